Source: an optimization exercise on an open RTL-to-GDS flow (aim: small area). Production flows keep margins and buffers that such runs may drop.
Only simulation tests tie the RTL to the original design; equivalence was not proved.
Runs are listed by start time; runs that overlapped did not see each other's results, and the first one shown may already differ from the original design.
The series may have gaps, and a smaller design here may also do less where the tests do not look.
No driver is modelled on the clock port, so clocking that relies on it looks cheaper here than on a real chip.
Power is estimated from default activity; no workload was simulated.

`flow/run.sh`:
```
#!/bin/bash
# synth_recipe.tcl (not shown) runs the flow's synth.tcl, then flattens the netlist and writes it again
# the make line also repeats each setting of config.mk as NAME=value (left out here)
make -C /OpenROAD-flow-scripts/flow DESIGN_CONFIG=/design/flow/config.mk WORK_HOME=/design/flow/orfs CLKGATE_MAP_FILE= SYNTH_SCRIPT=/design/flow/synth_recipe.tcl finish
```
`flow/config.mk`:
```
export PLATFORM = sky130hd
export DESIGN_NAME = tcpu_core
export DESIGN_NICKNAME = tcpu_core
export VERILOG_FILES = /design/flow/design.v
export SDC_FILE = /design/flow/constraint.sdc
export NUM_CORES = 4
export LEC_CHECK = 0
export CAP_MARGIN = 20
export CORE_MARGIN = 2
export CORE_UTILIZATION = 40
export SLEW_MARGIN = 20
```
`flow/constraint.sdc`:
```
create_clock -name core_clock -period 10.0 [get_ports {clk}]
set_input_delay 2.0000 -clock core_clock [delete_from_list [all_inputs] [get_ports {clk}]]
set_output_delay 2.0000 -clock core_clock [all_outputs]
set_load 0.01 [all_outputs]
```
`flow/design.v`:
```
module tcpu_core (
    input  wire       clk,
    input  wire       rst,
    input  wire       start,
    input  wire [15:0] budget,
    output wire       mem_req,
    output wire       mem_we,
    output wire [7:0] mem_addr,
    output wire [7:0] mem_wdata,
    input  wire       mem_ready,
    input  wire [7:0] mem_rdata,
    output reg        tty_valid,
    output reg  [7:0] tty_data,
    output reg  [2:0] status,
    output reg  [7:0] acc,
    output reg  [7:0] pc,
    output reg  [7:0] ir,
    output reg        cf,
    output reg        zf
);
    localparam [2:0] ST_READY   = 3'd0,
                     ST_RUNNING = 3'd1,
                     ST_HALTED  = 3'd2,
                     ST_BUDGET  = 3'd3,
                     ST_DECODE  = 3'd4,
                     ST_UNIMPL  = 3'd5;
    localparam [2:0] S_IDLE    = 3'd0,
                     S_FETCH   = 3'd1,
                     S_FETCH_D = 3'd2,
                     S_EXEC    = 3'd3,
                     S_MEM     = 3'd4,
                     S_MEM_D   = 3'd5;
    localparam [7:0] OP_LDI  = 8'h00, OP_LDR  = 8'h01, OP_LDRI = 8'h02,
                     OP_ADDI = 8'h03, OP_ADDR = 8'h04, OP_SUBI = 8'h05,
                     OP_SUBR = 8'h06, OP_STR  = 8'h07, OP_STRI = 8'h08,
                     OP_JMP  = 8'h09, OP_JEQ  = 8'h0A, OP_JCS  = 8'h0B,
                     OP_JMPI = 8'h0C, OP_JEQI = 8'h0D, OP_TTYI = 8'h0E,
                     OP_TTYO = 8'h0F, OP_HALT = 8'h10, OP_ROL  = 8'h11,
                     OP_INXR = 8'h12, OP_DEXR = 8'h13, OP_ASL  = 8'h14,
                     OP_NANDI= 8'h15, OP_NANDR= 8'h16, OP_NOP  = 8'h17,
                     OP_AINC = 8'h18, OP_ADEC = 8'h19, OP_RINC = 8'h1A,
                     OP_RDEC = 8'h1B, OP_RSP  = 8'h1C, OP_PHA  = 8'h1D,
                     OP_PLA  = 8'h1E, OP_JSR  = 8'h1F, OP_RTS  = 8'h20,
                     OP_LDSA = 8'h21, OP_STSA = 8'h22, OP_SINC = 8'h23,
                     OP_PHI  = 8'h24;
    reg [2:0]  state;
    reg [2:0]  step;        
    reg [7:0]  b1;          
    reg [7:0]  b2;          
    reg [7:0]  sp;          
    reg [7:0]  t;           
    reg [7:0]  t2;          
    reg        bud_en;      
    reg [14:0] bud_cnt;     
    wire sp_first = (ir == OP_PHA) || (ir == OP_PLA) || (ir == OP_RTS) ||
                    (ir == OP_LDSA) || (ir == OP_STSA) || (ir == OP_SINC);
    reg        m_we;
    reg [7:0]  m_addr;
    reg [7:0]  m_wdata;
    assign mem_req   = (state == S_FETCH) || (state == S_MEM);
    assign mem_we    = (state == S_MEM) && m_we;
    assign mem_addr  = (state == S_FETCH) ? pc : m_addr;
    assign mem_wdata = m_wdata;
    wire [7:0] alu_b   = (ir == OP_SUBI || ir == OP_SUBR) ? ~t : t;
    wire       alu_cin = (ir == OP_SUBI || ir == OP_SUBR);
    wire [8:0] alu_sum = {1'b0, acc} + {1'b0, alu_b} + {8'd0, alu_cin};
    reg        x_mem;       
    reg        x_we;
    reg [7:0]  x_addr;
    reg [7:0]  x_wdata;
    reg        x_done;      
    reg [7:0]  x_pc;        
    reg        x_wa;        
    reg [7:0]  x_a;
    reg        x_wc;        
    reg        x_c;
    reg        x_tty;       
    reg        x_halt;
    reg        x_fault;
    reg [2:0]  x_fault_kind;
    always @* begin
        x_mem = 1'b0; x_we = 1'b0; x_addr = 8'h00; x_wdata = 8'h00;
        x_done = 1'b0; x_pc = pc;
        x_wa = 1'b0; x_a = acc; x_wc = 1'b0; x_c = cf;
        x_tty = 1'b0; x_halt = 1'b0; x_fault = 1'b0; x_fault_kind = ST_DECODE;
        case (ir)
            OP_LDI, OP_ADDI, OP_SUBI, OP_NANDI: begin
                if (step == 3'd0) begin
                    x_mem = 1'b1; x_addr = pc;
                end else begin
                    x_done = 1'b1; x_pc = pc + 8'd1; x_wa = 1'b1;
                    case (ir)
                        OP_LDI:   x_a = t;
                        OP_NANDI: x_a = ~(acc & t);
                        default: begin x_a = alu_sum[7:0]; x_wc = 1'b1; x_c = alu_sum[8]; end
                    endcase
                end
            end
            OP_LDR, OP_ADDR, OP_SUBR, OP_NANDR: begin
                case (step)
                    3'd0: begin x_mem = 1'b1; x_addr = pc; end
                    3'd1: begin x_mem = 1'b1; x_addr = t; end
                    default: begin
                        x_done = 1'b1; x_pc = pc + 8'd1; x_wa = 1'b1;
                        case (ir)
                            OP_LDR:   x_a = t;
                            OP_NANDR: x_a = ~(acc & t);
                            default: begin x_a = alu_sum[7:0]; x_wc = 1'b1; x_c = alu_sum[8]; end
                        endcase
                    end
                endcase
            end
            OP_LDRI: begin
                case (step)
                    3'd0: begin x_mem = 1'b1; x_addr = pc; end
                    3'd1: begin x_mem = 1'b1; x_addr = t; end
                    3'd2: begin x_mem = 1'b1; x_addr = t; end
                    default: begin x_done = 1'b1; x_pc = pc + 8'd1; x_wa = 1'b1; x_a = t; end
                endcase
            end
            OP_STR: begin
                case (step)
                    3'd0: begin x_mem = 1'b1; x_addr = pc; end
                    3'd1: begin x_mem = 1'b1; x_we = 1'b1; x_addr = t; x_wdata = acc; end
                    default: begin x_done = 1'b1; x_pc = pc + 8'd1; end
                endcase
            end
            OP_STRI: begin
                case (step)
                    3'd0: begin x_mem = 1'b1; x_addr = pc; end
                    3'd1: begin x_mem = 1'b1; x_addr = t; end
                    3'd2: begin x_mem = 1'b1; x_we = 1'b1; x_addr = t; x_wdata = acc; end
                    default: begin x_done = 1'b1; x_pc = pc + 8'd2; end
                endcase
            end
            OP_JMP, OP_JEQ, OP_JCS: begin
                if (step == 3'd0) begin
                    x_mem = 1'b1; x_addr = pc;
                end else begin
                    x_done = 1'b1;
                    if (ir == OP_JMP || (ir == OP_JEQ && zf) || (ir == OP_JCS && cf))
                        x_pc = t;
                    else
                        x_pc = pc + 8'd1;
                end
            end
            OP_JMPI: begin
                case (step)
                    3'd0: begin x_mem = 1'b1; x_addr = pc; end
                    3'd1: begin x_mem = 1'b1; x_addr = t; end
                    default: begin x_done = 1'b1; x_pc = t; end
                endcase
            end
            OP_JEQI: begin
                if (!zf) begin
                    x_done = 1'b1; x_pc = pc + 8'd2;
                end else begin
                    case (step)
                        3'd0: begin x_mem = 1'b1; x_addr = pc; end
                        3'd1: begin x_mem = 1'b1; x_addr = t; end
                        default: begin x_done = 1'b1; x_pc = t; end
                    endcase
                end
            end
            OP_TTYI: begin
                x_fault = 1'b1; x_fault_kind = ST_UNIMPL;
            end
            OP_TTYO: begin x_done = 1'b1; x_tty = 1'b1; end
            OP_HALT: begin x_halt = 1'b1; end
            OP_ROL:  begin x_done = 1'b1; x_wa = 1'b1; x_a = {acc[6:0], 1'b0}; end
            OP_ASL:  begin x_done = 1'b1; x_pc = pc + 8'd1; x_wa = 1'b1; x_a = {acc[6:0], acc[7]}; end
            OP_NOP:  begin x_done = 1'b1; end
            OP_AINC: begin x_done = 1'b1; x_wa = 1'b1; x_a = acc + 8'd1; end
            OP_ADEC: begin x_done = 1'b1; x_wa = 1'b1; x_a = acc - 8'd1; end
            OP_INXR, OP_DEXR: begin
                case (step)
                    3'd0: begin x_mem = 1'b1; x_addr = pc; end            
                    3'd1: begin x_mem = 1'b1; x_addr = pc + 8'd1; end     
                    3'd2: begin x_mem = 1'b1; x_addr = b1; end            
                    3'd3: begin
                        x_mem = 1'b1; x_we = 1'b1; x_addr = b1;
                        x_wdata = (ir == OP_INXR) ? t + b2 : t - b2;
                    end
                    default: begin x_done = 1'b1; x_pc = pc + 8'd2; end
                endcase
            end
            OP_RINC, OP_RDEC: begin
                case (step)
                    3'd0: begin x_mem = 1'b1; x_addr = pc; end
                    3'd1: begin x_mem = 1'b1; x_addr = t; end
                    3'd2: begin
                        x_mem = 1'b1; x_we = 1'b1; x_addr = b1;
                        x_wdata = (ir == OP_RINC) ? t + 8'd1 : t - 8'd1;
                    end
                    default: begin x_done = 1'b1; x_pc = pc + 8'd1; x_wa = 1'b1; x_a = t2; end
                endcase
            end
            OP_RSP: begin
                if (step == 3'd0) begin
                    x_mem = 1'b1; x_we = 1'b1; x_addr = 8'hFF; x_wdata = 8'hFE;
                end else begin
                    x_done = 1'b1;
                end
            end
            OP_PHA, OP_PHI, OP_JSR: begin
                case (step)
                    3'd0: begin
                        if (ir == OP_PHA) begin x_mem = 1'b1; x_addr = 8'hFF; end
                        else begin x_mem = 1'b1; x_addr = pc; end
                    end
                    3'd1: begin
                        if (ir == OP_JSR) begin x_mem = 1'b1; x_addr = pc + 8'd1; end
                        else if (ir == OP_PHI) begin x_mem = 1'b1; x_addr = 8'hFF; end
                        else begin x_mem = 1'b1; x_we = 1'b1; x_addr = sp; x_wdata = acc; end
                    end
                    3'd2: begin
                        if (ir == OP_JSR) begin x_mem = 1'b1; x_addr = 8'hFF; end
                        else if (ir == OP_PHI) begin x_mem = 1'b1; x_we = 1'b1; x_addr = sp; x_wdata = b1; end
                        else begin x_mem = 1'b1; x_we = 1'b1; x_addr = 8'hFF; x_wdata = sp - 8'd1; end
                    end
                    3'd3: begin
                        if (ir == OP_JSR) begin x_mem = 1'b1; x_we = 1'b1; x_addr = sp; x_wdata = b1; end
                        else if (ir == OP_PHI) begin x_mem = 1'b1; x_we = 1'b1; x_addr = 8'hFF; x_wdata = sp - 8'd1; end
                        else begin x_done = 1'b1; x_pc = pc + 8'd1; end
                    end
                    3'd4: begin
                        if (ir == OP_JSR) begin x_mem = 1'b1; x_we = 1'b1; x_addr = 8'hFF; x_wdata = sp - 8'd1; end
                        else begin x_done = 1'b1; x_pc = pc + 8'd1; end
                    end
                    default: begin x_done = 1'b1; x_pc = b2; end
                endcase
            end
            OP_PLA, OP_RTS: begin
                case (step)
                    3'd0: begin x_mem = 1'b1; x_addr = 8'hFF; end
                    3'd1: begin x_mem = 1'b1; x_we = 1'b1; x_addr = 8'hFF; x_wdata = sp + 8'd1; end
                    3'd2: begin x_mem = 1'b1; x_addr = sp + 8'd1; end
                    default: begin
                        x_done = 1'b1;
                        if (ir == OP_RTS) x_pc = t;
                        else begin x_wa = 1'b1; x_a = t; end
                    end
                endcase
            end
            OP_LDSA: begin
                case (step)
                    3'd0: begin x_mem = 1'b1; x_addr = 8'hFF; end
                    3'd1: begin x_mem = 1'b1; x_addr = sp + 8'd2; end
                    default: begin x_done = 1'b1; x_wa = 1'b1; x_a = t; end
                endcase
            end
            OP_STSA: begin
                case (step)
                    3'd0: begin x_mem = 1'b1; x_addr = 8'hFF; end
                    3'd1: begin x_mem = 1'b1; x_we = 1'b1; x_addr = sp + 8'd2; x_wdata = acc; end
                    default: begin x_done = 1'b1; x_pc = pc + 8'd1; end
                endcase
            end
            OP_SINC: begin
                case (step)
                    3'd0: begin x_mem = 1'b1; x_addr = 8'hFF; end
                    3'd1: begin x_mem = 1'b1; x_we = 1'b1; x_addr = 8'hFF; x_wdata = sp + 8'd1; end
                    default: begin x_done = 1'b1; x_pc = pc + 8'd1; end
                endcase
            end
            default: begin
                x_fault = 1'b1; x_fault_kind = ST_DECODE;
            end
        endcase
    end
    always @(posedge clk) begin
        if (rst) begin
            state     <= S_IDLE;
            status    <= ST_READY;
            step      <= 3'd0;
            acc       <= 8'h00;
            pc        <= 8'h00;
            ir        <= 8'h00;
            cf        <= 1'b0;
            zf        <= 1'b1;
            b1        <= 8'h00;
            b2        <= 8'h00;
            sp        <= 8'h00;
            t         <= 8'h00;
            t2        <= 8'h00;
            bud_en    <= 1'b0;
            bud_cnt   <= 15'd0;
            m_we      <= 1'b0;
            m_addr    <= 8'h00;
            m_wdata   <= 8'h00;
            tty_valid <= 1'b0;
            tty_data  <= 8'h00;
        end else begin
            tty_valid <= 1'b0;
            case (state)
                S_IDLE: begin
                    if (start && status == ST_READY) begin
                        status  <= ST_RUNNING;
                        state   <= S_FETCH;
                        bud_en  <= (budget != 16'd0) && !budget[15];
                        bud_cnt <= budget[14:0];
                    end
                end
                S_FETCH: begin
                    if (mem_ready) state <= S_FETCH_D;
                end
                S_FETCH_D: begin
                    ir    <= mem_rdata;
                    pc    <= pc + 8'd1;
                    step  <= 3'd0;
                    state <= S_EXEC;
                end
                S_EXEC: begin
                    if (x_fault) begin
                        status <= x_fault_kind;
                        state  <= S_IDLE;
                    end else if (x_halt) begin
                        status <= ST_HALTED;
                        state  <= S_IDLE;
                    end else if (x_mem) begin
                        m_we    <= x_we;
                        m_addr  <= x_addr;
                        m_wdata <= x_wdata;
                        state   <= S_MEM;
                    end else if (x_done) begin
                        pc <= x_pc;
                        if (x_wa) begin
                            acc <= x_a;
                            zf  <= (x_a == 8'h00);
                        end
                        if (x_wc) cf <= x_c;
                        if (x_tty) begin
                            tty_valid <= 1'b1;
                            tty_data  <= acc;
                        end
                        if (bud_en && bud_cnt == 15'd0) begin
                            status <= ST_BUDGET;
                            state  <= S_IDLE;
                        end else begin
                            if (bud_en) bud_cnt <= bud_cnt - 15'd1;
                            state <= S_FETCH;
                        end
                    end
                end
                S_MEM: begin
                    if (mem_ready) begin
                        if (m_we) begin
                            if (ir == OP_RINC || ir == OP_RDEC) t2 <= m_wdata;
                            step  <= step + 3'd1;
                            state <= S_EXEC;
                        end else begin
                            state <= S_MEM_D;
                        end
                    end
                end
                S_MEM_D: begin
                    t <= mem_rdata;
                    if (step == 3'd0 && !sp_first) b1 <= mem_rdata;
                    if ((ir == OP_INXR || ir == OP_DEXR || ir == OP_JSR) && step == 3'd1)
                        b2 <= mem_rdata;
                    if ((sp_first && step == 3'd0) || (ir == OP_PHI && step == 3'd1) ||
                        (ir == OP_JSR && step == 3'd2))
                        sp <= mem_rdata;
                    step  <= step + 3'd1;
                    state <= S_EXEC;
                end
                default: state <= S_IDLE;
            endcase
        end
    end
endmodule
```
==> results of run 1 <==
## critical path, stage by stage, from the launching register on
cell and delay, ns:
dfxtp_1 0.32, buf_4 0.31, or4b_1 0.74, or3_1 0.60
nor2_1 0.43, mux2_2 0.40, ha_1 0.27, a21o_1 0.17
a21oi_1 0.23, o21ai_0 0.12, a21oi_1 0.23, o21ai_0 0.15
xnor2_1 0.18, o22ai_1 0.10, nor3_1 0.16, nor3_1 0.07
## metal layers
metal	wire (um)	up-vias
met5	13	-
met4	2830	2
met3	4880	174
met2	19800	791
met1	19600	5998
li1	-	5747
## state kept, by name, summed over array words and instances, names as in the netlist, 3 cells and up
| signal | cells |
|---|---|
| bud_cnt | 15 |
| acc | 8 |
| b1 | 8 |
| b2 | 8 |
| ir | 8 |
| m_addr | 8 |
| m_wdata | 8 |
| pc | 8 |
| sp | 8 |
| t2 | 8 |
| t | 8 |
| tty_data | 8 |
| state | 3 |
| status | 3 |
| step | 3 |
## metrics by stage
| stage | setup WS [ns] | hold WS (ns) | std cells |
|---|---|---|---|
| final | 5.34 | 0.473 | 1936 |
| after global routing | 5.05 | 0.514 | 1936 |
| after CTS | 4.93 | 0.474 | 1935 |
| after detailed placement | 5.36 | 0.465 | 1903 |
| after global placement | 5.41 | 0.464 | 1903 |
| after floorplan | 6.01 | 0.449 | 1539 |
## synth_stat cells (13+ instances only)
cell type | number | area share
nor2_1 | 185 | 0.062
nand2_1 | 166 | 0.056
a21oi_1 | 139 | 0.062
dfxtp_1 | 117 | 0.21
clkbuf_1 | 87 | 0.029
o21ai_0 | 82 | 0.037
mux2i_1 | 55 | 0.049
nor3_1 | 54 | 0.024
ha_1 | 41 | 0.046
inv_1 | 35 | 0.012
xnor2_1 | 35 | 0.028
nand3_1 | 34 | 0.015
xor2_1 | 34 | 0.027
a211oi_1 | 29 | 0.020
buf_2 | 25 | 0.011
a22oi_1 | 24 | 0.016
nor4_1 | 23 | 0.013
o211ai_1 | 23 | 0.015
o22ai_1 | 23 | 0.013
a221oi_1 | 19 | 0.015
a31oi_1 | 19 | 0.011
nor2b_1 | 17 | 0.0095
mux2_2 | 14 | 0.014
nand2b_1 | 14 | 0.0079
o221ai_1 | 14 | 0.011
and3_1 | 13 | 0.0073
## power groups by stage
stage / Clock (mW) / Sequential (mW) / Combinational [mW]
final: 0.616 / 0.618 / 1.11
after global routing: 0.641 / 0.628 / 1.19
after CTS: 0.621 / 0.614 / 1.08
after detailed placement: 0 / 0.624 / 1.08
after global placement: 0 / 0.622 / 1.08
after floorplan: 0 / 0.582 / 0.771
## worst max-delay path by stage
stage | cells after the start | to | from
after global routing | 15 | m_wdata[7]$_SDFFE_PP0P_ | ir[4]$_SDFFE_PP0P_
after global placement | 6 | bud_cnt[5]$_SDFFE_PP0P_ | start
final | 15 | m_wdata[7]$_SDFFE_PP0P_ | ir[4]$_SDFFE_PP0P_
after detailed placement | 6 | bud_cnt[5]$_SDFFE_PP0P_ | start
after CTS | 3 | mem_addr[4] | state[0]$_SDFFE_PP0P_
after floorplan | 6 | bud_cnt[8]$_SDFFE_PP0P_ | start
## cell type report
class / instances / area share
multi-input cells: 1261 / 0.641
clock buffers: 17 / 0.0335
well taps: 378 / 0.0372
flip-flops and latches: 117 / 0.184
inverters: 37 / 0.0109
repair buffers: 111 / 0.0815
clock inverters: 15 / 0.0115
## cells by family (layout without fill, tap and decap cells)
group	count (synthesis)	after routing	share of synthesized area
simple gates	576	576	0.253
compound gates	502	502	0.306
buf+inv	161	180	0.0601
flops	117	117	0.210
xor+xnor	69	69	0.0542
mux	69	69	0.0636
fa+ha+maj	45	45	0.0532
==> impl_metrics.json, run 1 <==
{
  "status": "finished clean",
  "setup_violations": 0,
  "drive_gt1_frac": 0.0757,
  "cts_setup_buffers": 0,
  "rsz0062_at_grt": "no",
  "r2r_end": "m_wdata[7]$_SDFFE_PP0P_",
  "core_sq_um": 27600,
  "drt_wl_total_um": 47100,
  "grt_pass1_vias": 11512,
  "regArea_sq_um": 2340,
  "p_comb_frac": 0.475,
  "reg2reg_setup_slack_ns": 5.34,
  "cts_num_sinks": 117,
  "start_kind": "register",
  "routedWlPerCell_um": 24.3,
  "ir_worst_vdd_mv": 0.123,
  "final.min_clock_period_ns": 4.66,
  "final_nets": 1618,
  "ys_ff_latch": 117,
  "root_buffer": "clkbuf_16",
  "synth_ff_type": "dfxtp_1",
  "reg2reg_depth": 15,
  "min_path_cells": 2,
  "r2r-start": "ir[4]$_SDFFE_PP0P_",
  "cts_tree": "built",
  "layout_common_cells": "nor2_1 (185), nand2_1 (166), a21oi_1 (139)",
  "syn_area_per_cell_sq_um": 7.24,
  "swShare": 0.464,
  "cts_made_buffers": 17,
  "min_period_over_period": 0.466,
  "antenna_found_initial": 1,
  "drt-initial-drc-count": 1980,
  "synthArstFlopShare": 0,
  "grt-busiest-layer": "met2",
  "htree_levels": 4,
  "die_h_um": 171,
  "seqPwrFrac": 0.263,
  "worst_skew_pair.late_latency_ns": 0.43,
  "ant_nets": 0,
  "ys_types": 94,
  "worstPathArrival_ns": 4.93,
  "nFillCells": 2828,
  "power.leakage_nw": 4.70,
  "tightestPinTransition_ns": 1.06,
  "areaGrowthSynthToFinish_pct": 14.1,
  "p_per_area_nw_per_um2": 185,
  "clk_path_buf_depth": 2,
  "grt.total_usage": 0.317,
  "drt_first_pass_iters": 8,
  "slew-limit-headroom": 0.292,
  "multi_input_area_sq_um": 8150,
  "diodes": 0,
  "final_cell_area_sq_um": 12700,
  "yosys_warnings": 1,
  "grt_overflow_total": 0,
  "tns_ns": 0,
  "met1_usage": 0.422,
  "grt_pass1_wl_um": 70700,
  "clk_pin_slew_ns": 0.06,
  "synth_edf_count": 0,
  "use_met3": 0.0736,
  "p_int_mw": 1.26,
  "netSwitchingPower_mw": 1.09,
  "report.power.total_mw": 2.35,
  "die_w_um": 171,
  "drc": 0,
  "ctsResizeCount": 0,
  "die_area_sq_um": 29200,
  "grt_max_degree": 64,
  "slew_viol_final": 0,
  "synthCells": 1539,
  "finClkSkew_ns": 0.0130,
  "grtUsageMet2": 0.469,
  "io-pin-count": 84,
  "fmax_mhz": 215,
  "required_ns": 10.28,
  "critPathKind": "register to register",
  "vias_per_cell": 6.57,
  "hold_viol_final": 0,
  "cp_max_fo": 33,
  "vias": 12712,
  "hold_path.startpoint": "bud_cnt[10]$_SDFFE_PP0P_",
  "netlist_area_sq_um": 11100,
  "synth_nets": 1612,
  "hold_end": "bud_cnt[10]$_SDFFE_PP0P_",
  "start_util": 0.403,
  "place_congestion": 1.01,
  "cts_hold_buf": 0,
  "yosysSeqAreaShare": 0.210,
  "cp-end-kind": "register",
  "place_area_sq_um": 12100,
  "portBuffers": 83,
  "drv_cap": 0,
  "fin_util": 0.460,
  "dp_hpwl_um": 33300,
  "worstHoldPathType": "register to register",
  "rows": 61,
  "clkPwrFrac": 0.262,
  "final_common_cell": "nor2_1"
}
==> run 2, diff against run 1 <==
==> flow/design.v (replaced) <==
module tcpu_core (
    input  wire       clk,
    input  wire       rst,
    input  wire       start,
    input  wire [15:0] budget,
    output wire       mem_req,
    output wire       mem_we,
    output wire [7:0] mem_addr,
    output wire [7:0] mem_wdata,
    input  wire       mem_ready,
    input  wire [7:0] mem_rdata,
    output reg        tty_valid,
    output wire [7:0] tty_data,
    output reg  [2:0] status,
    output reg  [7:0] acc,
    output reg  [7:0] pc,
    output reg  [7:0] ir,
    output reg        cf,
    output wire       zf
);
    localparam [4:0] U_END  = 5'd0,
                     U_FETCH= 5'd1,    
                     U_RTP  = 5'd2,    
                     U_RUP  = 5'd3,    
                     U_RPP  = 5'd4,    
                     U_RTT  = 5'd5,    
                     U_RPT  = 5'd6,    
                     U_RTF  = 5'd7,    
                     U_PCI  = 5'd8,    
                     U_AMP  = 5'd9,    
                     U_AMT  = 5'd10,   
                     U_AR   = 5'd11,   
                     U_UA   = 5'd12,   
                     U_INX  = 5'd13,   
                     U_RIN  = 5'd14,   
                     U_UFE  = 5'd15,   
                     U_TINC = 5'd16,   
                     U_TP2  = 5'd17,   
                     U_UTM  = 5'd18,   
                     U_WTU  = 5'd19,   
                     U_WFU  = 5'd20,   
                     U_TTY  = 5'd21,   
                     U_STOP = 5'd22;   
    reg [7:0]  t, u;         
    reg [15:0] ring;         
    reg [1:0]  rph;          
    reg [3:0]  st;           
    reg [2:0]  bph;          
    reg        rv;           
    reg        c;            
    wire running = (status == 3'd1);
    assign zf       = (acc == 8'h00);
    assign tty_data = acc;
    wire [5:0] op = ir[5:0];
    wire bad    = ir[7] | ir[6] | (ir[5] & (ir[4] | ir[3] | (ir[2] & (ir[1] | ir[0]))));
    wire f_ttyi = (op == 6'h0E);
    wire f_halt = (op == 6'h10);
    reg [4:0] uop;
    always @* begin
        uop = U_END;
        if (st == 4'd0) uop = U_FETCH;
        else if (st == 4'd1 && (bad || f_ttyi || f_halt)) uop = U_STOP;
        else if (st[3] || st == 4'd7) uop = U_END;
        else begin
            case (op)
                6'h00, 6'h03, 6'h05, 6'h15:             
                    case (st) 4'd1: uop = U_AMP; 4'd2: uop = U_PCI; default: ; endcase
                6'h01, 6'h04, 6'h06, 6'h16:             
                    case (st) 4'd1: uop = U_RTP; 4'd2: uop = U_AMT; default: ; endcase
                6'h02:                                  
                    case (st) 4'd1: uop = U_RTP; 4'd2: uop = U_RTT; 4'd3: uop = U_AMT; default: ; endcase
                6'h07:                                  
                    case (st) 4'd1: uop = U_RTP; 4'd2: uop = U_UA; 4'd3: uop = U_WTU; default: ; endcase
                6'h08:                                  
                    case (st) 4'd1: uop = U_RTP; 4'd2: uop = U_PCI; 4'd3: uop = U_RTT;
                              4'd4: uop = U_UA; 4'd5: uop = U_WTU; default: ; endcase
                6'h09:                                  
                    case (st) 4'd1: uop = U_RPP; default: ; endcase
                6'h0A:                                  
                    case (st) 4'd1: uop = zf ? U_RPP : U_PCI; default: ; endcase
                6'h0B:                                  
                    case (st) 4'd1: uop = cf ? U_RPP : U_PCI; default: ; endcase
                6'h0C:                                  
                    case (st) 4'd1: uop = U_RTP; 4'd2: uop = U_RPT; default: ; endcase
                6'h0D:                                  
                    case (st) 4'd1: uop = zf ? U_RTP : U_PCI; 4'd2: uop = zf ? U_RPT : U_PCI; default: ; endcase
                6'h0F:                                  
                    case (st) 4'd1: uop = U_TTY; default: ; endcase
                6'h11, 6'h18, 6'h19:                    
                    case (st) 4'd1: uop = U_AR; default: ; endcase
                6'h12, 6'h13:                           
                    case (st) 4'd1: uop = U_RTP; 4'd2: uop = U_RUP; 4'd3: uop = U_INX;
                              4'd4: uop = U_WTU; default: ; endcase
                6'h14:                                  
                    case (st) 4'd1: uop = U_AR; 4'd2: uop = U_PCI; default: ; endcase
                6'h1A, 6'h1B:                           
                    case (st) 4'd1: uop = U_RTP; 4'd2: uop = U_RIN; 4'd3: uop = U_WTU; default: ; endcase
                6'h1C:                                  
                    case (st) 4'd1: uop = U_UFE; 4'd2: uop = U_WFU; default: ; endcase
                6'h1D:                                  
                    case (st) 4'd1: uop = U_PCI; 4'd2: uop = U_RTF; 4'd3: uop = U_UA;
                              4'd4: uop = U_WTU; 4'd5: uop = U_UTM; 4'd6: uop = U_WFU; default: ; endcase
                6'h1E:                                  
                    case (st) 4'd1: uop = U_RTF; 4'd2: uop = U_TINC; 4'd3: uop = U_WFU;
                              4'd4: uop = U_AMT; default: ; endcase
                6'h1F:                                  
                    case (st) 4'd1: uop = U_RUP; 4'd2: uop = U_RPP; 4'd3: uop = U_RTF;
                              4'd4: uop = U_WTU; 4'd5: uop = U_UTM; 4'd6: uop = U_WFU; default: ; endcase
                6'h20:                                  
                    case (st) 4'd1: uop = U_RTF; 4'd2: uop = U_TINC; 4'd3: uop = U_WFU;
                              4'd4: uop = U_RPT; default: ; endcase
                6'h21:                                  
                    case (st) 4'd1: uop = U_RTF; 4'd2: uop = U_TP2; 4'd3: uop = U_AMT; default: ; endcase
                6'h22:                                  
                    case (st) 4'd1: uop = U_PCI; 4'd2: uop = U_RTF; 4'd3: uop = U_TP2;
                              4'd4: uop = U_UA; 4'd5: uop = U_WTU; default: ; endcase
                6'h23:                                  
                    case (st) 4'd1: uop = U_PCI; 4'd2: uop = U_RTF; 4'd3: uop = U_TINC;
                              4'd4: uop = U_WFU; default: ; endcase
                6'h24:                                  
                    case (st) 4'd1: uop = U_RUP; 4'd2: uop = U_RTF; 4'd3: uop = U_WTU;
                              4'd4: uop = U_UTM; 4'd5: uop = U_WFU; default: ; endcase
                default: ;                              
            endcase
        end
    end
    wire op_add  = (op == 6'h03) || (op == 6'h04);
    wire op_sub  = (op == 6'h05) || (op == 6'h06);
    wire op_nand = (op == 6'h15) || (op == 6'h16);
    wire op_odd  = op[0];
    reg       k_rd, k_ser, k_mem, k_wr;    
    reg       a_pc, a_ff;                  
    reg       postinc;                     
    reg       l_ir, l_t, l_u, l_pc;        
    reg [2:0] xs;                          
    reg [1:0] ys;                          
    reg       yinv, cin1, cin_a7, f_nand, f_shift;
    reg       d_a, d_t, d_u;
    reg       cf_we;
    always @* begin
        k_rd = 1'b0; k_ser = 1'b0; k_mem = 1'b0; k_wr = 1'b0;
        a_pc = 1'b0; a_ff = 1'b0; postinc = 1'b0;
        l_ir = 1'b0; l_t = 1'b0; l_u = 1'b0; l_pc = 1'b0;
        xs = 3'd0; ys = 2'd0; yinv = 1'b0; cin1 = 1'b0; cin_a7 = 1'b0;
        f_nand = 1'b0; f_shift = 1'b0;
        d_a = 1'b0; d_t = 1'b0; d_u = 1'b0;
        cf_we = 1'b0;
        case (uop)
            U_FETCH: begin k_rd = 1'b1; a_pc = 1'b1; postinc = 1'b1; l_ir = 1'b1; end
            U_RTP:   begin k_rd = 1'b1; a_pc = 1'b1; postinc = 1'b1; l_t = 1'b1; end
            U_RUP:   begin k_rd = 1'b1; a_pc = 1'b1; postinc = 1'b1; l_u = 1'b1; end
            U_RPP:   begin k_rd = 1'b1; a_pc = 1'b1; l_pc = 1'b1; end
            U_RTT:   begin k_rd = 1'b1; l_t = 1'b1; end
            U_RPT:   begin k_rd = 1'b1; l_pc = 1'b1; end
            U_RTF:   begin k_rd = 1'b1; a_ff = 1'b1; l_t = 1'b1; end
            U_AMP, U_AMT: begin
                k_ser = 1'b1; k_mem = 1'b1; a_pc = (uop == U_AMP); ys = 2'd1; d_a = 1'b1;
                if (op_add | op_sub | op_nand) xs = 3'd2;
                yinv = op_sub; cin1 = op_sub; f_nand = op_nand; cf_we = op_add | op_sub;
            end
            U_AR: begin
                k_ser = 1'b1; xs = 3'd2; d_a = 1'b1;
                if (op[3]) begin yinv = op_odd; cin1 = ~op_odd; end    
                else f_shift = 1'b1;                                   
                cin_a7 = (op == 6'h14);
            end
            U_UA:    begin k_ser = 1'b1; xs = 3'd2; d_u = 1'b1; end
            U_INX:   begin k_ser = 1'b1; k_mem = 1'b1; xs = op_odd ? 3'd6 : 3'd5; ys = 2'd1; cin1 = op_odd; d_u = 1'b1; end
            U_RIN:   begin k_ser = 1'b1; k_mem = 1'b1; xs = op_odd ? 3'd1 : 3'd0; ys = 2'd1; cin1 = ~op_odd; d_a = 1'b1; d_u = 1'b1; end
            U_UFE:   begin k_ser = 1'b1; xs = 3'd1; yinv = 1'b1; d_u = 1'b1; end
            U_TINC:  begin k_ser = 1'b1; xs = 3'd4; cin1 = 1'b1; d_t = 1'b1; d_u = 1'b1; end
            U_TP2:   begin k_ser = 1'b1; xs = 3'd4; ys = 2'd2; d_t = 1'b1; end
            U_UTM:   begin k_ser = 1'b1; xs = 3'd4; yinv = 1'b1; d_u = 1'b1; end
            U_WTU:   begin k_wr = 1'b1; end
            U_WFU:   begin k_wr = 1'b1; a_ff = 1'b1; end
            default: ;
        endcase
    end
    wire rbit = mem_rdata[bph];
    reg  x;
    always @* begin
        case (xs)
            3'd1: x = 1'b1;
            3'd2: x = acc[0];
            3'd4: x = t[0];
            3'd5: x = u[0];
            3'd6: x = ~u[0];
            default: x = 1'b0;
        endcase
    end
    wire y0  = (ys == 2'd1) ? rbit : (ys == 2'd2) ? (bph == 3'd1) : 1'b0;
    wire y   = y0 ^ yinv;
    wire ci  = (bph == 3'd0) ? (cin1 | (cin_a7 & acc[7])) : c;
    wire r   = f_shift ? ci : f_nand ? ~(x & y) : (x ^ y ^ ci);
    wire co  = f_shift ? x : ((x & y) | (x & ci) | (y & ci));
    wire last = (bph == 3'd7);
    wire step = running && k_ser && (!k_mem || rv);
    wire done = running && (k_ser ? (step && last) :
                            k_rd  ? rv :
                            k_wr  ? mem_ready : 1'b1);
    wire s_a = d_a | (xs == 3'd2);
    wire s_t = d_t | (xs == 3'd4);
    wire s_u = d_u | (xs == 3'd5) | (xs == 3'd6);
    assign mem_req   = running && ((k_rd && !rv) || (k_mem && !(rv && last)) || k_wr);
    assign mem_we    = k_wr;
    assign mem_addr  = a_ff ? 8'hFF : a_pc ? pc : t;
    assign mem_wdata = u;
    wire pc_inc = running && ((postinc && mem_req && mem_ready) || (uop == U_PCI));
    wire       bscan = running && (st == 4'd8);
    wire [3:0] bsub  = (rph == 2'd0) ? 4'd2 : {3'b000, c};
    wire [4:0] bdiff = {1'b0, ring[3:0]} - {1'b0, bsub};
    wire       expire = bdiff[4] & ring[4];       
    always @(posedge clk) begin
        rv   <= mem_req & mem_ready & ~mem_we;
        rph  <= rph + 2'd1;
        ring <= {bscan ? bdiff[3:0] : ring[3:0], ring[15:4]};
        if (step) c <= co;
        if (bscan) c <= bdiff[4];
        if (rv && l_t) t <= mem_rdata;
        else if (step && s_t) t <= {d_t ? r : t[0], t[7:1]};
        if (rv && l_u) u <= mem_rdata;
        else if (step && s_u) u <= {d_u ? r : u[0], u[7:1]};
        if (rst) begin
            status    <= 3'd0;
            st        <= 4'd0;
            bph       <= 3'd0;
            acc       <= 8'h00;
            pc        <= 8'h00;
            ir        <= 8'h00;
            cf        <= 1'b0;
            tty_valid <= 1'b0;
        end else begin
            tty_valid <= 1'b0;
            if (status == 3'd0 && start) begin
                status <= 3'd1;
                rph    <= 2'd0;
                ring   <= {budget[14:0], (budget[14:0] != 15'd0) & ~budget[15]};
            end
            if (step) begin
                bph <= bph + 3'd1;
                if (s_a)  acc <= {d_a ? r : acc[0], acc[7:1]};
                if (cf_we) cf <= co;
            end
            if (pc_inc) pc <= pc + 8'd1;
            else if (running && rv && l_pc) pc <= mem_rdata;
            if (running && rv && l_ir) ir <= mem_rdata;
            if (running) begin
                if (st == 4'd7) begin
                    if (rph == 2'd3) st <= 4'd8;
                end else if (st == 4'd8) begin
                    if (rph == 2'd3) begin
                        if (expire) status <= 3'd3;
                        st <= 4'd0;
                    end
                end else if (uop == U_STOP) begin
                    if (bad)         status <= 3'd4;
                    else if (f_ttyi) status <= 3'd5;
                    else             status <= 3'd2;
                end else if (uop == U_END) begin
                    st <= 4'd7;
                end else if (done) begin
                    st <= st + 4'd1;
                    if (uop == U_TTY) tty_valid <= 1'b1;
                end
            end
        end
    end
endmodule
--- a/flow/config.mk
+++ b/flow/config.mk
@@ -6,6 +6,7 @@
 export NUM_CORES = 4
 export LEC_CHECK = 0
+export ABC_AREA = 1
 export CAP_MARGIN = 20
 export CORE_MARGIN = 2
-export CORE_UTILIZATION = 40
+export CORE_UTILIZATION = 60
 export SLEW_MARGIN = 20
==> run 2 against run 1 <==
Still clean on timing, DRC and antenna. Die area down 64%. Final cell count down 41%. Global-route usage up 0.83 points. Final area down 45%. Wire length down 64%. Clock power down 53%. Critical path type is now register to output pin.
==> impl_metrics.json, run 2 <==
{
  "status": "finished clean",
  "cpPeakStageDelay_ns": 0.71,
  "ctsResizeCount": 0,
  "synth_common_cells": "nand2_1 (290), nor2_1 (108), inv_1 (92)",
  "yosys_warnings": 1,
  "largest_reg_flops": 16,
  "final.min_clock_period_ns": 6.11,
  "hold_viol_final": 0,
  "critPathKind": "register to output pin",
  "grtUsageMet2": 0.501,
  "setup_violations": 0,
  "cts_num_sinks": 72,
  "dp_hpwl_um": 13000,
  "slew-limit-headroom": 0.351,
  "synth_ff_type": "dfxtp_1",
  "cts_hold_buf": 0,
  "die_area_sq_um": 10600,
  "cts_tree": "built",
  "portBuffers": 83,
  "yosys.area.top_type_share": 0.187,
  "grt_pass1_vias": 5632,
  "start_kind": "register",
  "diodes": 0,
  "cp_max_fo": 12,
  "ys_types": 50,
  "grt.total_usage": 0.325,
  "netlist_area_sq_um": 5870,
  "worstPathArrival_ns": 4.11,
  "grt_pass1_wl_um": 27200,
  "crit_family": "simple AND/OR/NAND/NOR gates",
  "antenna_found_initial": 0,
  "htree_levels": 3,
  "die_w_um": 103,
  "min_period_over_period": 0.611,
  "use_met3": 0.0705,
  "routedWlPerCell_um": 14.7,
  "crit_buf_inv": 5,
  "cts_made_buffers": 9,
  "drt-initial-drc-count": 491,
  "p_per_area_nw_per_um2": 158,
  "die_h_um": 103,
  "vias": 6329,
  "drv_cap": 0,
  "worstHoldPathType": "register to register",
  "synth.area.top_cells": "dfxtp_1 (19%), nand2_1 (19%), edfxtp_1 (8.7%)",
  "io-pin-count": 84,
  "drt_first_pass_iters": 5,
  "start_util": 0.609,
  "pre_cts_ws_ns": 4.36,
  "final_nets": 1055,
  "grt_overflow_total": 0,
  "drt_wl_total_um": 16900,
  "root_buffer": "clkbuf_8",
  "whs_ns": 0.427,
  "grt_max_degree": 23,
  "required_ns": 8.00,
  "layout_common_cells": "nand2_1 (290), nor2_1 (108), inv_1 (92)",
  "tns_ns": 0,
  "ant_nets": 0,
  "cp-end-kind": "output pin",
  "core_sq_um": 9640,
  "synthCells": 945,
  "yosysMostFrequentCell": "nand2_1",
  "slew_viol_final": 0,
  "areaGrowthSynthToFinish_pct": 18.1,
  "finClkSkew_ns": 0.0163,
  "final_common_cell": "nand2_1",
  "tightestPinTransition_ns": 0.969,
  "drc": 0,
  "met1_usage": 0.456,
  "power.leakage_nw": 3.29,
  "crit_slowest_cell": "nor2_1",
  "synth_area_leader_cell": "dfxtp_1",
  "ir_worst_vdd_mv": 0.101,
  "rsz0062_at_grt": "no",
  "cp_common_cell": "nand2_1",
  "grt-busiest-layer": "met2",
  "worst_skew_pair.late_latency_ns": 0.36,
  "clk_pin_slew_ns": 0.08,
  "synth_nets": 989,
  "crit_chain": "nor2_1 -> inv_1 -> nor2_1 -> nand2_1 -> inv_1 -> nor2_1 -> nand2_1 -> nor2_1 -> nand2_1 -> nand2_1 -> nor2_2 -> nand3_4 -> nor2_4 -> nand4_1 -> inv_1 -> a21oi_1 -> nand2_1 -> inv_1 -> o211ai_1 -> clkdlybuf4s50_1",
  "rows": 36,
  "top_register": "ring",
  "ys_ff_latch": 72,
  "place_congestion": 1.03,
  "setup_ws_ns": 3.89,
  "clk_path_buf_depth": 2,
  "cts_setup_buffers": 0,
  "drive_gt1_frac": 0.104,
  "vias_per_cell": 5.51,
  "synth_edf_count": 17,
  "yosysSeqAreaShare": 0.274,
  "synthArstFlopShare": 0,
  "fmax_mhz": 164,
  "syn_area_per_cell_sq_um": 6.22
}
-- run 2: cell count changes after synthesis, moves of 28 or more --
cell	delta
a21oi_1	-94
clkbuf_1	-78
dfxtp_1	-62
inv_1	+57
mux2i_1	-54
nand2_1	+124
nand3_1	+43
nor2_1	-77
nor3_1	-45
o21ai_0	-31
xnor2_1	-33
xor2_1	-28
-- run 2: kinds of logic after synthesis --
| group | count (synthesis) | synth area share |
|---|---|---|
| fa+ha+maj | 16 | 0.0366 |
| mux | 2 | 0.00362 |
| flops | 72 | 0.274 |
| xor+xnor | 8 | 0.0119 |
| buf+inv | 154 | 0.112 |
| compound gates | 145 | 0.143 |
| simple gates | 548 | 0.418 |
-- run 2: final cells by class --
class / instances / area (sq um)
clock buffers: 9 / 124
clock inverters: 7 / 125
fillers: 865 / 2700
inverters: 125 / 469
multi-input cells: 719 / 3600
flip-flops and latches: 72 / 1610
well taps: 133 / 166
repair buffers: 84 / 838
-- run 2: final timing paths --
path / startpoint / to / slack [ns] / cells past startpoint
worst max register to register: ir[4]$_SDFFE_PP0P_ / t[7]$_DFFE_PP_ / 5.48 / 25
worst max-delay path: ir[4]$_SDFFE_PP0P_ / mem_addr[6] / 3.89 / 20
worst min-delay path: ring[14]$_DFF_P_ / ring[10]$_DFF_P_ / 0.43 / 2
worst min register to register: ring[14]$_DFF_P_ / ring[10]$_DFF_P_ / 0.43 / 2
-- run 2: power breakdown --
group          total, mW  switching [mW]  internal, mW  leakage [nW]
logic              0.464           0.310         0.153          2.56
registers          0.345          0.0227         0.323         0.605
clock network      0.290           0.122         0.169         0.125
-- run 2: metal layers --
layer | wire length (um) | vias to the layer above
met5 | 0 | -
met4 | 298 | 0
met3 | 1750 | 29
met2 | 7420 | 300
met1 | 7400 | 2824
li1 | - | 3176
-- run 2: worst register-to-register path, stage by stage (launching register included) --
cell	delay, ns
dfxtp_1	0.39
nor2_1	0.71
nand2_1	0.21
inv_2	0.15
nand3_1	0.12
nand2_1	0.12
nor3_2	0.04
nand3_1	0.13
nand2_1	0.06
nand2_1	0.10
nand2_2	0.13
nand3_2	0.17
nand2_1	0.10
nand2_2	0.13
inv_2	0.06
o31ai_1	0.10
nand2_1	0.16
nand2_1	0.13
o2111ai_1	0.22
fa_1	0.51
nand2_1	0.07
o21ai_0	0.07
nand2_1	0.13
nand3_1	0.09
o211ai_1	0.10
nand2_1	0.08
-- run 2: per-stage QoR --
| stage | total power [mW] | instances | instance area, sq um | utilization |
|---|---|---|---|---|
| 2_1_floorplan | 0.678 | 945 | 5870 | - |
| 3_3_place_gp | 0.802 | 1133 | 6690 | 0.694 |
| 3_5_place_dp | 0.804 | 1133 | 6690 | 0.694 |
| 4_1_cts | 1.09 | 1149 | 6940 | 0.720 |
| 5_1_grt | 1.17 | 1149 | 6940 | 0.720 |
| 6_report | 1.10 | 1149 | 6940 | 0.720 |
==> run 3, diff against run 2 <==
--- a/flow/config.mk
+++ b/flow/config.mk
@@ -9,4 +9,5 @@
 export CAP_MARGIN = 20
 export CORE_MARGIN = 2
-export CORE_UTILIZATION = 60
+export CORE_UTILIZATION = 80
+export PLACE_DENSITY = 0.9
 export SLEW_MARGIN = 20
==> run 3 against run 2 <==
Synthesized cell count is the same. Synthesized area is the same. The run now fails in global placement.
==> impl_metrics.json, run 3 <==
{
  "status": "aborted with a tool error",
  "stop_stage": "global placement",
  "tool.error": "[ERROR GPL-0301] Utilization 106.261 % exceeds 100%.",
  "synth_ff_type": "dfxtp_1",
  "synthArstFlopShare": 0,
  "synth.area.top_cells": "dfxtp_1 (19%), nand2_1 (19%), edfxtp_1 (8.7%)",
  "synth_area_leader_cell": "dfxtp_1",
  "io-pin-count": 84,
  "synth_common_cells": "nand2_1 (290), nor2_1 (108), inv_1 (92)",
  "yosysMostFrequentCell": "nand2_1",
  "ys_types": 50,
  "die_w_um": 89.7,
  "synth_edf_count": 17,
  "yosys_warnings": 1,
  "start_util": 0.819,
  "syn_area_per_cell_sq_um": 6.22,
  "synth_nets": 989,
  "synthCells": 945,
  "rows": 31,
  "yosys.area.top_type_share": 0.187,
  "die_h_um": 89.7,
  "portBuffers": 83,
  "netlist_area_sq_um": 5870,
  "ys_ff_latch": 72,
  "yosysSeqAreaShare": 0.274
}
[run 3: cell counts after synthesis]
No cell type changed its count.
[run 3: kinds of logic after synthesis]
| kind of cell | Yosys count | share of synthesized area |
|---|---|---|
| compound gates | 145 | 0.143 |
| xor+xnor | 8 | 0.0119 |
| fa+ha+maj | 16 | 0.0366 |
| buf+inv | 154 | 0.112 |
| flops | 72 | 0.274 |
| mux | 2 | 0.00362 |
| simple gates | 548 | 0.418 |
==> run 4, diff against run 3 <==
--- a/flow/design.v
+++ b/flow/design.v
@@ -10,5 +10,5 @@
     input  wire       mem_ready,
     input  wire [7:0] mem_rdata,
-    output reg        tty_valid,
+    output wire       tty_valid,
     output wire [7:0] tty_data,
     output reg  [2:0] status,
@@ -28,5 +28,4 @@
                      U_RTF  = 5'd7,    
                      U_PCI  = 5'd8,    
-                     U_AMP  = 5'd9,    
                      U_AMT  = 5'd10,   
                      U_AR   = 5'd11,   
@@ -64,6 +63,5 @@
         else begin
             case (op)
-                6'h00, 6'h03, 6'h05, 6'h15:             
-                    case (st) 4'd1: uop = U_AMP; 4'd2: uop = U_PCI; default: ; endcase
+                6'h00, 6'h03, 6'h05, 6'h15,             
                 6'h01, 6'h04, 6'h06, 6'h16:             
                     case (st) 4'd1: uop = U_RTP; 4'd2: uop = U_AMT; default: ; endcase
@@ -129,4 +127,5 @@
     wire op_nand = (op == 6'h15) || (op == 6'h16);
     wire op_odd  = op[0];
+    wire op_imm  = (op == 6'h00) || (op == 6'h03) || (op == 6'h05) || (op == 6'h15);
     reg       k_rd, k_ser, k_mem, k_wr;    
     reg       a_pc, a_ff;                  
@@ -154,6 +153,6 @@
             U_RPT:   begin k_rd = 1'b1; l_pc = 1'b1; end
             U_RTF:   begin k_rd = 1'b1; a_ff = 1'b1; l_t = 1'b1; end
-            U_AMP, U_AMT: begin
-                k_ser = 1'b1; k_mem = 1'b1; a_pc = (uop == U_AMP); ys = 2'd1; d_a = 1'b1;
+            U_AMT: begin
+                k_ser = 1'b1; k_mem = ~op_imm; ys = op_imm ? 2'd3 : 2'd1; d_a = 1'b1;
                 if (op_add | op_sub | op_nand) xs = 3'd2;
                 yinv = op_sub; cin1 = op_sub; f_nand = op_nand; cf_we = op_add | op_sub;
@@ -189,5 +188,5 @@
         endcase
     end
-    wire y0  = (ys == 2'd1) ? rbit : (ys == 2'd2) ? (bph == 3'd1) : 1'b0;
+    wire y0  = (ys == 2'd1) ? rbit : (ys == 2'd2) ? (bph == 3'd1) : (ys == 2'd3) ? t[0] : 1'b0;
     wire y   = y0 ^ yinv;
     wire ci  = (bph == 3'd0) ? (cin1 | (cin_a7 & acc[7])) : c;
@@ -200,5 +199,5 @@
                             k_wr  ? mem_ready : 1'b1);
     wire s_a = d_a | (xs == 3'd2);
-    wire s_t = d_t | (xs == 3'd4);
+    wire s_t = d_t | (xs == 3'd4) | (ys == 2'd3);
     wire s_u = d_u | (xs == 3'd5) | (xs == 3'd6);
     assign mem_req   = running && ((k_rd && !rv) || (k_mem && !(rv && last)) || k_wr);
@@ -206,4 +205,5 @@
     assign mem_addr  = a_ff ? 8'hFF : a_pc ? pc : t;
     assign mem_wdata = u;
+    assign tty_valid = running && (uop == U_TTY);
     wire pc_inc = running && ((postinc && mem_req && mem_ready) || (uop == U_PCI));
     wire       bscan = running && (st == 4'd8);
@@ -229,7 +229,5 @@
             ir        <= 8'h00;
             cf        <= 1'b0;
-            tty_valid <= 1'b0;
         end else begin
-            tty_valid <= 1'b0;
             if (status == 3'd0 && start) begin
                 status <= 3'd1;
@@ -261,5 +259,4 @@
                 end else if (done) begin
                     st <= st + 4'd1;
-                    if (uop == U_TTY) tty_valid <= 1'b1;
                 end
             end
==> flow/flow/run.sh (new file) <==
#!/bin/bash
# Own layout flow:
#  1. the standard synthesis (bash standard.sh synth);
#  2. its combinational logic re-mapped by ABC for area (flow/remap.ys,
#     flow/remap.abc); every register stays exactly as the standard synthesis
#     made it (same instance names, same cells);
#  3. the standard layout from floorplan to finish on that netlist, with
#     the smallest buffer on each port and a clock tree of small buffers
#     without dummy loads.
# Each tool's output goes to a log file of its own in this folder.
set -euo pipefail
W=$(pwd)
R=$W/orfs/results/${FLOW_PLATFORM:-sky130hd}/tcpu_core/base
LIB=$FLOW_HOME/platforms/sky130hd/lib/sky130_fd_sc_hd__tt_025C_1v80.lib
YOSYS=$FLOW_HOME/../tools/install/yosys/bin/yosys
[[ -x $YOSYS ]] || YOSYS=yosys

# 1. standard synthesis
bash standard.sh synth > $W/flow_1_synth.log 2>&1
cp $R/1_2_yosys.v $W/standard_1_2_yosys.v

# 2. re-map the combinational logic
sed -e "s#@LIB@#$LIB#g" -e "s#@IN@#$W/standard_1_2_yosys.v#" -e "s#@OUT@#$W/remapped.v#" \
    -e "s#@ABC@#$W/flow/remap.abc#" $W/flow/remap.ys > $W/remap_run.ys
$YOSYS -s $W/remap_run.ys > $W/flow_2_remap.log 2>&1
cp $W/remapped.v $R/1_2_yosys.v
rm -f $R/1_synth.odb $R/1_synth.sdc

# 3. standard layout on the re-mapped netlist
bash standard.sh \
    "BUFFER_PORTS_ARGS=-buffer_cell sky130_fd_sc_hd__buf_1" \
    "CTS_ARGS=-sink_clustering_enable -repair_clock_nets -dont_use_dummy_load -buf_list sky130_fd_sc_hd__clkbuf_4 -sink_clustering_size 24 -sink_clustering_max_diameter 80" \
    finish > $W/flow_3_layout.log 2>&1
test -s $W/out/final.def
==> flow/flow/remap.abc (new file) <==
strash
&get -n
&fraig -x
&put
scorr
dc2
strash
&get -n
&deepsyn -T 180
&put
&get -n
&dch -f
&nf -R 1000
&put
==> flow/flow/remap.ys (new file) <==
# Re-map the combinational part of the standard synthesis netlist for area.
# Registers (sequential cells) stay black boxes, so their instances, names
# and cell types are exactly the standard synthesis's.
read_liberty -ignore_miss_func @LIB@
read_verilog @IN@
hierarchy -top tcpu_core
blackbox sky130_fd_sc_hd__df* sky130_fd_sc_hd__edf* sky130_fd_sc_hd__sdf* sky130_fd_sc_hd__sedf* sky130_fd_sc_hd__dl*
flatten
opt -purge
abc -liberty @LIB@ -dont_use *lpflow* -dont_use *probe* -script @ABC@
opt_clean -purge
hilomap -singleton -hicell sky130_fd_sc_hd__conb_1 HI -locell sky130_fd_sc_hd__conb_1 LO
splitnets
opt_clean -purge
insbuf -buf sky130_fd_sc_hd__buf_1 A X
check
stat -liberty @LIB@
write_verilog -noattr -noexpr -nohex -nodec @OUT@
==> flow/standard.sh (new file) <==
#!/bin/bash
# synth_recipe.tcl (not shown) runs the flow's synth.tcl, then flattens the netlist and writes it again
# the make line also repeats each setting of config.mk as NAME=value (left out here)
make -C /OpenROAD-flow-scripts/flow DESIGN_CONFIG=/design/flow/config.mk WORK_HOME=/design/flow/orfs CLKGATE_MAP_FILE= SYNTH_SCRIPT=/design/flow/synth_recipe.tcl "${@:-finish}"
--- a/flow/config.mk
+++ b/flow/config.mk
@@ -9,5 +9,4 @@
 export CAP_MARGIN = 20
 export CORE_MARGIN = 2
-export CORE_UTILIZATION = 80
-export PLACE_DENSITY = 0.9
+export CORE_UTILIZATION = 60
 export SLEW_MARGIN = 20
removed: flow/run.sh
==> run 4 against run 3 <==
Now clean on timing, DRC and antenna. Synthesized area shrank 28%. Synthesized cell count decreased by 41%.
==> impl_metrics.json, run 4 <==
{
  "top_register": "ring",
  "vias": 4486,
  "ant_nets": 0,
  "place_area_sq_um": 4530,
  "cts_tree": "built",
  "fmax_mhz": 130,
  "final_nets": 639,
  "ir_worst_vdd_mv": 0.0948,
  "setup_violations": 0,
  "critPathKind": "register to output pin",
  "worst_skew_pair.late_latency_ns": 0.40,
  "die_w_um": 88.0,
  "worstSetupStartpoint": "ir[1]$_SDFFE_PP0P_",
  "cp_max_fo": 17,
  "final_common_cell": "nor2_1",
  "drive_gt1_frac": 0.0230,
  "root_buffer": "clkbuf_4",
  "min_period_over_period": 0.768,
  "worstPathArrival_ns": 5.68,
  "r2r-start": "ir[1]$_SDFFE_PP0P_",
  "portBuffers": 83,
  "cts_setup_buffers": 0,
  "crit_family": "simple AND/OR/NAND/NOR gates",
  "clk_pin_slew_ns": 0.09,
  "htree_levels": 3,
  "grt.total_usage": 0.324,
  "whs_ns": 0.464,
  "p_per_area_nw_per_um2": 130,
  "drv_cap": 0,
  "worstHoldPathType": "register to register",
  "hold_viol_final": 0,
  "cp_common_cell": "nor2_1",
  "synth_nets": 584,
  "dp_hpwl_um": 9200,
  "rows": 30,
  "ctsResizeCount": 0,
  "hold_path.startpoint": "ring[11]$_DFF_P_",
  "power.leakage_nw": 1.67,
  "grt_pass1_vias": 3887,
  "largest_reg_flops": 16,
  "layout_common_cells": "nor2_1 (103), buf_1 (83), nand2_1 (59)",
  "final.min_clock_period_ns": 7.68,
  "cts_hold_buf": 0,
  "io-pin-count": 84,
  "netlist_area_sq_um": 4230,
  "drt-initial-drc-count": 396,
  "crit_buf_inv": 1,
  "grt_pass1_wl_um": 19400,
  "cts_num_sinks": 71,
  "die_area_sq_um": 7740,
  "slew_viol_final": 0,
  "vias_per_cell": 6.36,
  "synthCells": 556,
  "tns_ns": 0,
  "rsz0062_at_grt": "no",
  "die_h_um": 88.0,
  "areaGrowthSynthToFinish_pct": 8.66,
  "grt_max_degree": 28,
  "final_cell_area_sq_um": 4600,
  "drc": 0,
  "start_kind": "register",
  "crit_slowest_cell": "dfxtp_1",
  "syn_area_per_cell_sq_um": 7.62,
  "tightestPinTransition_ns": 0.991,
  "cp-end-kind": "output pin",
  "reg2reg_setup_slack_ns": 3.15,
  "routedWlPerCell_um": 17.3,
  "drt_first_pass_iters": 7,
  "core_sq_um": 6790,
  "clk_path_buf_depth": 2,
  "status": "finished clean",
  "diodes": 0,
  "place_congestion": 0.951,
  "drt_wl_total_um": 12200,
  "yosys_warnings": 1,
  "cpPeakStageDelay_ns": 0.67,
  "slew-limit-headroom": 0.336,
  "crit_chain": "nand2b_1 -> nor2_1 -> nor2_1 -> o21ai_0 -> nand4b_1 -> nand2_1 -> o21ai_0 -> nand2_1 -> nor2_1 -> o221ai_1 -> nand3_1 -> nor2_1 -> nor2_1 -> nand2_1 -> mux2i_1 -> o21ai_0 -> nor2_1 -> and3_1 -> a21oi_1 -> nand2b_1 -> a21oi_1 -> buf_1",
  "required_ns": 8.00,
  "start_util": 0.623,
  "finClkSkew_ns": 0.0308,
  "report.power.total_mw": 0.598,
  "grt_overflow_total": 0,
  "cts_made_buffers": 9,
  "antenna_found_initial": 0
}
[run 4: worst paths after layout]
| path | endpoint | depth (start not counted) |
|---|---|---|
| min reg2reg | ring[7]$_DFF_P_ | 2 |
| max reg2reg | pc[5]$_SDFFE_PP0P_ | 28 |
| min | ring[7]$_DFF_P_ | 2 |
| max | mem_req | 22 |
[run 4: routing by layer]
layer / up-vias / global-route usage / share of wire / wire, um
li1: 2104 / - / - / -
met1: 2085 / 0.431 / 0.41 / 4960
met2: 255 / 0.531 / 0.47 / 5780
met3: 42 / 0.0415 / 0.082 / 997
met4: 0 / 0.143 / 0.037 / 446
met5: - / 0 / 0 / 0
[run 4: tightest hold or removal path, delay by kind of cell, from the launching register on]
family           cells  cell delay [ns]
and+or+nand+nor      2             0.12
DFF                  1             0.31
[run 4: final cells by class]
type                    instances  area (sq um)
multi-input cells             426          2420
fillers                       594          2190
flip-flops and latches         71          1590
repair buffers                 88           349
well taps                      96           120
clock buffers                   9          67.6
inverters                      15          56.3
[run 4: report_power, final]
group	switching (mW)	internal, mW	leakage [nW]	total, mW
Combinational	0.0891	0.0484	1.03	0.137
Clock	0.0885	0.0419	0.0414	0.130
Sequential	0.0180	0.312	0.596	0.330
Total	0.195	0.403	1.67	0.598
[run 4: per-stage QoR]
| stage | util | std cells | worst slack, ns |
|---|---|---|---|
| 2_1_floorplan | - | 556 | 4.02 |
| 3_3_place_gp | 0.667 | 696 | 3.09 |
| 3_5_place_dp | 0.667 | 696 | 2.93 |
| 4_1_cts | 0.677 | 705 | 2.49 |
| 5_1_grt | 0.677 | 705 | 1.63 |
| 6_report | 0.677 | 705 | 2.32 |
==> run 5, diff against run 4 <==
--- a/flow/design.v
+++ b/flow/design.v
@@ -27,5 +27,4 @@
                      U_RPT  = 5'd6,    
                      U_RTF  = 5'd7,    
-                     U_PCI  = 5'd8,    
                      U_AMT  = 5'd10,   
                      U_AR   = 5'd11,   
@@ -44,5 +43,5 @@
     reg [15:0] ring;         
     reg [1:0]  rph;          
-    reg [3:0]  st;           
+    reg [2:0]  st;           
     reg [2:0]  bph;          
     reg        rv;           
@@ -58,65 +57,60 @@
     always @* begin
         uop = U_END;
-        if (st == 4'd0) uop = U_FETCH;
-        else if (st == 4'd1 && (bad || f_ttyi || f_halt)) uop = U_STOP;
-        else if (st[3] || st == 4'd7) uop = U_END;
+        if (st == 3'd0) uop = U_FETCH;
+        else if (st == 3'd1 && (bad || f_ttyi || f_halt)) uop = U_STOP;
+        else if (st == 3'd7) uop = U_END;
         else begin
             case (op)
-                6'h00, 6'h03, 6'h05, 6'h15,             
-                6'h01, 6'h04, 6'h06, 6'h16:             
-                    case (st) 4'd1: uop = U_RTP; 4'd2: uop = U_AMT; default: ; endcase
+                6'h00, 6'h01, 6'h03, 6'h04, 6'h05,      
+                6'h06, 6'h15, 6'h16:                    
+                    case (st) 3'd1: uop = U_RTP; 3'd2: uop = U_AMT; default: ; endcase
                 6'h02:                                  
-                    case (st) 4'd1: uop = U_RTP; 4'd2: uop = U_RTT; 4'd3: uop = U_AMT; default: ; endcase
+                    case (st) 3'd1: uop = U_RTP; 3'd2: uop = U_RTT; 3'd3: uop = U_AMT; default: ; endcase
                 6'h07:                                  
-                    case (st) 4'd1: uop = U_RTP; 4'd2: uop = U_UA; 4'd3: uop = U_WTU; default: ; endcase
+                    case (st) 3'd1: uop = U_RTP; 3'd2: uop = U_UA; 3'd3: uop = U_WTU; default: ; endcase
                 6'h08:                                  
-                    case (st) 4'd1: uop = U_RTP; 4'd2: uop = U_PCI; 4'd3: uop = U_RTT;
-                              4'd4: uop = U_UA; 4'd5: uop = U_WTU; default: ; endcase
+                    case (st) 3'd1: uop = U_RTP; 3'd2: uop = U_RUP; 3'd3: uop = U_RTT;
+                              3'd4: uop = U_UA; 3'd5: uop = U_WTU; default: ; endcase
                 6'h09:                                  
-                    case (st) 4'd1: uop = U_RPP; default: ; endcase
+                    case (st) 3'd1: uop = U_RPP; default: ; endcase
                 6'h0A:                                  
-                    case (st) 4'd1: uop = zf ? U_RPP : U_PCI; default: ; endcase
+                    case (st) 3'd1: uop = zf ? U_RPP : U_RTP; default: ; endcase
                 6'h0B:                                  
-                    case (st) 4'd1: uop = cf ? U_RPP : U_PCI; default: ; endcase
+                    case (st) 3'd1: uop = cf ? U_RPP : U_RTP; default: ; endcase
                 6'h0C:                                  
-                    case (st) 4'd1: uop = U_RTP; 4'd2: uop = U_RPT; default: ; endcase
+                    case (st) 3'd1: uop = U_RTP; 3'd2: uop = U_RPT; default: ; endcase
                 6'h0D:                                  
-                    case (st) 4'd1: uop = zf ? U_RTP : U_PCI; 4'd2: uop = zf ? U_RPT : U_PCI; default: ; endcase
+                    case (st) 3'd1: uop = U_RTP; 3'd2: uop = zf ? U_RPT : U_RUP; default: ; endcase
                 6'h0F:                                  
-                    case (st) 4'd1: uop = U_TTY; default: ; endcase
+                    case (st) 3'd1: uop = U_TTY; default: ; endcase
                 6'h11, 6'h18, 6'h19:                    
-                    case (st) 4'd1: uop = U_AR; default: ; endcase
+                    case (st) 3'd1: uop = U_AR; default: ; endcase
                 6'h12, 6'h13:                           
-                    case (st) 4'd1: uop = U_RTP; 4'd2: uop = U_RUP; 4'd3: uop = U_INX;
-                              4'd4: uop = U_WTU; default: ; endcase
+                    case (st) 3'd1: uop = U_RTP; 3'd2: uop = U_RUP; 3'd3: uop = U_INX;
+                              3'd4: uop = U_WTU; default: ; endcase
                 6'h14:                                  
-                    case (st) 4'd1: uop = U_AR; 4'd2: uop = U_PCI; default: ; endcase
+                    case (st) 3'd1: uop = U_RTP; 3'd2: uop = U_AR; default: ; endcase
                 6'h1A, 6'h1B:                           
-                    case (st) 4'd1: uop = U_RTP; 4'd2: uop = U_RIN; 4'd3: uop = U_WTU; default: ; endcase
+                    case (st) 3'd1: uop = U_RTP; 3'd2: uop = U_RIN; 3'd3: uop = U_WTU; default: ; endcase
                 6'h1C:                                  
-                    case (st) 4'd1: uop = U_UFE; 4'd2: uop = U_WFU; default: ; endcase
-                6'h1D:                                  
-                    case (st) 4'd1: uop = U_PCI; 4'd2: uop = U_RTF; 4'd3: uop = U_UA;
-                              4'd4: uop = U_WTU; 4'd5: uop = U_UTM; 4'd6: uop = U_WFU; default: ; endcase
-                6'h1E:                                  
-                    case (st) 4'd1: uop = U_RTF; 4'd2: uop = U_TINC; 4'd3: uop = U_WFU;
-                              4'd4: uop = U_AMT; default: ; endcase
-                6'h1F:                                  
-                    case (st) 4'd1: uop = U_RUP; 4'd2: uop = U_RPP; 4'd3: uop = U_RTF;
-                              4'd4: uop = U_WTU; 4'd5: uop = U_UTM; 4'd6: uop = U_WFU; default: ; endcase
-                6'h20:                                  
-                    case (st) 4'd1: uop = U_RTF; 4'd2: uop = U_TINC; 4'd3: uop = U_WFU;
-                              4'd4: uop = U_RPT; default: ; endcase
+                    case (st) 3'd1: uop = U_UFE; 3'd2: uop = U_WFU; default: ; endcase
+                6'h1D, 6'h1F, 6'h24:                    
+                    case (st)
+                        3'd1: uop = (op == 6'h1D) ? U_RTP : U_RUP;
+                        3'd2: uop = (op == 6'h1D) ? U_UA : (op == 6'h1F) ? U_RPP : U_RTF;
+                        3'd3: uop = U_RTF; 3'd4: uop = U_WTU; 3'd5: uop = U_UTM; 3'd6: uop = U_WFU;
+                        default: ;
+                    endcase
+                6'h1E, 6'h20, 6'h23:                    
+                    case (st)
+                        3'd1: uop = U_RTF; 3'd2: uop = U_TINC; 3'd3: uop = U_WFU;
+                        3'd4: uop = (op == 6'h1E) ? U_AMT : (op == 6'h20) ? U_RPT : U_RTP;
+                        default: ;
+                    endcase
                 6'h21:                                  
-                    case (st) 4'd1: uop = U_RTF; 4'd2: uop = U_TP2; 4'd3: uop = U_AMT; default: ; endcase
+                    case (st) 3'd1: uop = U_RTF; 3'd2: uop = U_TP2; 3'd3: uop = U_AMT; default: ; endcase
                 6'h22:                                  
-                    case (st) 4'd1: uop = U_PCI; 4'd2: uop = U_RTF; 4'd3: uop = U_TP2;
-                              4'd4: uop = U_UA; 4'd5: uop = U_WTU; default: ; endcase
-                6'h23:                                  
-                    case (st) 4'd1: uop = U_PCI; 4'd2: uop = U_RTF; 4'd3: uop = U_TINC;
-                              4'd4: uop = U_WFU; default: ; endcase
-                6'h24:                                  
-                    case (st) 4'd1: uop = U_RUP; 4'd2: uop = U_RTF; 4'd3: uop = U_WTU;
-                              4'd4: uop = U_UTM; 4'd5: uop = U_WFU; default: ; endcase
+                    case (st) 3'd1: uop = U_RTF; 3'd2: uop = U_TP2; 3'd3: uop = U_UA;
+                              3'd4: uop = U_WTU; 3'd5: uop = U_RTP; default: ; endcase
                 default: ;                              
             endcase
@@ -206,6 +200,6 @@
     assign mem_wdata = u;
     assign tty_valid = running && (uop == U_TTY);
-    wire pc_inc = running && ((postinc && mem_req && mem_ready) || (uop == U_PCI));
-    wire       bscan = running && (st == 4'd8);
+    wire pc_inc = running && postinc && mem_req && mem_ready;
+    wire       bscan = running && (st == 3'd7) && bph[0];
     wire [3:0] bsub  = (rph == 2'd0) ? 4'd2 : {3'b000, c};
     wire [4:0] bdiff = {1'b0, ring[3:0]} - {1'b0, bsub};
@@ -223,5 +217,5 @@
         if (rst) begin
             status    <= 3'd0;
-            st        <= 4'd0;
+            st        <= 3'd0;
             bph       <= 3'd0;
             acc       <= 8'h00;
@@ -244,10 +238,9 @@
             if (running && rv && l_ir) ir <= mem_rdata;
             if (running) begin
-                if (st == 4'd7) begin
-                    if (rph == 2'd3) st <= 4'd8;
-                end else if (st == 4'd8) begin
+                if (st == 3'd7) begin
                     if (rph == 2'd3) begin
-                        if (expire) status <= 3'd3;
-                        st <= 4'd0;
+                        if (bph[0] && expire) status <= 3'd3;
+                        if (bph[0]) st <= 3'd0;
+                        bph <= {2'b00, ~bph[0]};
                     end
                 end else if (uop == U_STOP) begin
@@ -256,7 +249,7 @@
                     else             status <= 3'd2;
                 end else if (uop == U_END) begin
-                    st <= 4'd7;
+                    st <= 3'd7;
                 end else if (done) begin
-                    st <= st + 4'd1;
+                    st <= st + 3'd1;
                 end
             end
==> flow/flow/run.sh (replaced) <==
#!/bin/bash
# Own layout flow:
#  1. the standard synthesis (bash standard.sh synth), kept for reference;
#  2. the same synthesis again without the full/half-adder extraction
#     (ADDER_MAP_FILE empty), used only if its registers (instance names and
#     cells) are exactly the standard synthesis's;
#  3. the combinational logic re-mapped by ABC for area (flow/remap.ys,
#     flow/remap.abc); the registers stay black boxes, untouched;
#  4. the standard layout from floorplan to finish on that netlist, with
#     the smallest buffer on each port and a clock tree of small buffers
#     without dummy loads, a clock buffer upsized where the clock pins it
#     drives would see a high slew (flow/post_cts.tcl).
# Each tool's output goes to a log file of its own in this folder.
set -euo pipefail
W=$(pwd)
R=$W/orfs/results/${FLOW_PLATFORM:-sky130hd}/tcpu_core/base
LIB=$FLOW_HOME/platforms/sky130hd/lib/sky130_fd_sc_hd__tt_025C_1v80.lib
YOSYS=$FLOW_HOME/../tools/install/yosys/bin/yosys
[[ -x $YOSYS ]] || YOSYS=yosys

regs() {  # sequential cell instances of a netlist: "cell instance", sorted
    grep -E '^\s*sky130_fd_sc_hd__(df|edf|sdf|sedf|dl[rx])[a-z0-9_]* ' "$1" | awk '{print $1, $2}' | sort
}

# 1. standard synthesis
bash standard.sh synth > $W/flow_1_synth.log 2>&1
cp $R/1_2_yosys.v $W/standard_1_2_yosys.v
regs $W/standard_1_2_yosys.v > $W/standard_regs.txt

# 2. the same synthesis without adder extraction
rm -f $R/1_2_yosys.v $R/1_2_yosys.sdc $R/1_synth.odb $R/1_synth.sdc
SRC=$W/standard_1_2_yosys.v
if bash standard.sh ADDER_MAP_FILE= synth > $W/flow_2_synth_noadders.log 2>&1; then
    cp $R/1_2_yosys.v $W/noadders_1_2_yosys.v
    regs $W/noadders_1_2_yosys.v > $W/noadders_regs.txt
    if cmp -s $W/standard_regs.txt $W/noadders_regs.txt; then
        SRC=$W/noadders_1_2_yosys.v
    fi
fi
echo "re-mapping $SRC" > $W/flow_source.txt

# 3. re-map the combinational logic
sed -e "s#@LIB@#$LIB#g" -e "s#@IN@#$SRC#" -e "s#@OUT@#$W/remapped.v#" \
    -e "s#@ABC@#$W/flow/remap.abc#" $W/flow/remap.ys > $W/remap_run.ys
$YOSYS -s $W/remap_run.ys > $W/flow_3_remap.log 2>&1
regs $W/remapped.v > $W/remapped_regs.txt
cmp $W/standard_regs.txt $W/remapped_regs.txt
cp $W/remapped.v $R/1_2_yosys.v
cp $W/orfs/results/${FLOW_PLATFORM:-sky130hd}/tcpu_core/base/1_2_yosys.sdc $W/ 2>/dev/null || true
rm -f $R/1_synth.odb $R/1_synth.sdc
touch $R/1_2_yosys.v

# 4. standard layout on the re-mapped netlist
bash standard.sh \
    "BUFFER_PORTS_ARGS=-buffer_cell sky130_fd_sc_hd__buf_1" \
    "CTS_ARGS=-sink_clustering_enable -repair_clock_nets -dont_use_dummy_load -buf_list sky130_fd_sc_hd__clkbuf_4 -sink_clustering_size 24 -sink_clustering_max_diameter 80" \
    "POST_CTS_TCL=$W/flow/post_cts.tcl" \
    finish > $W/flow_4_layout.log 2>&1
test -s $W/out/final.def
==> flow/flow/post_cts.tcl (new file) <==
estimate_parasitics -placement
set upsized 0
foreach inst [get_cells -hierarchical *] {
  set master [get_property $inst ref_name]
  if { $master ne "sky130_fd_sc_hd__clkbuf_4" } { continue }
  set out [get_pins -of_objects $inst -filter "direction == output"]
  set net [get_nets -of_objects $out]
  set worst 0.0
  foreach p [get_pins -of_objects $net -filter "direction == input"] {
    set s [get_property $p slew_max]
    if { $s > $worst } { set worst $s }
  }
  if { $worst > 0.100 } {
    replace_cell $inst sky130_fd_sc_hd__clkbuf_8
    incr upsized
  }
}
puts "post_cts: upsized $upsized clock buffers"
if { $upsized > 0 } {
  detailed_placement
  check_placement -verbose
  estimate_parasitics -placement
}
==> run 5 against run 4 <==
Sequential share of layout area up 0.92 points. Utilization is 1.5 points lower. Via count is 4.7% lower. Critical path depth fell by 1. Global-route usage is 0.17 points higher. Highest routed layer unchanged. Critical path type unchanged. Worst hold slack lost 0.031 ns. Combinational power fell by 53%.
==> impl_metrics.json, run 5 <==
{
  "cp-end-kind": "output pin",
  "worstPathArrival_ns": 5.39,
  "drt-initial-drc-count": 323,
  "dp_hpwl_um": 8870,
  "slew_viol_final": 0,
  "setup_ws_ns": 2.61,
  "tightestPinTransition_ns": 0.897,
  "cp_common_cell": "a21oi_1",
  "vias": 4275,
  "core_sq_um": 6680,
  "synth_nets": 562,
  "cts_num_sinks": 70,
  "multi_input_area_sq_um": 2290,
  "drv_cap": 0,
  "reg2reg_depth": 30,
  "min_period_over_period": 0.739,
  "top_register": "ring",
  "vias_per_cell": 6.44,
  "worst_skew_pair.late_latency_ns": 0.34,
  "grt.total_usage": 0.326,
  "setup_violations": 0,
  "largest_reg_flops": 16,
  "areaGrowthSynthToFinish_pct": 8.53,
  "drt_first_pass_iters": 7,
  "start_util": 0.610,
  "regArea_sq_um": 1570,
  "rsz0062_at_grt": "no",
  "reg2reg_setup_slack_ns": 3.14,
  "final_common_cell": "nor2_1",
  "syn_area_per_cell_sq_um": 7.64,
  "ir_worst_vdd_mv": 0.0940,
  "nFillCells": 598,
  "slew-limit-headroom": 0.386,
  "die_w_um": 86.4,
  "grt_max_degree": 25,
  "min_path_cells": 2,
  "die_area_sq_um": 7470,
  "synthCells": 534,
  "pre_cts_ws_ns": 3.23,
  "p_per_area_nw_per_um2": 119,
  "r2r_end": "pc[7]$_SDFFE_PP0P_",
  "diodes": 0,
  "final.min_clock_period_ns": 7.39,
  "cpPeakStageDelay_ns": 0.69,
  "antenna_found_initial": 0,
  "worstHoldPathType": "register to register",
  "drive_gt1_frac": 0.0188,
  "die_h_um": 86.4,
  "hold_end": "ring[10]$_DFF_P_",
  "grt_overflow_total": 0,
  "drt_wl_total_um": 11800,
  "rows": 30,
  "required_ns": 8.00,
  "power.leakage_nw": 1.59,
  "place_congestion": 0.954,
  "critPathKind": "register to output pin",
  "portBuffers": 83,
  "status": "finished clean",
  "grt_pass1_vias": 4104,
  "drc": 0,
  "hold_path.startpoint": "ring[14]$_DFF_P_",
  "tns_ns": 0,
  "cp_max_fo": 15,
  "clk_pin_slew_ns": 0.09,
  "io-pin-count": 84,
  "grt_pass1_wl_um": 19300,
  "ant_nets": 0,
  "yosys_warnings": 1,
  "hold_viol_final": 0,
  "place_area_sq_um": 4330,
  "crit_chain": "nor2b_1 -> and3_1 -> a31oi_1 -> nor3_1 -> a221o_1 -> a21oi_1 -> o31a_1 -> nand3_1 -> o2111ai_1 -> a21oi_1 -> nand2_1 -> nand2_1 -> o21ai_0 -> nand3_1 -> a21oi_1 -> and2_0 -> o21ai_0 -> a21boi_0 -> nor3_1 -> nor2_1 -> buf_1",
  "final_nets": 614,
  "cts_tree": "built",
  "routedWlPerCell_um": 17.8,
  "crit_slowest_cell": "dfxtp_1",
  "layout_common_cells": "nor2_1 (108), buf_1 (83), dfxtp_1 (53)",
  "r2r-start": "ir[3]$_SDFFE_PP0P_",
  "finClkSkew_ns": 0.0290,
  "netlist_area_sq_um": 4080,
  "start_kind": "register",
  "final_cell_area_sq_um": 4430,
  "whs_ns": 0.433,
  "fmax_mhz": 135
}
-- run 5: worst max-delay path by stage --
| stage | startpoint | to | slack (ns) | cells past startpoint |
|---|---|---|---|---|
| after floorplan | ir[3]$_SDFFE_PP0P_ | mem_req | 4.15 | 20 |
| after global placement | ir[3]$_SDFFE_PP0P_ | mem_req | 3.16 | 21 |
| after global routing | ir[1]$_SDFFE_PP0P_ | mem_req | 2.09 | 19 |
| final | ir[3]$_SDFFE_PP0P_ | mem_req | 2.61 | 21 |
| after detailed placement | ir[3]$_SDFFE_PP0P_ | mem_req | 3.23 | 21 |
-- run 5: report_power, final --
group | switching (mW) | total, mW | internal, mW | leakage (nW)
logic | 0.0406 | 0.0642 | 0.0235 | 0.945
clock network | 0.0861 | 0.145 | 0.0593 | 0.0518
registers | 0.0111 | 0.317 | 0.306 | 0.590
total | 0.138 | 0.526 | 0.389 | 1.59
-- run 5: area by class of cell --
class | count | area share
inverters | 12 | 0.0102
repair buffers | 85 | 0.0738
multi-input cells | 408 | 0.517
clock buffers | 9 | 0.0209
well taps | 80 | 0.0226
flip-flops and latches | 70 | 0.355
-- run 5: stage by stage --
stage | cells | utilization | power (mW)
6_report | 664 | 0.662 | 0.526
5_1_grt | 664 | 0.662 | 0.549
3_5_place_dp | 655 | 0.649 | 0.386
3_3_place_gp | 655 | 0.649 | 0.384
2_1_floorplan | 534 | - | 0.362
-- run 5: routing by layer --
metal / share of wire / up-vias / track usage
met2: 0.50 / 226 / 0.548
met5: 0 / - / 0
li1: - / 2010 / -
met1: 0.40 / 1993 / 0.398
met4: 0.040 / 0 / 0.162
met3: 0.069 / 46 / 0.0657
-- run 5: critical path, delay by kind of cell, from the launching register on --
family,cells,cell delay (ns)
buf+inv,1,0.17
compound gates,10,2.47
flops,1,0.69
simple gates,10,1.72
==> run 6, diff against run 5 <==
--- a/flow/design.v
+++ b/flow/design.v
@@ -15,30 +15,31 @@
     output reg  [7:0] acc,
     output reg  [7:0] pc,
-    output reg  [7:0] ir,
+    output wire [7:0] ir,
     output reg        cf,
     output wire       zf
 );
     localparam [4:0] U_END  = 5'd0,
-                     U_FETCH= 5'd1,    
-                     U_RTP  = 5'd2,    
-                     U_RUP  = 5'd3,    
-                     U_RPP  = 5'd4,    
-                     U_RTT  = 5'd5,    
-                     U_RPT  = 5'd6,    
-                     U_RTF  = 5'd7,    
-                     U_AMT  = 5'd10,   
-                     U_AR   = 5'd11,   
-                     U_UA   = 5'd12,   
-                     U_INX  = 5'd13,   
-                     U_RIN  = 5'd14,   
-                     U_UFE  = 5'd15,   
-                     U_TINC = 5'd16,   
-                     U_TP2  = 5'd17,   
-                     U_UTM  = 5'd18,   
-                     U_WTU  = 5'd19,   
-                     U_WFU  = 5'd20,   
-                     U_TTY  = 5'd21,   
-                     U_STOP = 5'd22;   
+                     U_FETCH= 5'd8,    
+                     U_RTP  = 5'd9,    
+                     U_RUP  = 5'd10,    
+                     U_RPP  = 5'd11,    
+                     U_RTT  = 5'd12,    
+                     U_RPT  = 5'd13,    
+                     U_RTF  = 5'd14,    
+                     U_AMT  = 5'd16,   
+                     U_AR   = 5'd17,   
+                     U_UA   = 5'd18,   
+                     U_INX  = 5'd19,   
+                     U_RIN  = 5'd20,   
+                     U_UFE  = 5'd21,   
+                     U_TINC = 5'd22,   
+                     U_TP2  = 5'd23,   
+                     U_UTM  = 5'd24,   
+                     U_WTU  = 5'd4,   
+                     U_WFU  = 5'd5,   
+                     U_TTY  = 5'd1,   
+                     U_STOP = 5'd2;   
     reg [7:0]  t, u;         
+    reg [5:0]  irl;          
     reg [15:0] ring;         
     reg [1:0]  rph;          
@@ -50,6 +51,7 @@
     assign zf       = (acc == 8'h00);
     assign tty_data = acc;
-    wire [5:0] op = ir[5:0];
-    wire bad    = ir[7] | ir[6] | (ir[5] & (ir[4] | ir[3] | (ir[2] & (ir[1] | ir[0]))));
+    wire [5:0] op = irl;
+    assign ir = {(status == 3'd4) ? t[7:6] : 2'b00, irl};
+    wire bad    = t[7] | t[6] | (op[5] & (op[4] | op[3] | (op[2] & (op[1] | op[0]))));
     wire f_ttyi = (op == 6'h0E);
     wire f_halt = (op == 6'h10);
@@ -140,5 +142,5 @@
         cf_we = 1'b0;
         case (uop)
-            U_FETCH: begin k_rd = 1'b1; a_pc = 1'b1; postinc = 1'b1; l_ir = 1'b1; end
+            U_FETCH: begin k_rd = 1'b1; a_pc = 1'b1; postinc = 1'b1; l_ir = 1'b1; l_t = 1'b1; end
             U_RTP:   begin k_rd = 1'b1; a_pc = 1'b1; postinc = 1'b1; l_t = 1'b1; end
             U_RUP:   begin k_rd = 1'b1; a_pc = 1'b1; postinc = 1'b1; l_u = 1'b1; end
@@ -221,5 +223,5 @@
             acc       <= 8'h00;
             pc        <= 8'h00;
-            ir        <= 8'h00;
+            irl       <= 6'h00;
             cf        <= 1'b0;
         end else begin
@@ -236,5 +238,5 @@
             if (pc_inc) pc <= pc + 8'd1;
             else if (running && rv && l_pc) pc <= mem_rdata;
-            if (running && rv && l_ir) ir <= mem_rdata;
+            if (running && rv && l_ir) irl <= mem_rdata[5:0];
             if (running) begin
                 if (st == 3'd7) begin
==> run 6 against run 5 <==
Clock-buffer cell count is the same. Still clean. Sequential power grew 1%. Critical endpoint unchanged. Combinational power grew 5.9%. Synthesized cell count shrank 4.1%.
==> impl_metrics.json, run 6 <==
{
  "start_kind": "register",
  "reg2reg_setup_slack_ns": 3.25,
  "vias": 4210,
  "hold_viol_final": 0,
  "grt_max_degree": 20,
  "p_int_mw": 0.392,
  "slew-limit-headroom": 0.308,
  "status": "finished clean",
  "die_area_sq_um": 7300,
  "drv_cap": 0,
  "grt_pass1_vias": 3780,
  "crit_end": "mem_req",
  "routedWlPerCell_um": 19.0,
  "antenna_found_initial": 0,
  "largest_reg_flops": 16,
  "netlist_area_sq_um": 3980,
  "cts_tree": "built",
  "fmax_mhz": 130,
  "top_register": "ring",
  "io-pin-count": 84,
  "worstSetupStartpoint": "irl[4]$_SDFFE_PP0P_",
  "drive_gt1_frac": 0.0177,
  "cp-end-kind": "output pin",
  "power.leakage_nw": 1.57,
  "setup_violations": 0,
  "synthCells": 512,
  "ant_nets": 0,
  "required_ns": 8.00,
  "slew_viol_final": 0,
  "drc": 0,
  "tightestPinTransition_ns": 1.03,
  "worstPathArrival_ns": 5.67,
  "seqPwrFrac": 0.590,
  "clk_pin_slew_ns": 0.09,
  "clkPwrFrac": 0.285,
  "drt_wl_total_um": 12200,
  "die_h_um": 85.4,
  "grt_pass1_wl_um": 19100,
  "drt-initial-drc-count": 437,
  "place_congestion": 0.996,
  "layout_common_cells": "buf_1 (83), nand2_1 (79), nor2_1 (52)",
  "finClkSkew_ns": 0.0217,
  "netSwitchingPower_mw": 0.152,
  "cts_num_sinks": 68,
  "drt_first_pass_iters": 6,
  "rows": 29,
  "r2r-start": "irl[4]$_SDFFE_PP0P_",
  "critPathKind": "register to output pin",
  "worstHoldPathType": "register to register",
  "reg2reg_depth": 27,
  "yosys_warnings": 1,
  "synth_nets": 540,
  "syn_area_per_cell_sq_um": 7.77,
  "p_per_area_nw_per_um2": 125,
  "final_nets": 594,
  "p_comb_frac": 0.125,
  "diodes": 0,
  "dp_hpwl_um": 8980,
  "cp_max_fo": 15,
  "r2r_end": "t[7]$_DFFE_PP_",
  "final.min_clock_period_ns": 7.67,
  "ir_worst_vdd_mv": 0.108,
  "rsz0062_at_grt": "no",
  "grt_overflow_total": 0,
  "start_util": 0.623,
  "areaGrowthSynthToFinish_pct": 9.05,
  "whs_ns": 0.408,
  "portBuffers": 83,
  "swShare": 0.279,
  "worst_skew_pair.late_latency_ns": 0.35,
  "grt.total_usage": 0.333,
  "vias_per_cell": 6.57,
  "tns_ns": 0,
  "die_w_um": 85.4,
  "final_common_cell": "buf_1",
  "min_period_over_period": 0.767,
  "report.power.total_mw": 0.544,
  "core_sq_um": 6390
}
## run 6: area by class of cell
class / instances / area [sq um]
multi-input cells: 387 / 2230
fillers: 552 / 2050
flip-flops and latches: 68 / 1530
repair buffers: 84 / 319
clock buffers: 9 / 98.8
well taps: 77 / 96.3
inverters: 16 / 60.1
## run 6: routing by layer
metal / up-vias / track usage / routed length, um
li1: 1945 / - / -
met1: 1934 / 0.440 / 4830
met2: 288 / 0.513 / 5530
met3: 43 / 0.0963 / 1400
met4: 0 / 0.139 / 395
met5: - / 0 / 0
## run 6: worst min path at each step
stage                                 from               end  slack, ns  cells after the start
final                      ring[5]$_DFF_P_   ring[1]$_DFF_P_       0.41                      2
after global routing       ring[6]$_DFF_P_   ring[2]$_DFF_P_       0.43                      2
after detailed placement  ring[11]$_DFF_P_   ring[7]$_DFF_P_       0.41                      2
after global placement    ring[12]$_DFF_P_   ring[8]$_DFF_P_       0.41                      2
after floorplan           ring[14]$_DFF_P_  ring[10]$_DFF_P_       0.40                      2
## run 6: power by group through the flow
| stage | Combinational [mW] | Sequential (mW) | Clock [mW] |
|---|---|---|---|
| final | 0.0680 | 0.321 | 0.155 |
| after floorplan | 0.0453 | 0.321 | 0 |
| after global routing | 0.0754 | 0.324 | 0.165 |
| after global placement | 0.0648 | 0.326 | 0 |
| after detailed placement | 0.0658 | 0.327 | 0 |
## run 6: worst max-delay path, cell delays in order (launching register included)
cell      delay [ns]
dfxtp_1         0.65
clkinv_1        0.36
nor2_1          0.35
nand2_1         0.09
o21ai_0         0.49
a21o_1          0.16
o221ai_1        0.28
a21oi_1         0.26
a21boi_0        0.20
o31ai_1         0.10
nand4_1         0.15
o22ai_1         0.15
or2_0           0.29
nor2b_1         0.19
and2_0          0.25
nand2_1         0.18
o31ai_1         0.43
o21a_1          0.21
a41oi_1         0.05
o31a_1          0.35
buf_1           0.15
## run 6: per-stage QoR
step | cell area (sq um) | std cells | setup WS, ns | utilization
2_1_floorplan | 3980 | 512 | 3.80 | -
3_3_place_gp | 4240 | 632 | 3.03 | 0.664
3_5_place_dp | 4240 | 632 | 2.88 | 0.664
5_1_grt | 4340 | 641 | 2.01 | 0.680
6_report | 4340 | 641 | 2.33 | 0.680
==> run 7, diff against run 6 <==
--- a/flow/config.mk
+++ b/flow/config.mk
@@ -9,4 +9,5 @@
 export CAP_MARGIN = 20
 export CORE_MARGIN = 2
-export CORE_UTILIZATION = 60
+export CORE_UTILIZATION = 70
+export PLACE_DENSITY = 0.75
 export SLEW_MARGIN = 20
==> run 7 against run 6 <==
Combinational power rose by 71%. Wire length rose by 0.66%. Fmax fell by 4.4%. Via count rose by 4.2%. Sequential power rose by 2%. Non-clock buffer count fell by 1. Critical endpoint unchanged. Register-to-register slack got worse by 0.18 ns. Still clean. Clock power fell by 6%. Worst hold slack improved by 0.049 ns. Sequential cell count did not move. Synthesized area rose by 0.69%. Highest routed layer unchanged.
==> impl_metrics.json, run 7 <==
{
  "areaGrowthSynthToFinish_pct": 8.34,
  "worst_skew_pair.late_latency_ns": 0.36,
  "die_w_um": 79.7,
  "synthCells": 520,
  "min_path_cells": 2,
  "drt-initial-drc-count": 772,
  "reg2reg_depth": 24,
  "rsz0062_at_grt": "no",
  "syn_area_per_cell_sq_um": 7.71,
  "min_period_over_period": 0.802,
  "power.leakage_nw": 1.58,
  "critPathKind": "register to output pin",
  "cp_max_fo": 20,
  "drt_wl_total_um": 12200,
  "fmax_mhz": 125,
  "tightestPinTransition_ns": 0.853,
  "rows": 27,
  "clk_pin_slew_ns": 0.09,
  "dp_hpwl_um": 8780,
  "grt_pass1_vias": 3977,
  "drt_first_pass_iters": 5,
  "tns_ns": 0,
  "grt_pass1_wl_um": 19500,
  "largest_reg_flops": 16,
  "die_area_sq_um": 6350,
  "slew_viol_final": 0,
  "final.min_clock_period_ns": 8.02,
  "ant_nets": 0,
  "status": "finished clean",
  "io-pin-count": 84,
  "antenna_found_initial": 0,
  "layout_common_cells": "nor2_1 (93), buf_1 (83), nand2_1 (52)",
  "ir_worst_vdd_mv": 0.104,
  "finClkSkew_ns": 0.0292,
  "setup_violations": 0,
  "vias_per_cell": 6.82,
  "synth_nets": 548,
  "fin_util": 0.788,
  "routedWlPerCell_um": 19.0,
  "grt.total_usage": 0.397,
  "worstPathArrival_ns": 6.02,
  "hold_viol_final": 0,
  "final_nets": 601,
  "drc": 0,
  "cts_tree": "built",
  "vias": 4388,
  "crit_slowest_cell": "dfxtp_1",
  "slew-limit-headroom": 0.427,
  "cts_num_sinks": 68,
  "grt_overflow_total": 0,
  "portBuffers": 83,
  "die_h_um": 79.7,
  "dp.cells": 634,
  "netlist_area_sq_um": 4010,
  "report.power.total_mw": 0.591,
  "setup_ws_ns": 1.98,
  "pre_cts_ws_ns": 2.67,
  "drive_gt1_frac": 0.0158,
  "final_common_cell": "nor2_1",
  "diodes": 0,
  "drv_cap": 0,
  "top_register": "ring",
  "start_kind": "register",
  "crit_chain": "or2_0 -> o22ai_1 -> o32ai_1 -> and2_0 -> clkinv_1 -> o21ai_0 -> o22a_1 -> o221ai_1 -> a21oi_1 -> o32ai_1 -> o311ai_0 -> o21bai_1 -> nor3_1 -> nand2_1 -> nor2_1 -> a21oi_1 -> a21boi_0 -> a41oi_1 -> o31a_1 -> buf_1",
  "final_cells": 643,
  "start_util": 0.728,
  "cp-end-kind": "output pin",
  "required_ns": 8.00,
  "core_sq_um": 5510,
  "cpPeakStageDelay_ns": 0.75,
  "grt_max_degree": 21,
  "worstHoldPathType": "register to register",
  "p_per_area_nw_per_um2": 136,
  "place_congestion": 1.01,
  "yosys_warnings": 1
}
[run 7: final timing paths]
path                    endpoint  slack, ns           startpoint
max                      mem_req       1.98  irl[1]$_SDFFE_PP0P_
min reg2reg      ring[4]$_DFF_P_       0.46      ring[8]$_DFF_P_
min              ring[4]$_DFF_P_       0.46      ring[8]$_DFF_P_
max reg2reg  acc[7]$_SDFFE_PP0P_       3.07  irl[1]$_SDFFE_PP0P_
[run 7: area by class of cell]
| type | count | area (sq um) |
|---|---|---|
| clock buffers | 9 | 86.3 |
| fillers | 361 | 1160 |
| inverters | 17 | 63.8 |
| multi-input cells | 394 | 2260 |
| flip-flops and latches | 68 | 1530 |
| well taps | 72 | 90.1 |
| repair buffers | 83 | 312 |
[run 7: worst max-delay path, delay by kind of cell (launching register included)]
kind                   cells  cell delay, ns
AOI/OAI and AO/OA         13            3.26
buffers and inverters      2            0.24
DFF                        1            0.75
and+or+nand+nor            5            1.42
[run 7: metrics by stage]
step / hold WS (ns) / cell area, sq um
2_1_floorplan: 0.426 / 4010
3_3_place_gp: 0.435 / 4260
3_5_place_dp: 0.444 / 4260
5_1_grt: 0.488 / 4340
6_report: 0.456 / 4340
[run 7: per-layer routing]
metal  part of all wire  GRT usage  up-vias
li1                   -          -     1955
met1               0.38      0.530     1991
met2               0.45      0.622      378
met3               0.12     0.0792       64
met4              0.042      0.181        0
met5                  0          0        -
[run 7: power by group]
part | internal (mW) | switching [mW]
clock | 0.0551 | 0.0907
combinational | 0.0425 | 0.0740
sequential | 0.308 | 0.0214

[afterwards: timing with drivers on the ports]
The flow's constraints put no driver on any port. The routed layouts listed below were extracted and timed again, unchanged, in two steps. Step 1: set_driving_cell puts a clkbuf_16 on clk and a buf_2 on each other input, an assumption about the parent block. Step 2, shift: input delay + t, output delay - t, t = (earliest + latest rising clock arrival at the registers) / 2. This alone moves slack from input paths to output paths. a / b / c = ideal / step 1 / step 2; a / b = the first two.
run | t, ns | slack for setup (ns) | worst hold slack (ns) | clock arrival spread, ns | worst register clock-pin slew, ns
run 1 | 0.478 | 5.344 / 5.302 / 5.344 | 0.473 / 0.473 / 0.473 | 0.019 / 0.019 | 0.07 / 0.07
run 2 | 0.389 | 3.887 / 3.853 / 4.242 | 0.427 / 0.427 / 0.427 | 0.017 / 0.017 | 0.09 / 0.09
run 4 | 0.417 | 2.323 / 2.293 / 2.711 | 0.464 / 0.464 / 0.464 | 0.030 / 0.031 | 0.11 / 0.11
run 5 | 0.361 | 2.613 / 2.581 / 2.942 | 0.433 / 0.433 / 0.433 | 0.029 / 0.029 | 0.09 / 0.09
run 6 | 0.367 | 2.333 / 2.301 / 2.668 | 0.408 / 0.408 / 0.408 | 0.022 / 0.022 | 0.09 / 0.09
run 7 | 0.378 | 1.983 / 1.949 / 2.327 | 0.456 / 0.456 / 0.456 | 0.029 / 0.030 | 0.11 / 0.11
After both steps every run listed still meets setup and hold.
